From an optimization exercise on the open Yosys and OpenROAD flow, aimed at small area; shortcuts taken in it are not production practice. Where RTL was checked, it was by simulation tests only, not by an equivalence proof against the original. Order is by start time. A run may have started before the one above it ended, and the first run may already hold edits. Some runs may be left out. An edit can pass the tests and still lose a function that they never use. For run 2, only the layout was checked, not whether the RTL still works. Power figures rest on the tool's default switching activity, not on a simulated workload.

===== design/flow/run.sh =====
#!/bin/bash
# synth_recipe.tcl (not shown) runs the flow's synth.tcl, then flattens the netlist and writes it again
# the make line also repeats each setting of config.mk as NAME=value (left out here)
make -C /OpenROAD-flow-scripts/flow DESIGN_CONFIG=/design/flow/config.mk WORK_HOME=/design/flow/orfs CLKGATE_MAP_FILE= SYNTH_SCRIPT=/design/flow/synth_recipe.tcl finish

===== design/flow/config.mk =====
export PLATFORM = sky130hd
export DESIGN_NAME = upid_codec
export DESIGN_NICKNAME = upid_codec
export VERILOG_FILES = /design/flow/design.v
export SDC_FILE = /design/flow/constraint.sdc
export NUM_CORES = 4
export LEC_CHECK = 0
export CAP_MARGIN = 20
export CORE_AREA = 5 5 295 295
export DIE_AREA = 0 0 300 300
export SLEW_MARGIN = 20

===== design/flow/constraint.sdc =====
create_clock -name core_clock -period 5.0 [get_ports {clk}]
set_input_delay 1.0000 -clock core_clock [delete_from_list [all_inputs] [get_ports {clk}]]
set_output_delay 1.0000 -clock core_clock [all_outputs]
set_load 0.01 [all_outputs]

===== design/flow/design.v =====
module upid_sym_enc (
    input  wire [4:0] idx,
    output wire [7:0] chr
);
    assign chr = (idx < 5'd6) ? (8'h32 + {3'b000, idx})
                              : (8'h61 + {3'b000, idx} - 8'd6);
endmodule
module upid_sym_dec (
    input  wire [7:0] chr,
    output reg        valid,
    output reg  [4:0] val
);
    reg [7:0] off;
    always @* begin
        valid = 1'b0;
        off   = 8'd0;
        if (chr >= 8'h32 && chr <= 8'h37) begin
            valid = 1'b1;
            off   = chr - 8'h32;
        end else if (chr >= 8'h61 && chr <= 8'h7A) begin
            valid = 1'b1;
            off   = chr - 8'h61 + 8'd6;
        end
        val = off[4:0];
    end
endmodule
module upid_core (
    input  wire [3:0]   op,
    input  wire [4:0]   in_idx,
    input  wire [207:0] in_b,       
    input  wire [7:0]   in_len,
    input  wire [127:0] in_val,
    input  wire [19:0]  in_pfx,
    input  wire [63:0]  in_ts,
    input  wire [63:0]  in_rnd,
    input  wire [3:0]   in_ver,
    output reg  [2:0]   status,
    output reg  [4:0]   out_idx,
    output reg  [207:0] out_b,
    output reg  [7:0]   out_len,
    output reg  [127:0] out_val,
    output reg  [19:0]  out_pfx,
    output reg  [39:0]  out_ts,
    output reg  [63:0]  out_rnd,
    output reg  [3:0]   out_ver
);
    localparam [3:0] OP_SYMENC    = 4'd0,
                     OP_SYMDEC    = 4'd1,
                     OP_PACK      = 4'd2,
                     OP_UNPACK    = 4'd3,
                     OP_TOTEXT    = 4'd4,
                     OP_FROMTEXT  = 4'd5,
                     OP_PFXENC    = 4'd6,
                     OP_PFXDEC    = 4'd7,
                     OP_TOBYTES   = 4'd8,
                     OP_FROMBYTES = 4'd9;
    localparam [2:0] ST_OK        = 3'd0,
                     ST_BAD_CHAR  = 3'd1,
                     ST_BAD_LEN   = 3'd2,
                     ST_PFX_LONG  = 3'd3,
                     ST_TS_RANGE  = 3'd4,
                     ST_ILLEGAL   = 3'd5;
    localparam [7:0] FILLER = 8'h7A;   
    genvar i;
    wire [7:0] symenc_chr;
    upid_sym_enc u_symenc (.idx(in_idx), .chr(symenc_chr));
    wire       symdec_valid;
    wire [4:0] symdec_val;
    upid_sym_dec u_symdec (.chr(in_b[7:0]), .valid(symdec_valid), .val(symdec_val));
    wire [129:0] txt_bits = {in_val, 2'b00};
    wire [207:0] totext_b;
    generate
        for (i = 0; i < 26; i = i + 1) begin : g_totext
            upid_sym_enc u_enc (.idx(txt_bits[129-5*i -: 5]), .chr(totext_b[8*i +: 8]));
        end
    endgenerate
    wire [25:0]  ft_valid;
    wire [129:0] ft_bits;
    generate
        for (i = 0; i < 26; i = i + 1) begin : g_fromtext
            upid_sym_dec u_dec (.chr(in_b[8*i +: 8]), .valid(ft_valid[i]),
                                .val(ft_bits[129-5*i -: 5]));
        end
    endgenerate
    wire ft_chars_ok = &ft_valid;
    wire ft_pad_ok   = (ft_bits[1:0] == 2'b00);
    wire [3:0]  pe_valid;
    wire [19:0] pe_pfx;
    generate
        for (i = 0; i < 4; i = i + 1) begin : g_pfxenc
            wire [7:0] ch = (i < in_len) ? in_b[8*i +: 8] : FILLER;
            upid_sym_dec u_dec (.chr(ch), .valid(pe_valid[i]), .val(pe_pfx[19-5*i -: 5]));
        end
    endgenerate
    wire [31:0] pd_chr;
    generate
        for (i = 0; i < 4; i = i + 1) begin : g_pfxdec
            upid_sym_enc u_enc (.idx(in_pfx[19-5*i -: 5]), .chr(pd_chr[8*i +: 8]));
        end
    endgenerate
    reg [2:0]  pd_len;
    reg [31:0] pd_b;
    integer k;
    always @* begin
        if (in_pfx[4:0] != 5'd31)        pd_len = 3'd4;
        else if (in_pfx[9:5] != 5'd31)   pd_len = 3'd3;
        else if (in_pfx[14:10] != 5'd31) pd_len = 3'd2;
        else if (in_pfx[19:15] != 5'd31) pd_len = 3'd1;
        else                             pd_len = 3'd0;
        for (k = 0; k < 4; k = k + 1)
            pd_b[8*k +: 8] = (k < pd_len) ? pd_chr[8*k +: 8] : 8'h00;
    end
    wire [127:0] tobytes_b;
    wire [127:0] frombytes_val;
    generate
        for (i = 0; i < 16; i = i + 1) begin : g_bytes
            assign tobytes_b[8*i +: 8]        = in_val[127-8*i -: 8];
            assign frombytes_val[127-8*i -: 8] = in_b[8*i +: 8];
        end
    endgenerate
    always @* begin
        status  = ST_OK;
        out_idx = 5'd0;
        out_b   = 208'd0;
        out_len = 8'd0;
        out_val = 128'd0;
        out_pfx = 20'd0;
        out_ts  = 40'd0;
        out_rnd = 64'd0;
        out_ver = 4'd0;
        case (op)
            OP_SYMENC: begin
                out_b[7:0] = symenc_chr;
                out_len    = 8'd1;
            end
            OP_SYMDEC: begin
                if (!symdec_valid) status  = ST_BAD_CHAR;
                else               out_idx = symdec_val;
            end
            OP_PACK: begin
                if (in_ts[63:40] != 24'd0) status = ST_TS_RANGE;
                else out_val = {in_ts[39:0], in_rnd, in_pfx, in_ver};
            end
            OP_UNPACK: begin
                out_ts  = in_val[127:88];
                out_rnd = in_val[87:24];
                out_pfx = in_val[23:4];
                out_ver = in_val[3:0];
            end
            OP_TOTEXT: begin
                out_b   = totext_b;
                out_len = 8'd26;
            end
            OP_FROMTEXT: begin
                if (in_len != 8'd26)                status  = ST_BAD_LEN;
                else if (!ft_chars_ok || !ft_pad_ok) status  = ST_BAD_CHAR;
                else                                out_val = ft_bits[129:2];
            end
            OP_PFXENC: begin
                if (in_len > 8'd4)    status  = ST_PFX_LONG;
                else if (!(&pe_valid)) status  = ST_BAD_CHAR;
                else                  out_pfx = pe_pfx;
            end
            OP_PFXDEC: begin
                out_b[31:0] = pd_b;
                out_len     = {5'd0, pd_len};
            end
            OP_TOBYTES: begin
                out_b[127:0] = tobytes_b;
                out_len      = 8'd16;
            end
            OP_FROMBYTES: begin
                if (in_len != 8'd16) status  = ST_BAD_LEN;
                else                 out_val = frombytes_val;
            end
            default: status = ST_ILLEGAL;
        endcase
    end
endmodule
module upid_codec (
    input  wire         clk,
    input  wire         rst,        
    input  wire         req_valid,
    input  wire [3:0]   op,
    input  wire [4:0]   in_idx,
    input  wire [207:0] in_b,
    input  wire [7:0]   in_len,
    input  wire [127:0] in_val,
    input  wire [19:0]  in_pfx,
    input  wire [63:0]  in_ts,
    input  wire [63:0]  in_rnd,
    input  wire [3:0]   in_ver,
    output reg          resp_valid,
    output reg  [2:0]   status,
    output reg  [4:0]   out_idx,
    output reg  [207:0] out_b,
    output reg  [7:0]   out_len,
    output reg  [127:0] out_val,
    output reg  [19:0]  out_pfx,
    output reg  [39:0]  out_ts,
    output reg  [63:0]  out_rnd,
    output reg  [3:0]   out_ver
);
    wire [2:0]   c_status;
    wire [4:0]   c_idx;
    wire [207:0] c_b;
    wire [7:0]   c_len;
    wire [127:0] c_val;
    wire [19:0]  c_pfx;
    wire [39:0]  c_ts;
    wire [63:0]  c_rnd;
    wire [3:0]   c_ver;
    upid_core u_core (
        .op(op), .in_idx(in_idx), .in_b(in_b), .in_len(in_len), .in_val(in_val),
        .in_pfx(in_pfx), .in_ts(in_ts), .in_rnd(in_rnd), .in_ver(in_ver),
        .status(c_status), .out_idx(c_idx), .out_b(c_b), .out_len(c_len),
        .out_val(c_val), .out_pfx(c_pfx), .out_ts(c_ts), .out_rnd(c_rnd),
        .out_ver(c_ver)
    );
    always @(posedge clk) begin
        if (rst) resp_valid <= 1'b0;
        else     resp_valid <= req_valid;
    end
    always @(posedge clk) begin
        if (!rst && req_valid) begin
            status  <= c_status;
            out_idx <= c_idx;
            out_b   <= c_b;
            out_len <= c_len;
            out_val <= c_val;
            out_pfx <= c_pfx;
            out_ts  <= c_ts;
            out_rnd <= c_rnd;
            out_ver <= c_ver;
        end
    end
endmodule

==> flow_metrics.tcl, run 1 <==
set metrics [dict create \
    postRouteAntennaNets 0 \
    powerDensity_mw_per_mm2 248 \
    dieArea_mm2 0.0900 \
    period_needed_ps 4390 \
    root_buffer "clkbuf_16" \
    yosys_warnings 3 \
    first_pass_iters 5 \
    status "complete, no violations" \
    cts-resized-gates 0 \
    nets 4534 \
    place_congestion 0.936 \
    drive_gt1_share_pct 7.71 \
    maxSlewViolCount 0 \
    yosysMostFrequentCell "edfxtp_1" \
    via_per_inst 5.43 \
    dp_hpwl_mm 105 \
    place_area_mm2 0.0413 \
    worstPathMaxFanout 58 \
    grt_pass1_wl_mm 187 \
    syn_avg_cell_area_um2 10.7 \
    async_reset_ff_share_pct 0 \
    synth_edf_count 467 \
    grt_max_degree 144 \
    synth_top_area_share_pct 46.0 \
    dp_slack_ps -20.4 \
    worst_setup_path_start_kind "primary input" \
    clockBufferDepth 3 \
    h-tree-depth 2 \
    drtIter0Drc 1787 \
    gr-total-overflow 0 \
    max_cap_viol_count 0 \
    pwr-share-clk_pct 35.5 \
    area_growth_pct 41.0 \
    start_util_pct 36.5 \
    grt_antenna_before_repair 20 \
    worstSetupPathType "in2reg" \
    cts_tree "done" \
    comb_power_share_pct 21.3 \
    cp.required_ps 5470 \
    hold_path.class "in2reg" \
    cts_buffers 55 \
    fill_cells 7636 \
    synth_common_cells "edfxtp_1 (467), ha_1 (253), nor2_1 (165)" \
    clkSinkCount 468 \
    rows 106 \
    fmax_ghz 0.228 \
    grt_pass1_vias 26335 \
    rsz0062_at_grt "false" \
    setup_viol 0 \
    port_buffers 975 \
    post_synth_num_cell_types 81 \
    pin_count 989 \
    p_int_w 0.00772 \
    ctsHoldBuffers 0 \
    endpoint_kind "register" \
    relSlewSlack_pct 34.2 \
    synth-seq-cells 468 \
    synthTopCellsByArea "edfxtp_1 (46%), ha_1 (10%), a22oi_1 (3.6%)" \
    leakage_nw 15.6 \
    synth_ff_type "edfxtp_1" \
    core_area_mm2 0.0836 \
    die_y_um 300 \
    arrival_ps 4860 \
    synth.largest_area_cell "edfxtp_1" \
    ys_seq_area_share_pct 46.0 \
    track_usage_pct 27.9 \
    p_sw_share_pct 27.7 \
    die_w_um 300 \
    period_share_pct 87.7 \
    mappedNetlistArea_mm2 0.0305 \
    remaining_drc_errors 0 \
    hold_violations 0 \
    worstMarginPinSlew_ps 962 \
    p_seq_share_pct 43.2 \
    fin_ws_ps 613 \
    syn_inst 2843 \
    wl_per_cell_um 27.0 \
    p_switching_w 0.00296 \
    route.final.wire_length_mm 132 \
    clkSlewWorstSetupHoldPaths_ps 60 \
    holdPathStages 2 \
    fin_area_mm2 0.0430 \
    irDropWorstVdd_uv 244 \
    cts_setup_buffers 0 \
    vias 26614 \
]
==> registers in the layout, summed over array words and instances (netlist names), 4 cells and up <==
signal,flops
out_b,198
out_idx,5
out_len,5
out_pfx,20
out_rnd,64
out_ts,40
out_val,128
out_ver,4
==> power by group through the flow <==
stage / combinational (W) / sequential [W] / clock [W]
after global routing: 0.00242 / 0.00463 / 0.00403
after global placement: 0.00227 / 0.00469 / 0
after CTS: 0.00229 / 0.00461 / 0.00388
after detailed placement: 0.00228 / 0.00469 / 0
after floorplan: 0.000769 / 0.00484 / 0
final: 0.00228 / 0.00461 / 0.00379
==> logic make-up after synthesis <==
logic type,Yosys count,share of synthesized area (%)
and+or+nand+nor,761,13.2
muxes,90,3.09
xor gates and xnor gates,178,5.11
adders and majority gates,253,10.4
other,1,0.0123
DFF,468,46.0
AOI/OAI and AO/OA,759,17.1
buffers and inverters,333,4.99
==> through the flow <==
stage                     total power, W  instances  hold WS, ps  util (%)  TNS [ps]
after floorplan                  0.00561       2855         1070         -  -1590880
after global placement           0.00696       4796         1590      49.5         0
after detailed placement         0.00697       4796         1600      49.5     -31.4
after CTS                         0.0108       4892          930      51.4         0
after global routing              0.0111       4895          952      51.4         0
final                             0.0107       4898          970      51.5         0
==> worst max-delay path: stages <==
cell and delay, ps:
clkdlybuf4s50_1 690, inv_1 210, ha_1 240, or4b_2 200, o211ai_1 80, a31o_2 310
a2111oi_0 830, nand4_1 260, or3_4 520, buf_12 260, o21ai_2 200
==> worst paths after layout <==
path	startpoint	endpoint	slack, ps
max	in_b[0]	out_val[64]	610
min	req_valid	resp_valid	970
==> metal layers <==
metal	vias to the layer above	global-route usage (%)	routed length, µm
met1	12952	31.2	48100
li1	12366	-	-
met4	26	11.8	6630
met2	1048	51.1	67900
met3	222	6.48	9430
met5	-	0	152
==> final cells by class <==
class	instances	area [µm²]	share of cell area (%)
multi-input combinational	2054	15000	34.9
sequential	468	14000	32.7
timing repair buffer	1032	10300	24.0
clock buffer	70	1450	3.38
tap	1080	1350	3.14
inverter	162	608	1.41
clock inverter	26	180	0.419
antenna	6	15.0	0.0349
==> cells in the final DEF (no fill, tap or decap), types with 19 or more instances in the layout <==
cell and count:
inv_1 161, ha_1 253, and2_1 74, xnor2_1 102
clkbuf_16 56, o21ai_2 100, nor4_1 70, o21ai_1 21
xor2_1 76, nor2b_1 103, a21oi_1 158, o22ai_1 23
o211ai_1 19, nand2b_1 21, clkdlybuf4s50_1 973, a22o_1 28
o21ai_0 126, edfxtp_1 467, mux2i_1 56, buf_4 45
nor2_1 165, mux2_2 34, a22oi_1 145, nor3_1 57
nand2_1 152, nand3_1 24
==> run 2, diff against run 1 <==
==> design/flow/design.v (replaced) <==
module upid_sym_enc (
    input  wire [4:0] idx,
    output wire [6:0] chr
);
    wire lt6 = ~idx[4] & ~idx[3] & ~(idx[2] & idx[1]);
    wire c6  = ~lt6;
    wire c2  = idx[1] | idx[0];
    assign chr[0] = idx[0] ^ c6;
    assign chr[1] = ~(idx[1] ^ (c6 & idx[0]));
    assign chr[2] = idx[2] ^ (idx[1] | (c6 & idx[0]));
    assign chr[3] = c6 & ~(idx[3] ^ (idx[2] & c2));
    assign chr[4] = lt6 | ~(idx[4] ^ (idx[3] | (idx[2] & c2)));
    assign chr[5] = 1'b1;
    assign chr[6] = c6;
endmodule
module upid_sym_dec (
    input  wire [7:0] chr,
    output wire       valid,
    output wire [4:0] val
);
    wire [4:0] d = chr[4:0];
    wire L = chr[6];
    wire letter_ok = (d != 5'd0) & ~(d[4] & d[3] & (d[2] | (d[1] & d[0])));
    wire digit_ok  = d[4] & ~d[3] & (d[2] | d[1]);
    assign valid = ~chr[7] & chr[5] & (L ? letter_ok : digit_ok);
    wire c3 = d[2] | (d[1] & d[0]);
    assign val[0] = d[0] ^ L;
    assign val[1] = ~(d[1] ^ (L & ~d[0]));
    assign val[2] = ~(d[2] ^ (d[1] & (d[0] | ~L)));
    assign val[3] = L & (d[3] ^ c3);
    assign val[4] = L & (d[4] ^ (d[3] & c3));
endmodule
module upid_core (
    input  wire [3:0]   op,
    input  wire [4:0]   in_idx,
    input  wire [207:0] in_b,
    input  wire [7:0]   in_len,
    input  wire [127:0] in_val,
    input  wire [19:0]  in_pfx,
    input  wire [63:0]  in_ts,
    input  wire [63:0]  in_rnd,
    input  wire [3:0]   in_ver,
    output wire [2:0]   status,
    output wire [127:0] w
);
    genvar i;
    wire [25:0]  dv;
    wire [129:0] dbits;
    generate
        for (i = 0; i < 26; i = i + 1) begin : g_dec
            upid_sym_dec u_dec (.chr(in_b[8*i +: 8]), .valid(dv[i]), .val(dbits[129-5*i -: 5]));
        end
    endgenerate
    wire [127:0] w_pack = {in_ts[39:0], in_rnd, in_pfx, in_ver};
    wire [127:0] w_fb;
    generate
        for (i = 0; i < 16; i = i + 1) begin : g_fb
            assign w_fb[127-8*i -: 8] = in_b[8*i +: 8];
        end
    endgenerate
    wire [3:0] fill;
    assign fill[0] = (in_len[2:0] == 3'd0);
    assign fill[1] = (in_len[2:0] <= 3'd1);
    assign fill[2] = (in_len[2:0] <= 3'd2);
    assign fill[3] = (in_len[2:0] <= 3'd3);
    wire op_symenc = (op == 4'd0);
    wire op_symdec = (op == 4'd1);
    wire op_pack   = (op == 4'd2);
    wire op_unpack = (op == 4'd3);
    wire op_totext = (op == 4'd4);
    wire op_ftext  = (op == 4'd5);
    wire op_pfxenc = (op == 4'd6);
    wire op_pfxdec = (op == 4'd7);
    wire op_tobyte = (op == 4'd8);
    wire op_fbyte  = (op == 4'd9);
    wire s_val = op_unpack | op_totext | op_tobyte;
    wire s_dec = op_ftext | op_symdec | op_pfxenc;
    wire [19:0] fillw = {{5{fill[0]}}, {5{fill[1]}}, {5{fill[2]}}, {5{fill[3]}}} & {20{op_pfxenc}};
    wire [127:0] w_common = ({128{s_val}}     & in_val)
                          | ({128{op_pack}}   & w_pack)
                          | ({128{s_dec}}     & dbits[129:2])
                          | ({128{op_fbyte}}  & w_fb);
    assign w[107:0]   = w_common[107:0];
    assign w[127:108] = w_common[127:108]
                      | fillw
                      | ({20{op_pfxdec}} & in_pfx)
                      | ({20{op_symenc}} & {in_idx, 15'd0});
    wire len26 = (in_len == 8'd26);
    wire len16 = (in_len == 8'd16);
    wire pe_long = (in_len > 8'd4);
    wire [3:0] pe_bad = ~dv[3:0] & ~fill;
    reg [2:0] st;
    always @* begin
        case (op)
            4'd0, 4'd3, 4'd4, 4'd7, 4'd8: st = 3'd0;
            4'd1: st = dv[0] ? 3'd0 : 3'd1;
            4'd2: st = (in_ts[63:40] != 24'd0) ? 3'd4 : 3'd0;
            4'd5: st = !len26 ? 3'd2 : (!(&dv) || dbits[1:0] != 2'b00) ? 3'd1 : 3'd0;
            4'd6: st = pe_long ? 3'd3 : (|pe_bad) ? 3'd1 : 3'd0;
            4'd9: st = len16 ? 3'd0 : 3'd2;
            default: st = 3'd5;
        endcase
    end
    assign status = st;
endmodule
module upid_codec (
    input  wire         clk,
    input  wire         rst,        
    input  wire         req_valid,
    input  wire [3:0]   op,
    input  wire [4:0]   in_idx,
    input  wire [207:0] in_b,
    input  wire [7:0]   in_len,
    input  wire [127:0] in_val,
    input  wire [19:0]  in_pfx,
    input  wire [63:0]  in_ts,
    input  wire [63:0]  in_rnd,
    input  wire [3:0]   in_ver,
    output reg          resp_valid,
    output wire [2:0]   status,
    output wire [4:0]   out_idx,
    output wire [207:0] out_b,
    output wire [7:0]   out_len,
    output wire [127:0] out_val,
    output wire [19:0]  out_pfx,
    output wire [39:0]  out_ts,
    output wire [63:0]  out_rnd,
    output wire [3:0]   out_ver
);
    wire [2:0]   c_status;
    wire [127:0] c_w;
    upid_core u_core (
        .op(op), .in_idx(in_idx), .in_b(in_b), .in_len(in_len), .in_val(in_val),
        .in_pfx(in_pfx), .in_ts(in_ts), .in_rnd(in_rnd), .in_ver(in_ver),
        .status(c_status), .w(c_w)
    );
    reg [3:0]   op_r;
    reg [2:0]   st_r;
    reg [127:0] w_r;
    always @(posedge clk) begin
        if (rst) resp_valid <= 1'b0;
        else     resp_valid <= req_valid;
    end
    always @(posedge clk) begin
        op_r <= op;
        st_r <= c_status;
        w_r  <= c_w;
    end
    wire ok = (st_r == 3'd0);
    wire e_symenc = ok & (op_r == 4'd0);
    wire e_symdec = ok & (op_r == 4'd1);
    wire e_unpack = ok & (op_r == 4'd3);
    wire e_totext = ok & (op_r == 4'd4);
    wire e_pfxenc = ok & (op_r == 4'd6);
    wire e_pfxdec = ok & (op_r == 4'd7);
    wire e_tobyte = ok & (op_r == 4'd8);
    wire e_val    = ok & ((op_r == 4'd2) | (op_r == 4'd5) | (op_r == 4'd9));
    assign status  = st_r;
    assign out_idx = {5{e_symdec}} & w_r[127:123];
    assign out_val = {128{e_val}} & w_r;
    assign out_ts  = {40{e_unpack}} & w_r[127:88];
    assign out_rnd = {64{e_unpack}} & w_r[87:24];
    assign out_ver = {4{e_unpack}} & w_r[3:0];
    assign out_pfx = ({20{e_unpack}} & w_r[23:4]) | ({20{e_pfxenc}} & w_r[127:108]);
    wire [3:0] nf;
    assign nf[0] = (w_r[127:123] != 5'd31);
    assign nf[1] = (w_r[122:118] != 5'd31);
    assign nf[2] = (w_r[117:113] != 5'd31);
    assign nf[3] = (w_r[112:108] != 5'd31);
    wire [3:0] pd_lane;    
    assign pd_lane[3] = nf[3];
    assign pd_lane[2] = nf[3] | nf[2];
    assign pd_lane[1] = pd_lane[2] | nf[1];
    assign pd_lane[0] = pd_lane[1] | nf[0];
    wire [2:0] pd_len = nf[3] ? 3'd4 : nf[2] ? 3'd3 : nf[1] ? 3'd2 : nf[0] ? 3'd1 : 3'd0;
    wire [129:0] tb = {w_r, 2'b00};
    genvar i;
    generate
        for (i = 0; i < 26; i = i + 1) begin : g_lane
            wire [6:0] chr;
            upid_sym_enc u_enc (.idx(tb[129-5*i -: 5]), .chr(chr));
            wire en_t;
            if (i == 0)
                assign en_t = e_totext | e_symenc | (e_pfxdec & pd_lane[0]);
            else if (i < 4)
                assign en_t = e_totext | (e_pfxdec & pd_lane[i]);
            else
                assign en_t = e_totext;
            wire [7:0] tchr = {1'b0, chr & {7{en_t}}};
            if (i < 16) begin : g_byte
                assign out_b[8*i +: 8] = tchr | ({8{e_tobyte}} & w_r[127-8*i -: 8]);
            end else begin : g_txt
                assign out_b[8*i +: 8] = tchr;
            end
        end
    endgenerate
    assign out_len = ({8{e_symenc}} & 8'd1)
                   | ({8{e_totext}} & 8'd26)
                   | ({8{e_tobyte}} & 8'd16)
                   | ({8{e_pfxdec}} & {5'd0, pd_len});
endmodule
==> run 2 against run 1 <==
  * Still clean
  * Synthesized cell count down 31%
  * Global-route usage is 0.19 points higher
  * Flip-flop and latch count fell by 332
  * Critical endpoint is now out_b[139]
==> flow_metrics.tcl, run 2 <==
set metrics [dict create \
    status "complete, no violations" \
    cp.required_ps 4000 \
    via_per_inst 5.14 \
    powerDensity_mw_per_mm2 180 \
    synth.largest_area_cell "dfxtp_1" \
    worst_setup_path_start_kind "register" \
    drtIter0Drc 2839 \
    final_cell_mix "clkdlybuf4s50_1 (975), and2_1 (220), nand2_1 (205), inv_1 (161), ha_1 (155)" \
    die_y_um 300 \
    cts_setup_buffers 0 \
    grt_pass1_vias 19640 \
    dieArea_mm2 0.0900 \
    yosysMostFrequentCell "and2_1" \
    tns_ps 0 \
    die_w_um 300 \
    synth_top_area_share_pct 18.8 \
    vias 20489 \
    cts_buffers 17 \
    reg_top3 "w_r (128), op_r (4), st_r (3)" \
    rsz0062_at_grt "false" \
    track_usage_pct 28.1 \
    clkSlewWorstSetupHoldPaths_ps 70 \
    area_growth_pct 81.1 \
    largest_reg_flops 128 \
    synth_ff_type "dfxtp_1" \
    port_buffers 975 \
    fmax_ghz 0.219 \
    leakage_nw 10.2 \
    syn_avg_cell_area_um2 7.32 \
    cts-resized-gates 0 \
    postRouteAntennaNets 0 \
    route.final.wire_length_mm 134 \
    root_buffer "clkbuf_16" \
    cts_tree "done" \
    worstSetupPathType "reg2out" \
    clockBufferDepth 2 \
    first_pass_iters 10 \
    core_area_mm2 0.0836 \
    hold_violations 0 \
    max_cap_viol_count 0 \
    holdPathStages 2 \
    finalPower_w 0.00472 \
    place_congestion 0.969 \
    period_needed_ps 4560 \
    remaining_drc_errors 0 \
    ys_seq_area_share_pct 18.8 \
    fin_area_mm2 0.0262 \
    synthTopCellsByArea "dfxtp_1 (19%), ha_1 (13%), and2_1 (9.5%)" \
    grt_antenna_before_repair 30 \
    hold_path.class "in2reg" \
    start_util_pct 17.3 \
    arrival_ps 3560 \
    post_synth_num_cell_types 62 \
    dp_hpwl_mm 115 \
    setup_viol 0 \
    grt_max_degree 101 \
    synth_common_cells "and2_1 (220), nand2_1 (205), inv_1 (161)" \
    gr-total-overflow 0 \
    largest-register "w_r" \
    period_share_pct 91.2 \
    irDropWorstVdd_uv 235 \
    grt_pass1_wl_mm 175 \
    synth-seq-cells 136 \
    rows 106 \
    syn_inst 1975 \
    async_reset_ff_share_pct 0 \
    maxSlewViolCount 0 \
    ctsHoldBuffers 0 \
    endpoint_kind "output pin" \
    synth_edf_count 0 \
    pin_count 989 \
    drive_gt1_share_pct 3.86 \
    worstPathMaxFanout 60 \
    place_area_mm2 0.0255 \
    h-tree-depth 4 \
    final_common_cell "clkdlybuf4s50_1" \
    wl_per_cell_um 33.6 \
    worstMarginPinSlew_ps 1150 \
    yosys_warnings 2 \
    relSlewSlack_pct 22.2 \
    nets 3548 \
    mappedNetlistArea_mm2 0.0145 \
    clkSinkCount 136 \
]
-- run 2: cell types whose count changed in the layout (fill, tap and decap cells not counted), moves of 91 or more --
cell,previous run,this run
a22oi_1,145,4
and2_1,74,220
a21oi_1,158,35
edfxtp_1,467,0
xnor2_1,102,11
o21ai_2,100,1
a222oi_1,0,126
ha_1,253,155
dfxtp_1,1,136
-- run 2: power by group --
| part | internal [W] | switching [W] |
|---|---|---|
| logic | 0.000794 | 0.000914 |
| clock network | 0.000812 | 0.000621 |
| registers | 0.00119 | 0.000382 |
| total | 0.00280 | 0.00192 |
-- run 2: area by class of cell --
| cell class | instances | area, µm² |
|---|---|---|
| diodes | 12 | 30.0 |
| clock buffers | 18 | 439 |
| clock inverters | 14 | 188 |
| fillers | 9081 | 57400 |
| inverters | 162 | 608 |
| multi-input cells | 1537 | 10600 |
| flip-flops and latches | 136 | 2720 |
| well taps | 1080 | 1350 |
| repair buffers | 1031 | 10300 |
-- run 2: cells by family after synthesis --
| family | synth area share [%] |
|---|---|
| AOI/OAI and AO/OA | 24.2 |
| xor gates and xnor gates | 6.05 |
| buffers and inverters | 9.13 |
| DFF | 18.8 |
| other | 0.0259 |
| adders and majority gates | 13.4 |
| and+or+nand+nor | 28.3 |
-- run 2: worst max-delay path, cell delays in order (launching register included) --
cell and delay (ps):
dfxtp_1 490, nor2b_2 250, buf_4 320, nand3_4 110, buf_4 330, buf_4 370
nor3_1 500, clkdlybuf4s50_1 640
-- run 2: metal layers --
layer	part of all wire (%)	global-route usage (%)
met3	9.0	6.72
met4	3.6	9.40
met2	44	43.5
met1	43	38.4
met5	0.090	0
-- run 2: path summary, 6_finish.rpt --
path                      start    endpoint  slack, ps
worst max-delay path    op_r[2]  out_b[139]        440
worst min-delay path  req_valid  resp_valid       1090
-- run 2: per-stage QoR --
step                      worst slack (ps)  hold WS (ps)  instances  utilization, %
after CTS                              488          1040       3978            31.3
after floorplan                       2210          1030       1987               -
final                                  438          1090       3990            31.3
after global routing                   349          1060       3980            31.3
after global placement                 838          1570       3946            30.6
after detailed placement               820          1580       3946            30.6
==> run 3, diff against run 2 <==
--- a/design/flow/design.v
+++ b/design/flow/design.v
@@ -42,3 +42,3 @@
     input  wire [3:0]   in_ver,
-    output wire [2:0]   status,
+    output wire [3:0]   code,
     output wire [127:0] w
@@ -103,3 +103,13 @@
     end
-    assign status = st;
+    reg [2:0] cls;
+    always @* begin
+        case (op)
+            4'd5, 4'd9: cls = 3'd2;
+            4'd8:       cls = 3'd5;
+            4'd6:       cls = 3'd6;
+            4'd7:       cls = 3'd7;
+            default:    cls = op[2:0];
+        endcase
+    end
+    assign code = (st != 3'd0) ? {1'b1, st} : {1'b0, cls};
 endmodule
@@ -129,3 +139,3 @@
 );
-    wire [2:0]   c_status;
+    wire [3:0]   c_code;
     wire [127:0] c_w;
@@ -134,7 +144,7 @@
         .in_pfx(in_pfx), .in_ts(in_ts), .in_rnd(in_rnd), .in_ver(in_ver),
-        .status(c_status), .w(c_w)
+        .code(c_code), .w(c_w)
     );
-    reg [3:0]   op_r;
-    reg [2:0]   st_r;
-    reg [127:0] w_r;
+    reg [3:0]   code_r;
+    reg [127:0] w_n;    
+    wire [127:0] w_r = ~w_n;
     always @(posedge clk) begin
@@ -144,16 +154,15 @@
     always @(posedge clk) begin
-        op_r <= op;
-        st_r <= c_status;
-        w_r  <= c_w;
-    end
-    wire ok = (st_r == 3'd0);
-    wire e_symenc = ok & (op_r == 4'd0);
-    wire e_symdec = ok & (op_r == 4'd1);
-    wire e_unpack = ok & (op_r == 4'd3);
-    wire e_totext = ok & (op_r == 4'd4);
-    wire e_pfxenc = ok & (op_r == 4'd6);
-    wire e_pfxdec = ok & (op_r == 4'd7);
-    wire e_tobyte = ok & (op_r == 4'd8);
-    wire e_val    = ok & ((op_r == 4'd2) | (op_r == 4'd5) | (op_r == 4'd9));
-    assign status  = st_r;
+        code_r <= c_code;
+        w_n  <= ~c_w;
+    end
+    wire ok = ~code_r[3];
+    wire e_symenc = ok & (code_r[2:0] == 3'd0);
+    wire e_symdec = ok & (code_r[2:0] == 3'd1);
+    wire e_val    = ok & (code_r[2:0] == 3'd2);
+    wire e_unpack = ok & (code_r[2:0] == 3'd3);
+    wire e_totext = ok & (code_r[2:0] == 3'd4);
+    wire e_tobyte = ok & (code_r[2:0] == 3'd5);
+    wire e_pfxenc = ok & (code_r[2:0] == 3'd6);
+    wire e_pfxdec = ok & (code_r[2:0] == 3'd7);
+    assign status  = {3{code_r[3]}} & code_r[2:0];
     assign out_idx = {5{e_symdec}} & w_r[127:123];
==> design/flow/flow/run.sh (new file) <==
#!/bin/bash
# Layout flow: the standard ORFS flow with three changes:
#  - synthesis skips Yosys's extract_fa (flow/synth.tcl), registers unchanged;
#  - the port buffers are made from the smallest buffer cell;
#  - the clock tree is built without dummy loads.
# make's full output goes to flow.log; ORFS keeps each step's log under orfs/logs.
set -euo pipefail
bash standard.sh \
  "SYNTH_SCRIPT=$PWD/flow/synth.tcl" \
  "BUFFER_PORTS_ARGS=-buffer_cell sky130_fd_sc_hd__buf_1" \
  "CTS_ARGS=-sink_clustering_enable -repair_clock_nets -dont_use_dummy_load" \
  finish > flow.log 2>&1
==> design/flow/flow/synth.tcl (new file) <==
proc synth {args} { yosys synth -nofsm -noshare {*}$args }
proc extract_fa {args} { puts "extract_fa skipped" }
source $::env(SCRIPTS_DIR)/synth.tcl
# left out here: clear keep_hierarchy, flatten, clean up, hide names made inside functions, write 1_2_yosys.v
==> design/flow/standard.sh (new file) <==
#!/bin/bash
# synth_recipe.tcl (not shown) runs the flow's synth.tcl, then flattens the netlist and writes it again
# the make line also repeats each setting of config.mk as NAME=value (left out here)
make -C /OpenROAD-flow-scripts/flow DESIGN_CONFIG=/design/flow/config.mk WORK_HOME=/design/flow/orfs CLKGATE_MAP_FILE= SYNTH_SCRIPT=/design/flow/synth_recipe.tcl "${@:-finish}"
--- a/design/flow/config.mk
+++ b/design/flow/config.mk
@@ -8,4 +8,4 @@
 export CAP_MARGIN = 20
-export CORE_AREA = 5 5 295 295
-export DIE_AREA = 0 0 300 300
+export CORE_AREA = 5 5 195 195
+export DIE_AREA = 0 0 200 200
 export SLEW_MARGIN = 20
removed: design/flow/run.sh
==> run 3 against run 2 <==
  * The flow now stops in 3_2_place_iop
  * Synthesized area fell by 6.6%
  * Synthesized cell count is 1.4% lower
==> flow_metrics.tcl, run 3 <==
set metrics [dict create \
    synth_common_cells "nor2_1 (340), clkbuf_1 (186), dfxtp_1 (133)" \
    die_w_um 200 \
    lastStage "3_2_place_iop" \
    syn_avg_cell_area_um2 6.94 \
    synth_top_area_share_pct 19.7 \
    rows 69 \
    yosys_warnings 2 \
    error "[ERROR PPL-0024] Number of IO pins (989) exceeds maximum number of available positions (718). Increase the die perimeter from 800.00um to 1345.04um." \
    post_synth_num_cell_types 65 \
    synthTopCellsByArea "dfxtp_1 (20%), nor2_1 (9.4%), a222oi_1 (7.3%)" \
    async_reset_ff_share_pct 0 \
    mappedNetlistArea_mm2 0.0135 \
    start_util_pct 38.0 \
    syn_inst 1947 \
    synth_ff_type "dfxtp_1" \
    synth_edf_count 0 \
    synth-seq-cells 133 \
    yosysMostFrequentCell "nor2_1" \
    synth.largest_area_cell "dfxtp_1" \
    ys_seq_area_share_pct 19.7 \
    status "did not finish" \
    die_y_um 200 \
]
[run 3: cell types whose count changed after synthesis, moves of 52 or more]
cell      before  now
a21oi_1       36   93
nand3_1       89   27
o22ai_1       10   94
nor2_1        89  340
a21boi_1       0   59
o21ai_0      134   82
xnor2_1       11  102
nand2_1      205   98
inv_1        161   49
clkbuf_1      86  186
ha_1         155    0
and2_1       220   23
nor3_1        92    9
[run 3: cell families after synthesis]
logic type,share of synthesized area [%]
flip-flops,19.7
other,0.0277
buffers and inverters,8.31
AO/OA/AOI/OAI,33.7
multiplexers,0.222
AND/OR/NAND/NOR,24.3
XOR/XNOR,13.7
==> run 4, diff against run 3 <==
--- a/design/flow/config.mk
+++ b/design/flow/config.mk
@@ -8,4 +8,4 @@
 export CAP_MARGIN = 20
-export CORE_AREA = 5 5 195 195
-export DIE_AREA = 0 0 200 200
+export CORE_AREA = 5 5 295 295
+export DIE_AREA = 0 0 300 300
 export SLEW_MARGIN = 20
==> run 4 against run 3 <==
  * Now clean on timing, DRC and antenna
  * Synthesized cell count unchanged
  * Synthesized area unchanged
==> flow_metrics.tcl, run 4 <==
set metrics [dict create \
    status "complete, no violations" \
    wl_met1_mm 54.6 \
    dieArea_mm2 0.0900 \
    critPathBufInv 1 \
    cts_buffers 17 \
    clkSlewWorstSetupHoldPaths_ps 60 \
    cts_setup_buffers 0 \
    holdWs_ps 675 \
    fill_cells 9712 \
    grt_pass1_vias 18737 \
    dp_hpwl_mm 108 \
    hold_path.class "in2reg" \
    finalPower_w 0.00432 \
    synth_common_cells "nor2_1 (340), clkbuf_1 (186), dfxtp_1 (133)" \
    fmax_ghz 0.237 \
    largest_reg_flops 128 \
    arrival_ps 3210 \
    min_to "resp_valid" \
    hold_violations 0 \
    synth_ff_type "dfxtp_1" \
    cts-resized-gates 0 \
    place_congestion 1.02 \
    crit_slowest_cell "nor3_1" \
    endpoint_kind "output pin" \
    highest_layer "met5" \
    h-tree-depth 4 \
    fin_util_pct 22.5 \
    max_stage_delay_ps 700 \
    grt_max_degree 70 \
    core_area_mm2 0.0836 \
    pin_count 989 \
    clkSinkCount 133 \
    largest-register "w_n" \
    rsz0062_at_grt "false" \
    irDropWorstVdd_uv 246 \
    period_needed_ps 4210 \
    worst_setup_path_start_kind "register" \
    track_usage_pct 26.6 \
    final_common_cell "buf_1" \
    port_buffers 975 \
    post_synth_num_cell_types 65 \
    start_util_pct 16.2 \
    rows 106 \
    remaining_drc_errors 0 \
    setup_viol 0 \
    syn_avg_cell_area_um2 6.94 \
    first_pass_iters 10 \
    clockBufferDepth 2 \
    max_cap_viol_count 0 \
    area_growth_pct 39.0 \
    leakage_nw 6.26 \
    tns_ps 0 \
    postRouteAntennaNets 0 \
    ctsHoldBuffers 0 \
    synth_top_area_share_pct 19.7 \
    route.final.wire_length_mm 128 \
    min_from "rst" \
    gr-total-overflow 0 \
    wl_met3_mm 13.9 \
    crit_family "simple AND/OR/NAND/NOR gates" \
    wl_per_cell_um 33.0 \
    grt_pass1_wl_mm 166 \
    powerDensity_mw_per_mm2 230 \
    period_share_pct 84.3 \
    final_cell_mix "buf_1 (975), nor2_1 (340), dfxtp_1 (133), xor2_1 (110), xnor2_1 (102)" \
    holdPathStages 2 \
    multi_input_area_mm2 0.00984 \
    yosys_warnings 2 \
    path_cells "or2_1, nor4_1, nor2b_1, nor2_1, nor3_1, o32ai_1, buf_1" \
    drtIter0Drc 3125 \
    synth.largest_area_cell "dfxtp_1" \
    synth-seq-cells 133 \
    drive_gt1_share_pct 4.53 \
    die_y_um 300 \
    yosysMostFrequentCell "nor2_1" \
    grt_antenna_before_repair 36 \
    syn_inst 1947 \
    via_per_inst 5.30 \
    maxSlewViolCount 0 \
    wl_met2_mm 55.1 \
    worstPathMaxFanout 8 \
    cp.required_ps 4000 \
    nets 3316 \
    ys_seq_area_share_pct 19.7 \
    root_buffer "clkbuf_16" \
    worstSetupPathType "reg2out" \
    synthTopCellsByArea "dfxtp_1 (20%), nor2_1 (9.4%), a222oi_1 (7.3%)" \
    worstMarginPinSlew_ps 992 \
    async_reset_ff_share_pct 0 \
    relSlewSlack_pct 33.8 \
    die_w_um 300 \
    seqCellArea_mm2 0.00266 \
    reg_top3 "w_n (128), code_r (4), resp_valid (1)" \
    mappedNetlistArea_mm2 0.0135 \
    vias 20608 \
    cts_tree "done" \
    synth_edf_count 0 \
]
[run 4: cells by family (layout without fill, tap and decap cells)]
kind of cell	count (synthesis)	in the layout	share of synthesized area, %
flip-flops	133	133	19.7
AO/OA/AOI/OAI	632	632	33.7
AND/OR/NAND/NOR	693	693	24.3
other	1	17	0.0277
buffers and inverters	273	1120	8.31
XOR/XNOR	212	212	13.7
multiplexers	3	3	0.222
[run 4: layout make-up]
| type | count | share of cell area [%] |
|---|---|---|
| inverter | 51 | 1.02 |
| clock buffer | 17 | 2.26 |
| tap | 1080 | 7.19 |
| antenna | 4 | 0.0533 |
| sequential | 133 | 14.2 |
| timing repair buffer | 1052 | 22.9 |
| multi-input combinational | 1553 | 52.4 |
[run 4: metal layers]
layer  vias to the layer above  track usage [%]
li1                       8795                -
met3                       201             7.26
met2                      1558             40.4
met4                        24             8.72
met1                     10030             36.5
met5                         -                0
[run 4: metrics by stage]
stage,cells,worst slack [ps],instance area (µm²)
global route,3888,660,18800
detailed placement,3869,704,18400
global placement,3869,729,18400
finish,3890,786,18800
CTS,3886,848,18800
floorplan,1959,2070,13600
[run 4: where the power goes]
part           switching (W)  total [W]  internal [W]
registers           0.000466    0.00164       0.00117
clock network       0.000516    0.00110      0.000587
logic                0.00101    0.00158      0.000569
[run 4: worst max path at each step]
stage / start / endpoint / slack (ps) / cells past startpoint
3_3_place_gp: in_b[93] / code_r[3] / 730 / 9
4_1_cts: code_r[3] / out_b[83] / 850 / 8
6_report: w_n[114] / out_b[12] / 790 / 7
2_1_floorplan: w_n[109] / out_b[21] / 2070 / 7
3_5_place_dp: in_b[93] / code_r[3] / 700 / 9
5_1_grt: w_n[114] / out_b[12] / 660 / 7
==> run 5, diff against run 4 <==
==> design/flow/flow/run.sh (replaced) <==
#!/bin/bash
# Layout flow: the standard ORFS flow with these changes:
#  - synthesis skips Yosys's extract_fa and maps with flow/abc_area.script
#    (flow/synth.tcl); the registers are the standard synthesis's;
#  - the port buffers are made from the smallest buffer cell;
#  - the clock tree is built from clkbuf_8 cells, without dummy loads.
# make's full output goes to flow.log; ORFS keeps each step's log under orfs/logs.
set -euo pipefail
bash standard.sh \
  "SYNTH_SCRIPT=$PWD/flow/synth.tcl" \
  "BUFFER_PORTS_ARGS=-buffer_cell sky130_fd_sc_hd__buf_1" \
  "CTS_ARGS=-sink_clustering_enable -repair_clock_nets -dont_use_dummy_load -buf_list sky130_fd_sc_hd__clkbuf_8" \
  finish > flow.log 2>&1
==> design/flow/flow/abc_area.script (new file) <==
&get -n
&st
&dch
&nf
&put
--- a/design/flow/flow/synth.tcl
+++ b/design/flow/flow/synth.tcl
@@ -2,2 +2,10 @@
 proc extract_fa {args} { puts "extract_fa skipped" }
+# Map the logic with flow/abc_area.script (one &dch/&nf pass, no ABC
+# buffering or sizing; the placer's resizer sizes the cells).
+set ::flow_dir [file dirname [file normalize [info script]]]
+proc abc {args} {
+  set i [lsearch $args -script]
+  lset args [expr {$i + 1}] $::flow_dir/abc_area.script
+  yosys abc {*}$args
+}
 source $::env(SCRIPTS_DIR)/synth.tcl
--- a/design/flow/config.mk
+++ b/design/flow/config.mk
@@ -7,5 +7,5 @@
 export LEC_CHECK = 0
-export CAP_MARGIN = 20
+export CAP_MARGIN = 5
 export CORE_AREA = 5 5 295 295
 export DIE_AREA = 0 0 300 300
-export SLEW_MARGIN = 20
+export SLEW_MARGIN = 5
==> run 5 against run 4 <==
  * Via count fell by 1.2%
  * Non-clock buffer count decreased by 31
  * Die area stayed put
  * Setup slack lost 180 ps
  * Worst hold slack worse by 70 ps
  * Cell count up 2.2%
  * Highest routed layer unchanged
==> flow_metrics.tcl, run 5 <==
set metrics [dict create \
    status "complete, no violations" \
    fin_cells 3977 \
    fin_util_pct 21.8 \
    fmax_ghz 0.228 \
    dieArea_mm2 0.0900 \
    first_pass_iters 10 \
    remaining_drc_errors 0 \
    finalPower_w 0.00381 \
    clkSinkCount 133 \
    die_w_um 300 \
    reg_top3 "w_n (128), code_r (4), resp_valid (1)" \
    grt_pass1_wl_mm 156 \
    hold_violations 0 \
    drtIter0Drc 2542 \
    crit_family "simple AND/OR/NAND/NOR gates" \
    endpoint_kind "output pin" \
    async_reset_ff_share_pct 0 \
    synth_ff_type "dfxtp_1" \
    start_util_pct 15.0 \
    dp_hpwl_mm 99.9 \
    synth_common_cells "nor2_1 (413), a21oi_1 (200), o21ai_0 (191)" \
    largest-register "w_n" \
    worstSetupPathType "reg2out" \
    nets 3398 \
    clockBufferDepth 2 \
    dp_slack_ps 794 \
    synth_top_area_share_pct 21.2 \
    ys_seq_area_share_pct 21.2 \
    synthTopCellsByArea "dfxtp_1 (21%), nor2_1 (12%), xnor2_1 (8.9%)" \
    maxSlewViolCount 0 \
    drive_gt1_share_pct 2.56 \
    gr-total-overflow 0 \
    fin_ws_ps 607 \
    clkSlewWorstSetupHoldPaths_ps 90 \
    worstMarginPinSlew_ps 1270 \
    mappedNetlistArea_mm2 0.0126 \
    grt_max_degree 80 \
    wl_per_cell_um 29.8 \
    crit_slowest_cell "nor4_1" \
    port_buffers 975 \
    h-tree-depth 4 \
    final_cell_mix "buf_1 (975), nor2_1 (411), a21oi_1 (200), o21ai_0 (190), dfxtp_1 (133)" \
    powerDensity_mw_per_mm2 209 \
    tns_ps 0 \
    setup_viol 0 \
    syn_avg_cell_area_um2 6.74 \
    critPathBufInv 2 \
    vias 20368 \
    root_buffer "clkbuf_8" \
    ctsHoldBuffers 0 \
    synth_edf_count 0 \
    route.final.wire_length_mm 118 \
    grt_antenna_before_repair 21 \
    synth-seq-cells 133 \
    pin_count 989 \
    cts_buffers 17 \
    post_synth_num_cell_types 49 \
    yosysMostFrequentCell "nor2_1" \
    final_common_cell "buf_1" \
    postRouteAntennaNets 0 \
    rsz0062_at_grt "false" \
    yosys_warnings 2 \
    max_cap_viol_count 0 \
    cts-resized-gates 0 \
    cpMostUsedCell "nor2_1" \
    dp.cells 3951 \
    period_needed_ps 4390 \
    grt_pass1_vias 19004 \
    largest_reg_flops 128 \
    relSlewSlack_pct 14.7 \
    arrival_ps 3390 \
    cp.required_ps 4000 \
    period_share_pct 87.9 \
    rows 106 \
    synth.largest_area_cell "dfxtp_1" \
    leakage_nw 5.52 \
    worst_setup_path_start_kind "register" \
    worstPathMaxFanout 8 \
    irDropWorstVdd_uv 194 \
    path_cells "or2_0, nor4_1, nor2_1, nor2_1, buf_4, o22ai_1, buf_1" \
    syn_inst 1864 \
    cts_tree "done" \
    track_usage_pct 24.7 \
    cts_setup_buffers 0 \
    max_stage_delay_ps 790 \
    die_y_um 300 \
    via_per_inst 5.12 \
    area_growth_pct 45.1 \
    hold_path.class "in2reg" \
    place_congestion 1.00 \
    core_area_mm2 0.0836 \
]
-- run 5: where the power goes --
group	switching [W]	internal (W)
combinational	0.000955	0.000524
sequential	0.000359	0.00117
clock	0.000505	0.000299
-- run 5: per-stage QoR --
step | instance area (µm²) | hold WS [ps]
2_1_floorplan | 12600 | 1070
3_3_place_gp | 18000 | 1170
3_5_place_dp | 18000 | 1170
4_1_cts | 18200 | 498
5_1_grt | 18200 | 538
6_report | 18200 | 605
-- run 5: per-layer routing --
layer	up-vias	global-route usage (%)	routed length, µm
met5	-	0	103
met4	14	9.20	4940
met3	186	6.62	11100
met2	1318	41.4	55700
met1	9849	30.3	46500
li1	9001	-	-
-- run 5: area by class of cell --
type,count,area (µm²)
clock buffer,17,234
inverter,57,214
fill,9800,65300
sequential,133,2660
multi-input combinational,1660,9610
antenna,9,22.5
tap,1080,1350
timing repair buffer,1021,4130
-- run 5: final timing paths --
kind	from	end	depth (start not counted)
hold / removal	in_val[79]	w_n[79]	2
setup / recovery	w_n[109]	out_b[25]	7
-- run 5: cell families after synthesis --
group           share of synthesized area [%]
simple gates                             28.1
compound gates                           36.0
xor+xnor                                 11.4
flops                                    21.2
buf+inv                                  3.26
other cells                            0.0299
==> run 6, diff against run 5 <==
--- a/design/flow/design.v
+++ b/design/flow/design.v
@@ -78,11 +78,11 @@
     wire [19:0] fillw = {{5{fill[0]}}, {5{fill[1]}}, {5{fill[2]}}, {5{fill[3]}}} & {20{op_pfxenc}};
-    wire [127:0] w_common = ({128{s_val}}     & in_val)
-                          | ({128{op_pack}}   & w_pack)
-                          | ({128{s_dec}}     & dbits[129:2])
-                          | ({128{op_fbyte}}  & w_fb);
+    wire [127:0] w_common = (in_val        | {128{~s_val}})
+                          & (w_pack        | {128{~op_pack}})
+                          & (dbits[129:2]  | {{20{1'b0}}, {108{~s_dec}}}
+                                           | {fillw | {20{~s_dec}}, 108'd0})
+                          & (w_fb          | {128{~op_fbyte}});
     assign w[107:0]   = w_common[107:0];
     assign w[127:108] = w_common[127:108]
-                      | fillw
-                      | ({20{op_pfxdec}} & in_pfx)
-                      | ({20{op_symenc}} & {in_idx, 15'd0});
+                      & (in_pfx            | {20{~op_pfxdec}})
+                      & ({in_idx, 15'h7fff} | {20{~op_symenc}});
     wire len26 = (in_len == 8'd26);
@@ -146,3 +146,4 @@
     );
-    reg [3:0]   code_r;
+    reg [3:0]   code_n;     
+    wire [3:0]  code_r = ~code_n;
     reg [127:0] w_n;    
@@ -154,3 +155,3 @@
     always @(posedge clk) begin
-        code_r <= c_code;
+        code_n <= ~c_code;
         w_n  <= ~c_w;
==> run 6 against run 5 <==
  * Highest routed layer unchanged
  * Setup slack lost 200 ps
  * Via count is 1.3% lower
  * Fmax fell by 4.3%
  * Combinational power rose by 3%
  * Core utilization fell by 0.16 points
  * Largest power group unchanged
  * Die area unchanged
  * Total power grew 1.6%
  * Still clean
  * Cell count increased by 0.91%
==> flow_metrics.tcl, run 6 <==
set metrics [dict create \
    status "complete, no violations" \
    max_cap_viol_count 0 \
    dp.cells 3984 \
    maxSlewViolCount 0 \
    holdPathStages 2 \
    worstPathMaxFanout 34 \
    grt_antenna_before_repair 23 \
    drtIter0Drc 2181 \
    cts_buffers 17 \
    yosys_warnings 2 \
    grt_pass1_vias 18425 \
    syn_avg_cell_area_um2 6.52 \
    worst_setup_path_start_kind "register" \
    rsz0062_at_grt "false" \
    core_area_mm2 0.0836 \
    area_growth_pct 46.4 \
    synthTopCellsByArea "dfxtp_1 (22%), nor2_1 (14%), o22ai_1 (11%)" \
    ys_seq_area_share_pct 21.6 \
    finalPower_w 0.00388 \
    route.final.wire_length_mm 116 \
    die_y_um 300 \
    h-tree-depth 4 \
    die_w_um 300 \
    largest_reg_flops 128 \
    irDropWorstVdd_uv 183 \
    period_needed_ps 4590 \
    grt_pass1_wl_mm 152 \
    final_cell_mix "buf_1 (968), nor2_1 (470), o21ai_0 (230), o22ai_1 (224), a21oi_1 (166)" \
    async_reset_ff_share_pct 0 \
    remaining_drc_errors 0 \
    vias 20100 \
    final_common_cell "buf_1" \
    dp_hpwl_mm 97.4 \
    track_usage_pct 24.0 \
    fin_cells 4013 \
    fill_cells 9815 \
    clockBufferDepth 2 \
    pin_count 989 \
    root_buffer "clkbuf_8" \
    worstSetupPathType "reg2out" \
    synth.largest_area_cell "dfxtp_1" \
    start_util_pct 14.8 \
    fin_util_pct 21.6 \
    leakage_nw 6.48 \
    cts_tree "done" \
    cts-resized-gates 0 \
    worstMarginPinSlew_ps 1150 \
    relSlewSlack_pct 22.4 \
    syn_inst 1894 \
    clkSinkCount 133 \
    cp.required_ps 4000 \
    largest-register "w_n" \
    fin_area_mm2 0.0181 \
    highest_layer "met5" \
    yosysMostFrequentCell "nor2_1" \
    drive_gt1_share_pct 2.88 \
    wl_met3_mm 12.3 \
    setup_viol 0 \
    mappedNetlistArea_mm2 0.0124 \
    period_share_pct 91.8 \
    nets 3431 \
    port_buffers 975 \
    synth_common_cells "nor2_1 (470), o21ai_0 (231), o22ai_1 (224)" \
    via_per_inst 5.01 \
    wl_per_cell_um 28.9 \
    grt_max_degree 72 \
    place_congestion 0.981 \
    min_from "rst" \
    clkSlewWorstSetupHoldPaths_ps 80 \
    place_area_mm2 0.0178 \
    ctsHoldBuffers 0 \
    arrival_ps 3590 \
    synth_edf_count 0 \
    hold_path.class "in2reg" \
    post_synth_num_cell_types 45 \
    reg_top3 "w_n (128), code_n (4), resp_valid (1)" \
    cts_setup_buffers 0 \
    endpoint_kind "output pin" \
    postRouteAntennaNets 0 \
    dieArea_mm2 0.0900 \
    gr-total-overflow 0 \
    synth_top_area_share_pct 21.6 \
    rows 106 \
    fmax_ghz 0.218 \
    synth_ff_type "dfxtp_1" \
    synth-seq-cells 133 \
    min_to "resp_valid" \
    hold_violations 0 \
    first_pass_iters 6 \
    wl_met2_mm 50.9 \
    wl_met1_mm 47.7 \
    powerDensity_mw_per_mm2 214 \
]
[run 6: cell types whose count changed in the layout (fill, tap and decap cells not counted), moves of 13 or more]
| cell | change |
|---|---|
| nand2_1 | -13 |
| nand3_1 | -27 |
| a31oi_1 | +28 |
| o22ai_1 | +136 |
| a221o_1 | -17 |
| a222oi_1 | -42 |
| nand2b_1 | +28 |
| a21oi_1 | -34 |
| a21boi_0 | -18 |
| a22oi_1 | -71 |
| o21ai_0 | +40 |
| nor2_1 | +59 |
[run 6: worst max-delay path, cell delays in order, from the launching register on]
cell and delay [ps]:
dfxtp_1 550, nor2b_1 420, nand3_4 340, inv_2 460
buf_4 560, nand2b_1 260, o21ai_0 160, buf_1 230
[run 6: per-layer routing]
| metal | up-vias | global-route usage [%] |
|---|---|---|
| li1 | 9007 | - |
| met1 | 9560 | 31.0 |
| met2 | 1323 | 37.2 |
| met3 | 198 | 7.46 |
| met4 | 12 | 9.55 |
| met5 | - | 0 |
[run 6: worst max path at each step]
stage	depth (start not counted)	end	slack, ps	from
3_5_place_dp	11	code_n[1]	-120	in_b[106]
2_1_floorplan	6	w_n[108]	430	op[1]
5_1_grt	7	out_b[78]	260	code_n[3]
3_3_place_gp	11	code_n[1]	-90	in_b[106]
6_report	7	out_b[78]	410	code_n[3]
4_1_cts	7	out_b[78]	400	code_n[3]
[run 6: cell type report]
cell class              count  area [µm²]  area share (%)
repair buffers           1024        4170            23.0
diodes                     12        30.0           0.166
multi-input cells        1702        9470            52.4
clock buffers              17         234            1.29
flip-flops and latches    133        2660            14.7
well taps                1080        1350            7.47
inverters                  45         169           0.934
[run 6: metrics by stage]
step | TNS (ps) | setup WS, ps | hold slack (ps)
floorplan | 0 | 426 | 1070
global route | 0 | 260 | 544
finish | 0 | 410 | 604
detailed placement | -223 | -116 | 1160
global placement | -178 | -90.2 | 1160
CTS | 0 | 399 | 495
[run 6: where the power goes]
group          leakage [nW]  switching (W)  internal, W
Combinational          5.25       0.000979     0.000546
Clock                 0.122       0.000513     0.000300
Sequential             1.11       0.000358      0.00118
Total                  6.48        0.00185      0.00203
[run 6: cell families (layout without fill, tap and decap cells)]
logic type	after synthesis	count (layout)	share of synthesized area (%)
other	1	25	0.0304
multiplexers	2	2	0.182
AND/OR/NAND/NOR	775	775	28.5
XOR/XNOR	171	171	12.1
flip-flops	133	133	21.6
buffers and inverters	71	1086	2.95
AO/OA/AOI/OAI	741	741	34.7
==> run 7, diff against run 6 <==
--- a/design/flow/flow/run.sh
+++ b/design/flow/flow/run.sh
@@ -5,3 +5,4 @@
 #  - the port buffers are made from the smallest buffer cell;
-#  - the clock tree is built from clkbuf_8 cells, without dummy loads.
+#  - the clock tree is built from clkbuf_8 cells, without dummy loads;
+#  - the pins may sit on neighbouring tracks, so that they fit a smaller die.
 # make's full output goes to flow.log; ORFS keeps each step's log under orfs/logs.
@@ -12,2 +13,3 @@
   "CTS_ARGS=-sink_clustering_enable -repair_clock_nets -dont_use_dummy_load -buf_list sky130_fd_sc_hd__clkbuf_8" \
+  "PLACE_PINS_ARGS=-min_distance 1 -min_distance_in_tracks" \
   finish > flow.log 2>&1
--- a/design/flow/config.mk
+++ b/design/flow/config.mk
@@ -8,4 +8,4 @@
 export CAP_MARGIN = 5
-export CORE_AREA = 5 5 295 295
-export DIE_AREA = 0 0 300 300
+export CORE_AREA = 5 5 235 235
+export DIE_AREA = 0 0 240 240
 export SLEW_MARGIN = 5
==> run 7 against run 6 <==
  * Still clean on timing, DRC and antenna
  * Critical endpoint is now out_b[21]
  * Synthesized area unchanged
  * First-iteration DRC count decreased by 24%
  * Routed wire length decreased by 23%
  * Largest power group unchanged
  * Design area decreased by 4.1%
  * Critical path type unchanged
  * Via count decreased by 1.4%
==> flow_metrics.tcl, run 7 <==
set metrics [dict create \
    final_cell_mix "buf_1 (975), nor2_1 (470), o21ai_0 (230), o22ai_1 (224), a21oi_1 (166)" \
    grt_pass1_vias 18406 \
    cts_setup_buffers 0 \
    final_common_cell "buf_1" \
    synth_ff_type "dfxtp_1" \
    arrival_ps 3530 \
    synth.largest_area_cell "dfxtp_1" \
    nets 3406 \
    dieArea_mm2 0.0576 \
    h-tree-depth 4 \
    pin_count 989 \
    syn_inst 1894 \
    reg_top3 "w_n (128), code_n (4), resp_valid (1)" \
    rsz0062_at_grt "false" \
    core_area_mm2 0.0524 \
    ctsHoldBuffers 0 \
    setup_viol 0 \
    synth_edf_count 0 \
    period_share_pct 90.6 \
    synthTopCellsByArea "dfxtp_1 (22%), nor2_1 (14%), o22ai_1 (11%)" \
    synth_top_area_share_pct 21.6 \
    status "complete, no violations" \
    worstMarginPinSlew_ps 1210 \
    yosysMostFrequentCell "nor2_1" \
    mappedNetlistArea_mm2 0.0124 \
    fin_ws_ps 468 \
    grt_use_met1_pct 34.3 \
    clkSinkCount 133 \
    maxSlewViolCount 0 \
    clkSlewWorstSetupHoldPaths_ps 90 \
    cp.required_ps 4000 \
    port_buffers 975 \
    root_buffer "clkbuf_8" \
    gr-total-overflow 0 \
    remaining_drc_errors 0 \
    tns_ps 0 \
    worstPathMaxFanout 8 \
    die_y_um 240 \
    ys_seq_area_share_pct 21.6 \
    drtIter0Drc 1649 \
    cts_buffers 17 \
    syn_avg_cell_area_um2 6.52 \
    hold_path.class "in2reg" \
    wl_per_cell_um 24.8 \
    use_met3_pct 10.1 \
    max_cap_viol_count 0 \
    cts-resized-gates 0 \
    track_usage_pct 28.7 \
    hold_violations 0 \
    irDropWorstVdd_uv 155 \
    dp_hpwl_mm 73.0 \
    vias 19810 \
    relSlewSlack_pct 18.9 \
    rows 84 \
    synth-seq-cells 133 \
    top_usage_layer "met2" \
    drive_gt1_share_pct 1.76 \
    yosys_warnings 2 \
    powerDensity_mw_per_mm2 208 \
    route.final.wire_length_mm 89.8 \
    grt_pass1_wl_mm 124 \
    worst_setup_path_start_kind "register" \
    fmax_ghz 0.221 \
    grt_antenna_before_repair 18 \
    period_needed_ps 4530 \
    cts_tree "done" \
    dp_slack_ps 480 \
    largest_reg_flops 128 \
    post_synth_num_cell_types 45 \
    clockBufferDepth 2 \
    synth_common_cells "nor2_1 (470), o21ai_0 (231), o22ai_1 (224)" \
    start_util_pct 23.6 \
    postRouteAntennaNets 0 \
    area_growth_pct 40.5 \
    crit_start "w_n[110]" \
    grt_util_met2_pct 44.7 \
    async_reset_ff_share_pct 0 \
    endpoint_kind "output pin" \
    worstSetupPathType "reg2out" \
    place_congestion 1.03 \
    first_pass_iters 6 \
    leakage_nw 6.31 \
    min_from "rst" \
    die_w_um 240 \
    grt_max_degree 128 \
    via_per_inst 5.48 \
    largest-register "w_n" \
]
[run 7: cell counts after synthesis]
No cell type changed its count.
[run 7: per-stage QoR]
stage                     instance area (µm²)  hold WS (ps)  cells  utilization (%)  total power [W]
after floorplan                         12400          1070   1906                -          0.00214
after global placement                  17000          1150   3567             32.5          0.00285
after detailed placement                17000          1160   3567             32.5          0.00285
after CTS                               17300           505   3584             33.0          0.00361
after global routing                    17300           582   3600             33.0          0.00380
final                                   17400           594   3612             33.1          0.00361
[run 7: power by group]
part / leakage (nW) / switching, W / total [W] / internal [W]
combinational: 5.08 / 0.000878 / 0.00140 / 0.000521
sequential: 1.11 / 0.000286 / 0.00147 / 0.00118
clock: 0.122 / 0.000443 / 0.000741 / 0.000298
total: 6.31 / 0.00161 / 0.00361 / 0.00200
[run 7: worst max-delay path, stage by stage, from the launching register on]
cell     delay [ps]
dfxtp_1         410
or2_0           270
nor4_1          260
buf_4           220
nor2_1           80
nor2_1          670
o21a_1          650
o21ai_0         210
buf_1           190
[run 7: final cells by class]
class / instances / area (µm²)
Clock buffer: 17 / 234
Antenna cell: 28 / 70.1
Multi-Input combinational cell: 1702 / 9470
Inverter: 45 / 169
Tap cell: 688 / 861
Timing Repair Buffer: 999 / 3890
Fill cell: 6070 / 35100
Sequential cell: 133 / 2660
[run 7: kinds of logic (layout without fill, tap and decap cells)]
logic type | Yosys count | after routing | share of synthesized area, %
simple gates | 775 | 775 | 28.5
compound gates | 741 | 741 | 34.7
mux | 2 | 2 | 0.182
buf+inv | 71 | 1061 | 2.95
xor+xnor | 171 | 171 | 12.1
flops | 133 | 133 | 21.6
other cells | 1 | 41 | 0.0304
[run 7: per-layer routing]
metal | up-vias | part of all wire, %
met5 | - | 0.016
met4 | 2 | 6.2
met3 | 295 | 12
met2 | 1448 | 44
met1 | 9078 | 38
li1 | 8987 | -
[run 7: path summary, 6_finish.rpt]
| kind | endpoint | slack (ps) | cells after the start |
|---|---|---|---|
| min | resp_valid | 590 | 2 |
| max | out_b[21] | 470 | 8 |
==> run 8, diff against run 7 <==
--- a/design/flow/config.mk
+++ b/design/flow/config.mk
@@ -8,4 +8,4 @@
 export CAP_MARGIN = 5
-export CORE_AREA = 5 5 235 235
-export DIE_AREA = 0 0 240 240
+export CORE_AREA = 5 5 195 195
+export DIE_AREA = 0 0 200 200
 export SLEW_MARGIN = 5
==> run 8 against run 7 <==
  * Clock-buffer cell count stayed put
  * Cell count is 5.9% lower
  * Synthesized cell count stayed put
  * Combinational power barely moved
  * Critical path type unchanged
  * Largest cell class unchanged
==> flow_metrics.tcl, run 8 <==
set metrics [dict create \
    place_area_mm2 0.0168 \
    largest_reg_flops 128 \
    dieArea_mm2 0.0400 \
    largest-register "w_n" \
    grt_pass1_wl_mm 122 \
    worstSetupPathType "reg2out" \
    maxSlewViolCount 0 \
    synthXorXnorAreaFrac_pct 12.1 \
    h-tree-depth 4 \
    worstMarginPinSlew_ps 955 \
    worstPathMaxFanout 47 \
    core_area_mm2 0.0356 \
    clockBufferDepth 2 \
    cp.required_ps 4000 \
    use_met3_pct 13.7 \
    nets 3403 \
    holdPathStages 2 \
    synth_ff_type "dfxtp_1" \
    place_congestion 1.05 \
    period_share_pct 86.5 \
    powerDensity_mw_per_mm2 210 \
    final_cell_mix "buf_1 (975), nor2_1 (470), o21ai_0 (230), o22ai_1 (224), a21oi_1 (166)" \
    port_buffers 975 \
    die_y_um 200 \
    final_common_cell "buf_1" \
    via_per_inst 5.96 \
    drtIter0Drc 2017 \
    ctsHoldBuffers 0 \
    area_growth_pct 38.4 \
    cts-resized-gates 0 \
    yosysMostFrequentCell "nor2_1" \
    fin_area_mm2 0.0171 \
    fin_ws_ps 674 \
    hold_violations 0 \
    track_usage_pct 41.0 \
    cts_tree "done" \
    tns_ps 0 \
    die_w_um 200 \
    first_pass_iters 7 \
    grt_antenna_before_repair 45 \
    drive_gt1_share_pct 1.66 \
    reg_top3 "w_n (128), code_n (4), resp_valid (1)" \
    critPathBufInv 3 \
    endpoint_kind "output pin" \
    ys_seq_area_share_pct 21.6 \
    path_cells "nor2b_1, nand3_4, inv_2, buf_4, nor3_1, o32ai_1, buf_1" \
    leakage_nw 6.30 \
    min_to "resp_valid" \
    dp_slack_ps 959 \
    synth_simple_gate_area_share_pct 28.5 \
    min_from "rst" \
    synth-seq-cells 133 \
    setup_viol 0 \
    syn_inst 1894 \
    remaining_drc_errors 0 \
    vias 20265 \
    clkSinkCount 133 \
    synth_common_cells "nor2_1 (470), o21ai_0 (231), o22ai_1 (224)" \
    synthTopCellsByArea "dfxtp_1 (22%), nor2_1 (14%), o22ai_1 (11%)" \
    dp_hpwl_mm 72.3 \
    grt_pass1_vias 18572 \
    fmax_ghz 0.231 \
    max_stage_delay_ps 550 \
    route.final.wire_length_mm 89.4 \
    cts_setup_buffers 0 \
    top_usage_layer "met2" \
    crit_family "simple AND/OR/NAND/NOR gates" \
    status "complete, no violations" \
    synth_adder_area_share_pct 0 \
    mappedNetlistArea_mm2 0.0124 \
    rows 69 \
    yosys_warnings 2 \
    root_buffer "clkbuf_8" \
    synthMuxAreaShare_pct 0.182 \
    grt_util_met2_pct 64.3 \
    clkSlewWorstSetupHoldPaths_ps 80 \
    synth_compound_area_share_pct 34.7 \
    wl_per_cell_um 26.3 \
    arrival_ps 3330 \
    synth_comb_area_leader "compound AO/OA/AOI/OAI gates" \
    cts_buffers 17 \
    hold_path.class "in2reg" \
    post_synth_num_cell_types 45 \
    worst_setup_path_start_kind "register" \
    grt_max_degree 68 \
    grt_use_met1_pct 48.7 \
    relSlewSlack_pct 35.8 \
    syn_avg_cell_area_um2 6.52 \
    finalPower_w 0.00359 \
    irDropWorstVdd_uv 172 \
    synth.largest_area_cell "dfxtp_1" \
    max_cap_viol_count 0 \
    async_reset_ff_share_pct 0 \
    synth_top_area_share_pct 21.6 \
    holdWs_ps 660 \
    postRouteAntennaNets 0 \
    pin_count 989 \
    period_needed_ps 4330 \
    synth_edf_count 0 \
    critical_path_depth 7 \
    start_util_pct 34.7 \
    gr-total-overflow 0 \
    crit_slowest_cell "dfxtp_1" \
    rsz0062_at_grt "false" \
]
## run 8: changes by cell type in the layout (fill, tap and decap cells not counted)
cell / before / now
buf_12: 4 / 5
buf_4: 20 / 16
diode_2: 28 / 46
## run 8: final cells by class
type	count	area, µm²
Antenna cell	46	115
Clock buffer	17	234
Fill cell	4002	18500
Multi-Input combinational cell	1702	9470
Timing Repair Buffer	996	3880
Inverter	45	169
Sequential cell	133	2660
Tap cell	461	577
## run 8: power by group
part	switching, W	internal (W)	leakage (nW)
clock	0.000433	0.000299	0.123
sequential	0.000287	0.00118	1.11
combinational	0.000864	0.000522	5.07
total	0.00158	0.00200	6.30
## run 8: how the worst max path moves through the flow
stage	start	endpoint
after floorplan	op[1]	w_n[108]
after global placement	in_b[125]	code_n[2]
after detailed placement	in_b[125]	code_n[2]
after CTS	code_n[3]	out_b[11]
after global routing	code_n[3]	out_b[11]
final	code_n[3]	out_b[11]
## run 8: stage by stage
stage,util (%),std cells
floorplan,-,1906
global placement,47.1,3337
detailed placement,47.1,3337
CTS,47.8,3354
global route,48.0,3382
finish,48.1,3400
## run 8: kinds of logic (layout without fill, tap and decap cells)
logic type             after synthesis  after routing
AND/OR/NAND/NOR                    775            775
buffers and inverters               71           1058
AO/OA/AOI/OAI                      741            741
multiplexers                         2              2
XOR/XNOR                           171            171
other                                1             59
flip-flops                         133            133
## run 8: routing by layer
metal | vias up | share of wire (%) | routed length [µm]
met3 | 342 | 12 | 11000
met4 | 20 | 6.8 | 6110
met5 | - | 0.14 | 127
met1 | 9434 | 37 | 32900
met2 | 1474 | 44 | 39300
li1 | 8995 | - | -
==> run 9, diff against run 8 <==
--- a/design/flow/flow/run.sh
+++ b/design/flow/flow/run.sh
@@ -5,3 +5,4 @@
 #  - the port buffers are made from the smallest buffer cell;
-#  - the clock tree is built from clkbuf_8 cells, without dummy loads;
+#  - the clock tree is built from clkbuf_8 cells in clusters of up to 30
+#    registers, without dummy loads;
 #  - the pins may sit on neighbouring tracks, so that they fit a smaller die.
@@ -12,3 +13,3 @@
   "BUFFER_PORTS_ARGS=-buffer_cell sky130_fd_sc_hd__buf_1" \
-  "CTS_ARGS=-sink_clustering_enable -repair_clock_nets -dont_use_dummy_load -buf_list sky130_fd_sc_hd__clkbuf_8" \
+  "CTS_ARGS=-sink_clustering_enable -repair_clock_nets -dont_use_dummy_load -buf_list sky130_fd_sc_hd__clkbuf_8 -sink_clustering_size 30 -sink_clustering_max_diameter 100" \
   "PLACE_PINS_ARGS=-min_distance 1 -min_distance_in_tracks" \
--- a/design/flow/config.mk
+++ b/design/flow/config.mk
@@ -8,4 +8,4 @@
 export CAP_MARGIN = 5
-export CORE_AREA = 5 5 195 195
-export DIE_AREA = 0 0 200 200
+export CORE_AREA = 5 5 235 235
+export DIE_AREA = 0 0 240 240
 export SLEW_MARGIN = 5
==> run 9 against run 8 <==
  * Die area increased by 44%
  * Critical path depth increased by 1
  * Non-clock buffer count increased by 3
  * Global-route usage decreased by 12 points
  * Setup slack got worse by 210 ps
  * Flip-flop and latch count unchanged
  * Clock power increased by 1%
  * Sequential share of layout area decreased by 0.22 points
  * Total power increased by 0.59%
  * Clock-buffer cell count unchanged
  * Core utilization decreased by 15 points
  * Largest power group unchanged
  * Highest routed layer unchanged
==> flow_metrics.tcl, run 9 <==
set metrics [dict create \
    status "complete, no violations" \
    ys_seq_area_share_pct 21.6 \
    reg_top3 "w_n (128), code_n (4), resp_valid (1)" \
    remaining_drc_errors 0 \
    area_growth_pct 40.5 \
    worstPathMaxFanout 8 \
    drive_gt1_share_pct 1.76 \
    largest_reg_flops 128 \
    nets 3406 \
    leakage_nw 6.31 \
    drtIter0Drc 1649 \
    cp.required_ps 4000 \
    mappedNetlistArea_mm2 0.0124 \
    clkSinkCount 133 \
    worstSetupEndpoint "out_b[21]" \
    setup_viol 0 \
    wl_per_cell_um 24.8 \
    max_cap_viol_count 0 \
    fin_ws_ps 468 \
    crit_start "w_n[110]" \
    synth_common_cells "nor2_1 (470), o21ai_0 (231), o22ai_1 (224)" \
    holdPathStages 2 \
    maxSlewViolCount 0 \
    synth-seq-cells 133 \
    cts-resized-gates 0 \
    postRouteAntennaNets 0 \
    first_pass_iters 6 \
    ctsHoldBuffers 0 \
    die_y_um 240 \
    rows 84 \
    synth_simple_gate_area_share_pct 28.5 \
    seqCellArea_mm2 0.00266 \
    tns_ps 0 \
    die_w_um 240 \
    syn_avg_cell_area_um2 6.52 \
    post_synth_num_cell_types 45 \
    cts_buffers 17 \
    grt_antenna_before_repair 18 \
    final_common_cell "buf_1" \
    place_congestion 1.03 \
    dp_hpwl_mm 73.0 \
    dp_slack_ps 480 \
    synth_edf_count 0 \
    irDropWorstVdd_uv 155 \
    fmax_ghz 0.221 \
    fill_cells 6070 \
    via_per_inst 5.48 \
    synth_comb_area_leader "compound AO/OA/AOI/OAI gates" \
    grt_pass1_vias 18406 \
    p_seq_share_pct 40.7 \
    h-tree-depth 4 \
    synthMuxAreaShare_pct 0.182 \
    synthXorXnorAreaFrac_pct 12.1 \
    core_area_mm2 0.0524 \
    synth_compound_area_share_pct 34.7 \
    pin_count 989 \
    route.final.wire_length_mm 89.8 \
    rsz0062_at_grt "false" \
    p_sw_share_pct 44.6 \
    synth_ff_type "dfxtp_1" \
    yosys_warnings 2 \
    track_usage_pct 28.7 \
    period_share_pct 90.6 \
    gr-total-overflow 0 \
    pwr-share-clk_pct 20.6 \
    p_int_w 0.00200 \
    worstSetupPathType "reg2out" \
    grt_max_degree 128 \
    clockBufferDepth 2 \
    period_needed_ps 4530 \
    fin_util_pct 33.1 \
    multi_input_area_mm2 0.00947 \
    endpoint_kind "output pin" \
    cts_tree "done" \
    cts_setup_buffers 0 \
    worstMarginPinSlew_ps 1210 \
    synth_top_area_share_pct 21.6 \
    async_reset_ff_share_pct 0 \
    hold_violations 0 \
    hold_path.class "in2reg" \
    arrival_ps 3530 \
    synth_adder_area_share_pct 0 \
    syn_inst 1894 \
    yosysMostFrequentCell "nor2_1" \
    port_buffers 975 \
    dieArea_mm2 0.0576 \
    clkSlewWorstSetupHoldPaths_ps 90 \
    finalPower_w 0.00361 \
    final_cell_mix "buf_1 (975), nor2_1 (470), o21ai_0 (230), o22ai_1 (224), a21oi_1 (166)" \
    p_switching_w 0.00161 \
    grt_pass1_wl_mm 124 \
    powerDensity_mw_per_mm2 208 \
    relSlewSlack_pct 18.9 \
    start_util_pct 23.6 \
    synthTopCellsByArea "dfxtp_1 (22%), nor2_1 (14%), o22ai_1 (11%)" \
    synth.largest_area_cell "dfxtp_1" \
    worst_setup_path_start_kind "register" \
    root_buffer "clkbuf_8" \
    vias 19810 \
    largest-register "w_n" \
    comb_power_share_pct 38.8 \
]
==> run 9: cell counts after synthesis <==
No cell type changed its count.
==> run 9: power groups by stage <==
stage	combinational [W]	clock, W	sequential [W]
finish	0.00140	0.000741	0.00147
global route	0.00152	0.000800	0.00148
CTS	0.00138	0.000776	0.00145
detailed placement	0.00138	0	0.00148
global placement	0.00138	0	0.00148
floorplan	0.000781	0	0.00136
==> run 9: kinds of logic after synthesis <==
logic type / after synthesis
flops: 133
buf+inv: 71
xor+xnor: 171
simple gates: 775
mux: 2
compound gates: 741
other cells: 1
==> run 9: routing by layer <==
layer	track usage, %	up-vias	wire length [µm]
met2	44.7	1448	39400
met1	34.3	9078	33700
met5	0	-	14
met3	10.1	295	11000
met4	16.2	2	5570
li1	-	8987	-
==> run 9: worst min-delay path by stage <==
| stage | startpoint | end | slack (ps) |
|---|---|---|---|
| final | rst | resp_valid | 590 |
| after floorplan | rst | resp_valid | 1070 |
| after CTS | rst | resp_valid | 500 |
| after global routing | rst | resp_valid | 580 |
| after global placement | rst | resp_valid | 1150 |
| after detailed placement | rst | resp_valid | 1160 |
==> run 9: worst max-delay path, stage by stage, from the launching register on <==
cell and delay, ps:
dfxtp_1 410, or2_0 270, nor4_1 260, buf_4 220
nor2_1 80, nor2_1 670, o21a_1 650, o21ai_0 210
buf_1 190
==> run 9: stage by stage <==
| step | instance area, µm² | hold WS, ps | instances |
|---|---|---|---|
| 3_3_place_gp | 17000 | 1150 | 3567 |
| 4_1_cts | 17300 | 505 | 3584 |
| 6_report | 17400 | 594 | 3612 |
| 3_5_place_dp | 17000 | 1160 | 3567 |
| 2_1_floorplan | 12400 | 1070 | 1906 |
| 5_1_grt | 17300 | 582 | 3600 |
==> run 9: area by class of cell <==
type / count / share of cell area, %
Multi-Input combinational cell: 1702 / 54.6
Timing Repair Buffer: 999 / 22.4
Sequential cell: 133 / 15.3
Tap cell: 688 / 4.96
Clock buffer: 17 / 1.35
Inverter: 45 / 0.973
Antenna cell: 28 / 0.404

## separate check: timing with driven ports
The flow's constraints put no driver on any port. The routed layouts listed below were extracted and timed again, unchanged, in two steps.
Step 1 (the two cells are an assumption about what drives the block):
set clk [get_ports {clk}]
set_driving_cell -lib_cell sky130_fd_sc_hd__clkbuf_16 $clk
set_driving_cell -lib_cell sky130_fd_sc_hd__buf_2 [delete_from_list [all_inputs] $clk]
Step 2 times the ports against the registers' clock, not the clock port: input delays grow and output delays shrink by t, the midpoint of the rising clock arrivals with the driver on.
Three values: ideal ports, drivers, drivers and shift; two values: the first two.
run | t (ns) | setup slack, ns | worst slew at a driven data input, ns
run 1 | 0.689 | 0.613 / 0.628 / -0.061 | 0.20
run 2 | 0.553 | 0.438 / 0.359 / 0.745 | 0.23
run 4 | 0.525 | 0.786 / 0.732 / 0.742 | 0.16
run 5 | 0.605 | 0.607 / 0.542 / 0.549 | 0.14
run 6 | 0.595 | 0.410 / 0.354 / -0.075 | 0.19
run 7 | 0.597 | 0.468 / 0.419 / 0.648 | 0.11
run 8 | 0.536 | 0.674 / 0.626 / 0.769 | 0.18
run 9 | 0.597 | 0.468 / 0.419 / 0.648 | 0.11
With both steps, setup timing fails in run 1 and run 6, where it was met with ideal ports. For run 1, which loses most, drivers alone change the setup slack by +0.015 ns; drivers and shift together by -0.674 ns.
